This design comes from an exercise in tuning for small area on the open sky130 flow, not from production work.
In this exercise RTL edits were held to simulation tests only and were not proved equivalent to the original.
Order is by start time. A run may have started before the one above it ended, and the first run may already hold edits.
The series may have gaps, and a smaller design here may also do less where the tests do not look.
Power figures rest on the tool's default switching activity, not on a simulated workload.

$ cat design.v
module dbi_classifier (
    input  wire [9:0]  raw,
    input  wire [59:0] center,    
    input  wire [59:0] tol,       
    input  wire        incl,      
    output reg  [2:0]  sym
);
    reg [5:0] hit;
    integer i;
    always @(*) begin : windows
        reg [9:0]  c, t;
        reg [10:0] lo, hi;
        for (i = 0; i < 6; i = i + 1) begin
            c  = center[i*10 +: 10];
            t  = tol[i*10 +: 10];
            lo = (c >= t) ? {1'b0, c - t} : 11'd0;
            hi = {1'b0, c} + {1'b0, t};
            if (incl)
                hit[i] = ({1'b0, raw} >= lo) && ({1'b0, raw} <= hi);
            else
                hit[i] = ({1'b0, raw} >  lo) && ({1'b0, raw} <  hi);
        end
    end
    always @(*) begin
        if      (hit[0]) sym = 3'd1;   
        else if (hit[1]) sym = 3'd2;   
        else if (hit[2]) sym = 3'd3;   
        else if (hit[3]) sym = 3'd4;   
        else if (hit[4]) sym = 3'd5;   
        else if (hit[5]) sym = 3'd6;   
        else             sym = 3'd0;   
    end
endmodule
module dbi_filter (
    input  wire        clk,
    input  wire        rst,
    input  wire [2:0]  sym,
    input  wire [15:0] n,          
    input  wire        oneshot,
    output reg  [2:0]  stable,
    output reg  [2:0]  fout,
    output wire [2:0]  fout_next   
);
    localparam [2:0] IDLE = 3'd0;
    reg  [15:0] dcount;
    reg         armed;
    reg  [15:0] dcount_next;
    reg  [2:0]  stable_next;
    reg  [2:0]  fout_nx;
    reg         armed_next;
    wire [16:0] count_inc = {1'b0, dcount} + 17'd1;
    always @(*) begin
        stable_next = stable;
        dcount_next = dcount;
        if (sym == stable) begin
            dcount_next = 16'd0;
        end else if (count_inc < {1'b0, n}) begin
            dcount_next = count_inc[15:0];
        end else begin
            stable_next = sym;
            dcount_next = 16'd0;
        end
        armed_next = armed;
        if (!oneshot) begin
            fout_nx = stable_next;
        end else if (stable_next == IDLE) begin
            fout_nx    = stable_next;
            armed_next = 1'b1;
        end else if (armed) begin
            fout_nx    = stable_next;
            armed_next = 1'b0;
        end else begin
            fout_nx = IDLE;
        end
    end
    assign fout_next = fout_nx;
    always @(posedge clk) begin
        if (rst) begin
            stable <= IDLE;
            dcount <= 16'd0;
            armed  <= 1'b1;
            fout   <= IDLE;
        end else begin
            stable <= stable_next;
            dcount <= dcount_next;
            armed  <= armed_next;
            fout   <= fout_nx;
        end
    end
endmodule
module dbi_encoder (
    input  wire       clk,
    input  wire       rst,
    input  wire       start,
    input  wire       advance,
    input  wire [6:0] cmd,
    input  wire [6:0] addr,
    output wire       level,
    output wire       last
);
    localparam [2:0] SEG_BUSRST = 3'd0,
                     SEG_AGC_LO = 3'd1,
                     SEG_AGC_HI = 3'd2,
                     SEG_MARK   = 3'd3,
                     SEG_SPACE  = 3'd4,
                     SEG_EXT    = 3'd5;
    reg [2:0] seg;
    reg [3:0] cnt;        
    reg [4:0] bitidx;     
    reg [1:0] frame;      
    reg [6:0] cmd_q;
    wire [16:0] frame_bits = {2'b11, cmd_q, addr, 1'b1};
    wire        cur_bit    = frame_bits[bitidx];
    assign level = (seg != SEG_AGC_LO) && (seg != SEG_MARK);
    assign last  = (seg == SEG_EXT) && (cnt == 4'd1) && (bitidx == 5'd16) && (frame == 2'd2);
    always @(posedge clk) begin
        if (rst) begin
            seg    <= SEG_BUSRST;
            cnt    <= 4'd0;
            bitidx <= 5'd0;
            frame  <= 2'd0;
            cmd_q  <= 7'd0;
        end else if (start) begin
            seg    <= SEG_BUSRST;
            cnt    <= 4'd0;
            bitidx <= 5'd0;
            frame  <= 2'd0;
            cmd_q  <= cmd;
        end else if (advance) begin
            case (seg)
                SEG_BUSRST: begin
                    seg <= SEG_AGC_LO;
                    cnt <= 4'd0;
                end
                SEG_AGC_LO: begin
                    if (cnt == 4'd15) begin
                        seg <= SEG_AGC_HI;
                        cnt <= 4'd0;
                    end else begin
                        cnt <= cnt + 4'd1;
                    end
                end
                SEG_AGC_HI: begin
                    if (cnt == 4'd7) begin
                        seg    <= SEG_MARK;
                        cnt    <= 4'd0;
                        bitidx <= 5'd0;
                    end else begin
                        cnt <= cnt + 4'd1;
                    end
                end
                SEG_MARK: begin
                    seg <= SEG_SPACE;
                end
                SEG_SPACE, SEG_EXT: begin
                    if (seg == SEG_SPACE && cur_bit) begin
                        seg <= SEG_EXT;
                        cnt <= 4'd0;
                    end else if (seg == SEG_EXT && cnt == 4'd0) begin
                        cnt <= 4'd1;
                    end else if (bitidx != 5'd16) begin
                        seg    <= SEG_MARK;
                        bitidx <= bitidx + 5'd1;
                    end else begin
                        seg    <= SEG_BUSRST;
                        cnt    <= 4'd0;
                        bitidx <= 5'd0;
                        frame  <= frame + 2'd1;
                    end
                end
                default: seg <= SEG_BUSRST;
            endcase
        end
    end
endmodule
module debounce_integrator (
    input  wire        clk,             
    input  wire        rst,             
    input  wire [9:0]  raw_sample,
    input  wire [59:0] cfg_center,      
    input  wire [59:0] cfg_tol,         
    input  wire        cfg_incl,        
    input  wire [15:0] cfg_n,           
    input  wire        cfg_oneshot,
    input  wire        cfg_held_same,
    input  wire [55:0] cfg_cmd,         
    input  wire [6:0]  cfg_addr,
    input  wire [15:0] cfg_repeat,      
    input  wire [7:0]  cfg_gap,         
    output wire        pin_out,
    output wire [2:0]  stable_out,
    output wire [2:0]  fout_out,
    output wire        busy,
    output reg         cmd_strobe,
    output reg  [6:0]  cmd_code
);
    localparam [1:0] MODE_READY = 2'd0,
                     MODE_TX    = 2'd1,
                     MODE_WAIT  = 2'd2;
    localparam [2:0] SYM_IDLE   = 3'd0,
                     SYM_VOLUP  = 3'd1,
                     SYM_VOLDN  = 3'd2,
                     SYM_SOURCE = 3'd3,
                     SYM_SEEKF  = 3'd4,
                     SYM_SEEKB  = 3'd5,
                     SYM_EXTRA  = 3'd6;
    wire [6:0] cmd_volup   = cfg_cmd[ 0 +: 7];
    wire [6:0] cmd_voldn   = cfg_cmd[ 7 +: 7];
    wire [6:0] cmd_source  = cfg_cmd[14 +: 7];
    wire [6:0] cmd_seekf_1 = cfg_cmd[21 +: 7];
    wire [6:0] cmd_seekf_h = cfg_cmd[28 +: 7];
    wire [6:0] cmd_seekb_1 = cfg_cmd[35 +: 7];
    wire [6:0] cmd_seekb_h = cfg_cmd[42 +: 7];
    wire [6:0] cmd_extra   = cfg_cmd[49 +: 7];
    reg  [1:0]  mode;
    reg  [2:0]  prev;
    reg         tx_vol;
    reg  [15:0] wait_left;
    wire [2:0] sym;
    wire [2:0] cur;
    dbi_classifier u_cls (
        .raw    (raw_sample),
        .center (cfg_center),
        .tol    (cfg_tol),
        .incl   (cfg_incl),
        .sym    (sym)
    );
    dbi_filter u_flt (
        .clk       (clk),
        .rst       (rst),
        .sym       (sym),
        .n         (cfg_n),
        .oneshot   (cfg_oneshot),
        .stable    (stable_out),
        .fout      (fout_out),
        .fout_next (cur)
    );
    wire tx_level;
    wire tx_last;
    reg  emit;
    reg  [6:0] emit_code;
    reg  emit_vol;
    dbi_encoder u_enc (
        .clk     (clk),
        .rst     (rst),
        .start   (emit),
        .advance (mode == MODE_TX && !tx_last),
        .cmd     (emit_code),
        .addr    (cfg_addr),
        .level   (tx_level),
        .last    (tx_last)
    );
    wire [16:0] post = (tx_vol ? {1'b0, cfg_repeat} : 17'd0) + {9'd0, cfg_gap};
    reg        eval;
    reg [1:0]  mode_sched;
    reg [15:0] wait_next;
    always @(*) begin
        eval       = 1'b0;
        mode_sched = mode;
        wait_next  = wait_left;
        case (mode)
            MODE_READY: eval = 1'b1;
            MODE_TX: begin
                if (tx_last) begin
                    if (post == 17'd0) begin
                        mode_sched = MODE_READY;
                        eval       = 1'b1;
                    end else begin
                        mode_sched = MODE_WAIT;
                        wait_next  = post[15:0] - 16'd1;
                    end
                end
            end
            MODE_WAIT: begin
                if (wait_left == 16'd0) begin
                    mode_sched = MODE_READY;
                    eval       = 1'b1;
                end else begin
                    wait_next = wait_left - 16'd1;
                end
            end
            default: mode_sched = MODE_READY;
        endcase
    end
    wire edge_det = (cur != prev);
    always @(*) begin
        emit      = 1'b0;
        emit_code = 7'd0;
        emit_vol  = 1'b0;
        if (eval) begin
            case (cur)
                SYM_VOLUP: begin
                    emit = 1'b1; emit_code = cmd_volup; emit_vol = 1'b1;
                end
                SYM_VOLDN: begin
                    emit = 1'b1; emit_code = cmd_voldn; emit_vol = 1'b1;
                end
                SYM_SOURCE: begin
                    emit = edge_det; emit_code = cmd_source;
                end
                SYM_SEEKF: begin
                    emit = 1'b1;
                    emit_code = (edge_det || cfg_held_same) ? cmd_seekf_1 : cmd_seekf_h;
                end
                SYM_SEEKB: begin
                    emit = 1'b1;
                    emit_code = (edge_det || cfg_held_same) ? cmd_seekb_1 : cmd_seekb_h;
                end
                SYM_EXTRA: begin
                    emit = edge_det; emit_code = cmd_extra;
                end
                default: ;
            endcase
        end
    end
    always @(posedge clk) begin
        if (rst) begin
            mode       <= MODE_READY;
            prev       <= SYM_IDLE;
            tx_vol     <= 1'b0;
            wait_left  <= 16'd0;
            cmd_strobe <= 1'b0;
            cmd_code   <= 7'd0;
        end else begin
            wait_left  <= wait_next;
            cmd_strobe <= emit;
            if (eval)
                prev <= cur;
            if (emit) begin
                mode     <= MODE_TX;
                tx_vol   <= emit_vol;
                cmd_code <= emit_code;
            end else begin
                mode <= mode_sched;
            end
        end
    end
    assign busy    = (mode != MODE_READY);
    assign pin_out = (mode != MODE_TX) || tx_level;
endmodule
$ cat run.sh
#!/bin/bash
# synth_recipe.tcl (not shown) runs the flow's synth.tcl, then flattens the netlist and writes it again
# the make line also repeats each setting of config.mk as NAME=value (left out here)
make -C /OpenROAD-flow-scripts/flow DESIGN_CONFIG=/design/flow/config.mk WORK_HOME=/design/flow/orfs CLKGATE_MAP_FILE= SYNTH_SCRIPT=/design/flow/synth_recipe.tcl finish
$ cat config.mk
export PLATFORM = sky130hd
export DESIGN_NAME = debounce_integrator
export DESIGN_NICKNAME = debounce_integrator
export VERILOG_FILES = /design/flow/design.v
export SDC_FILE = /design/flow/constraint.sdc
export NUM_CORES = 4
export LEC_CHECK = 0
export CAP_MARGIN = 20
export CORE_MARGIN = 2
export CORE_UTILIZATION = 40
export SLEW_MARGIN = 20
$ cat constraint.sdc
create_clock -name core_clock -period 15.0 [get_ports {clk}]
set_input_delay 3.0000 -clock core_clock [delete_from_list [all_inputs] [get_ports {clk}]]
set_output_delay 3.0000 -clock core_clock [all_outputs]
set_load 0.01 [all_outputs]
==> flow_summary.toml, run 1 <==
[pwr]
powerDensity_nw_per_um2 = 55.37
ir_drop_uv = 48.62
p_leak_nw = 7.457

[yosys]
synthAdderAreaFrac_pct = 27.40
synthMuxAreaShare_pct = 2.667
synth_most_common_cell = "ha_1"
yosys-top-cells-area = "ha_1 (25%), dfxtp_1 (10%), xnor2_1 (5.8%), a21oi_1 (5.1%), inv_1 (4.6%)"
yosys_warnings = 4
synth_xor_area_share_pct = 8.743
synth-seq-cells = 67
yosysSeqAreaShare_pct = 10.07
ys_types = 93
synth_compound_area_share_pct = 22.23
yosys-top-cells-count = "ha_1 (271), inv_1 (165), nor2_1 (162)"
synth_top_area_cell = "ha_1"
synth_ff_type = "dfxtp_1"
netlist.area_leader.share_pct = 25.45
netlist_instances = 1748
syn_area_um2 = 13320
synth_simple_gate_area_share_pct = 22.06
synthArstFlopShare_pct = 0
synth_comb_area_leader = "adder cells"
synth_edf_count = 0
avgSynthCellArea_um2 = 7.622
synth_nets = 2270

[clocking]
clock-sinks = 67
cts_buffers = 9
cts_max_level = 3
post_cts.repair.setup_buffers = 0
clk_path_buf_depth = 2
path_clk_slew_ns = 0.06
cts_repair_resize_count = 0
cts_root_buffer = "clkbuf_16"
clock_latency_ns = 0.33
cts_tree = "done"
postCtsHoldBufs = 0

[floorplanning]
die_h_um = 186.5
initial_core_util_pct = 40.74
die-area_um2 = 34780
fp.dieW_um = 186.5
num_io_pins = 254
core-area_um2 = 32700
num_rows = 66

[critical_path]
cp-start-kind = "primary input"
cp-end-kind = "flop"
crit_family = "compound AO/OA/AOI/OAI gates"
worst_path_max_delay_cell = "a2111oi_0"
cp.required_ns = 15.19
ff2ff_setup_slack_ns = 9.81
worst_path_most_repeated_cell = "nor2_1"
r2r_cells = 20
worstPathArrival_ns = 9.43
cp_max_fo = 21
cp.depth = 30
worst-path-buf-inv = 3
path_class = "primary input to flop"
cp_slowest_stage_delay_ns = 0.66

[drt]
wl_um = 38120
vias = 13003
dr.pass1.iters = 6
drc = 0
antenna_left = 0
wl_per_cell_um = 15.86
avgViaCountPerCell = 5.411
drt_iter0_drc = 685

[cells_and_area]
fillCellCount = 3224
regArea_um2 = 1341
final_util_pct = 50.48
multi_input_area_um2 = 11080
nets = 2478
syn_to_final_growth_pct = 23.90
drive_gt1_share_pct = 4.589
diodes = 0

[global_routing]
grt_usage_pct = 21.57
grt_remaining_overflow = 0
grt_max_degree = 45
grt_pass1_vias = 12839
grt_pass1_wl_um = 63340
antenna_found_initial = 0

[sta]
max-slew-margin-rel_pct = 32.13
maxSlewViolCount = 0
timing.final.crit_period_ns = 9.244
setup_viol = 0
rsz0062_at_grt = "no"
finalClockSkew_ns = 0.007589
hold_violations = 0
fin_crit_sh_pct = 61.63
worst_slew_pin_slew_ns = 1.012
timing.fmax_ghz = 0.1082
finalSetupTns_ns = 0

[run]
cap_violations = 0

[placement]
io_buffers = 253
gp_congestion = 0.8757
hpwl_um = 31330

[outcome]
outcome = "complete, no violations"

[worst_hold_path]
hold_path_depth = 1
hp-class = "flop to flop"
per-stage QoR:
step / power (mW) / hold WS (ns) / cell area, um^2 / instances / worst slack, ns
2_1_floorplan: 0.5179 / 0.4262 / 13320 / 1748 / 6.811
3_3_place_gp: 0.6760 / 0.4435 / 16180 / 2387 / 5.534
3_5_place_dp: 0.6860 / 0.4542 / 16180 / 2387 / 5.368
4_1_cts: 0.9201 / 0.4667 / 16500 / 2403 / 5.725
5_1_grt: 0.9935 / 0.4801 / 16510 / 2403 / 5.183
6_report: 0.9140 / 0.4599 / 16510 / 2403 / 5.756
state kept, by name, summed over array words and instances, names as in the netlist, 3 cells and up:
name	cells
u_enc.bitidx	5
u_enc.cnt	4
u_enc.cmd_q	7
u_flt.stable	3
u_flt.fout	3
u_flt.dcount	16
prev	3
u_enc.seg	3
wait_left	16
logic make-up after synthesis:
family | count (synthesis)
buffers and inverters | 231
AND/OR/NAND/NOR | 584
AO/OA/AOI/OAI | 418
XOR/XNOR | 133
adder cells (fa/ha/maj) | 284
flip-flops | 67
multiplexers | 31
cells in the final DEF, fill, tap and decap left out, drive strengths merged, types with 14 or more instances in the layout:
cell type,count
a211oi,26
a21o,46
a21oi,140
and2,20
and3,34
clkdlybuf4s50,252
dfxtp,67
ha,271
inv,168
mux2i,22
nand2,122
nand3,50
nand4,43
nor2,163
nor2b,20
nor3,59
o21ai,40
o21bai,39
o31ai,19
or2,14
xnor2,88
xor2,45
final timing paths:
path / start / end
worst min register to register: u_flt.dcount[0]$_SDFF_PP0_ / u_flt.dcount[0]$_SDFF_PP0_
worst min-delay path: u_flt.dcount[0]$_SDFF_PP0_ / u_flt.dcount[0]$_SDFF_PP0_
worst max-delay path: cfg_tol[21] / tx_vol$_SDFFE_PP0P_
worst max register to register: u_flt.dcount[0]$_SDFF_PP0_ / tx_vol$_SDFFE_PP0P_
cell type report:
class / instances / area share (%)
clock inverter: 4 / 0.4472
sequential: 67 / 8.126
inverter: 168 / 3.820
tap: 442 / 3.350
timing repair buffer: 260 / 15.63
clock buffer: 12 / 1.493
multi-input combinational: 1450 / 67.13
layer usage:
layer / GRT usage [%] / share of wire [%] / vias up
li1: - / - / 6663
met1: 28.77 / 48 / 5992
met2: 37.67 / 47 / 315
met3: 2.163 / 4.0 / 33
met4: 4.518 / 1.6 / 0
met5: 0 / 0 / -
report_power, final:
part / internal (mW) / switching, mW
sequential: 0.180 / 0.00160
combinational: 0.235 / 0.268
clock: 0.150 / 0.0785
==> run 2, diff against run 1 <==
==> design.v (replaced) <==
module dbi_classifier (
    input  wire [9:0]  raw,
    input  wire [59:0] center,
    input  wire [59:0] tol,
    input  wire        incl,
    output reg  [2:0]  sym
);
    reg [5:0] hit;
    integer i;
    wire nz = incl | (|raw);
    always @(*) begin : windows
        reg [9:0]  c, t, m;
        reg [10:0] d, tm;
        reg [11:0] a;
        for (i = 0; i < 6; i = i + 1) begin
            c  = center[i*10 +: 10];
            t  = tol[i*10 +: 10];
            d  = {1'b0, raw} - {1'b0, c};           
            m  = d[10] ? (~d[9:0] + 10'd1) : d[9:0];  
            tm = {1'b0, t} - {10'b0, ~incl};         
            hit[i] = !tm[10] && (m <= tm[9:0]) && nz;
        end
    end
    always @(*) begin
        if      (hit[0]) sym = 3'd1;
        else if (hit[1]) sym = 3'd2;
        else if (hit[2]) sym = 3'd3;
        else if (hit[3]) sym = 3'd4;
        else if (hit[4]) sym = 3'd5;
        else if (hit[5]) sym = 3'd6;
        else             sym = 3'd0;
    end
endmodule
module dbi_filter (
    input  wire        clk,
    input  wire        rst,
    input  wire [2:0]  sym,
    input  wire [15:0] n,          
    input  wire        oneshot,
    output reg  [2:0]  stable,
    output wire [2:0]  fout,
    output wire [2:0]  fout_next   
);
    reg  [15:0] run;
    reg         show;
    wire        match       = (sym == stable);
    wire        commit      = !match && (run == n);
    wire [2:0]  stable_next = commit ? sym : stable;
    wire        hide        = oneshot && (stable != 3'd0);
    assign fout_next = hide ? 3'd0 : stable_next;
    assign fout      = show ? stable : 3'd0;
    always @(posedge clk) begin
        show <= !hide;
        if (rst || match || commit)
            run <= 16'd1;
        else
            run <= run + 16'd1;
        if (rst)
            stable <= 3'd0;
        else
            stable <= stable_next;
    end
endmodule
module dbi_encoder (
    input  wire        clk,
    input  wire        tx,         
    input  wire        start,      
    input  wire        load_r,     
    input  wire        load_g,     
    input  wire        vol,        
    input  wire [6:0]  cmd,
    input  wire [6:0]  addr,
    input  wire [15:0] r,
    input  wire [7:0]  g,
    output wire        level,
    output wire        tx_vol,     
    output wire        first,      
    output wire        last,
    output wire        wend
);
    reg  [15:0] u;
    wire        agc     = u[6] & u[5];
    wire [4:0]  bi      = u[6:2];
    wire [7:0]  abits   = {addr, 1'b1};
    wire [7:0]  cbits   = {1'b1, cmd};
    wire        cur_bit = bi[4] | (bi[3] ? cbits[bi[2:0]] : abits[bi[2:0]]);
    wire        fend    = (u[6:0] == 7'd67);
    assign level = agc ? ~(u[4] ^ u[3]) : (u[1] | u[0]);
    assign last  = fend & u[8] & u[7];
    assign wend  = (u == 16'hfffe);
    assign tx_vol = u[9];
    assign first = (u[8:0] == 9'd103);
    wire        skip    = tx & ~agc & ~u[1] & u[0] & ~cur_bit;
    wire        jump    = tx & fend;
    wire [15:0] inc     = (u | {14'd0, skip, 1'b0}) + 16'd1;
    wire [15:0] step    = inc | {10'd0, jump, 3'd0, jump, jump};
    always @(posedge clk) begin
        if (start)
            u <= {step[15:10], vol, 9'd103};
        else if (load_r)
            u <= ~r;
        else if (load_g)
            u <= {8'hff, ~g};
        else
            u <= step;
    end
endmodule
module debounce_integrator (
    input  wire        clk,             
    input  wire        rst,             
    input  wire [9:0]  raw_sample,
    input  wire [59:0] cfg_center,
    input  wire [59:0] cfg_tol,
    input  wire        cfg_incl,
    input  wire [15:0] cfg_n,
    input  wire        cfg_oneshot,
    input  wire        cfg_held_same,
    input  wire [55:0] cfg_cmd,
    input  wire [6:0]  cfg_addr,
    input  wire [15:0] cfg_repeat,
    input  wire [7:0]  cfg_gap,
    output wire        pin_out,
    output wire [2:0]  stable_out,
    output wire [2:0]  fout_out,
    output wire        busy,
    output wire        cmd_strobe,
    output reg  [6:0]  cmd_code
);
    localparam [1:0] MODE_READY = 2'd0,
                     MODE_TX    = 2'd1,
                     MODE_WR    = 2'd2,    
                     MODE_WG    = 2'd3;    
    reg  [1:0] mode;
    reg  [2:0] prev;
    wire       tx_vol;
    wire       tx_first;
    wire [2:0] sym;
    wire [2:0] cur;
    dbi_classifier u_cls (
        .raw    (raw_sample),
        .center (cfg_center),
        .tol    (cfg_tol),
        .incl   (cfg_incl),
        .sym    (sym)
    );
    dbi_filter u_flt (
        .clk       (clk),
        .rst       (rst),
        .sym       (sym),
        .n         (cfg_n),
        .oneshot   (cfg_oneshot),
        .stable    (stable_out),
        .fout      (fout_out),
        .fout_next (cur)
    );
    wire is_tx = (mode == MODE_TX);
    wire tx_level, tx_last, wend;
    wire r_nz  = |cfg_repeat;
    wire g_nz  = |cfg_gap;
    wire tx_end = is_tx & tx_last;
    wire w_end  = mode[1] & wend;
    wire load_r = tx_end & tx_vol & r_nz;
    wire load_g = ((tx_end & ~(tx_vol & r_nz)) | (w_end & ~mode[0])) & g_nz;
    wire eval   = (mode == MODE_READY) | ((tx_end | w_end) & ~load_r & ~load_g);
    wire       edge_det = (cur != prev);
    wire       first    = edge_det | cfg_held_same;
    reg        emit;
    reg  [2:0] idx;
    always @(*) begin
        emit = eval;
        idx  = 3'd0;
        case (cur)
            3'd1: idx = 3'd0;
            3'd2: idx = 3'd1;
            3'd3: begin idx = 3'd2; emit = eval & edge_det; end
            3'd4: idx = first ? 3'd3 : 3'd4;
            3'd5: idx = first ? 3'd5 : 3'd6;
            3'd6: begin idx = 3'd7; emit = eval & edge_det; end
            default: emit = 1'b0;
        endcase
    end
    wire [6:0] emit_code = cfg_cmd[idx*7 +: 7];
    wire       emit_vol  = (cur == 3'd1) | (cur == 3'd2);
    dbi_encoder u_enc (
        .clk    (clk),
        .tx     (is_tx),
        .start  (emit),
        .load_r (load_r),
        .load_g (load_g),
        .vol    (emit_vol),
        .cmd    (cmd_code),
        .addr   (cfg_addr),
        .r      (cfg_repeat),
        .g      (cfg_gap),
        .level  (tx_level),
        .tx_vol (tx_vol),
        .first  (tx_first),
        .last   (tx_last),
        .wend   (wend)
    );
    always @(posedge clk) begin
        if (rst) begin
            mode       <= MODE_READY;
            prev       <= 3'd0;
            cmd_code   <= 7'd0;
        end else begin
            if (eval)
                prev <= cur;
            if (emit) begin
                mode     <= MODE_TX;
                cmd_code <= emit_code;
            end else if (eval)
                mode <= MODE_READY;
            else if (load_r)
                mode <= MODE_WR;
            else if (load_g)
                mode <= MODE_WG;
        end
    end
    assign cmd_strobe = is_tx & tx_first;
    assign busy    = (mode != MODE_READY);
    assign pin_out = ~is_tx | tx_level;
endmodule
==> flow/run.sh (new file) <==
#!/bin/bash
# Layout flow: the standard synthesis, then the combinational logic between
# the standard synthesis's registers is re-mapped for area with ABC (registers,
# their cells and names untouched; the result is proven equivalent to the
# standard netlist), then the standard ORFS flow from floorplan to finish, with
# the smallest buffer cell on the ports.
set -euo pipefail
HERE=$(pwd)
RES=$HERE/orfs/results/$FLOW_PLATFORM/debounce_integrator/base
LOGD=$HERE/orfs/logs/$FLOW_PLATFORM/debounce_integrator/base
LIB=$FLOW_HOME/platforms/$FLOW_PLATFORM/lib/sky130_fd_sc_hd__tt_025C_1v80.lib
SEQ="sky130_fd_sc_hd__*df* sky130_fd_sc_hd__*dl* sky130_fd_sc_hd__conb_1"

bash standard.sh synth > synth_std.log 2>&1
cp $RES/1_2_yosys.v std_synth.v
DU=$(grep -o -- '-dont_use [^ ]*' $LOGD/1_2_yosys.log | sort -u | tr '\n' ' ')

cat > resyn.ys <<EOY
read_liberty -ignore_miss_func $LIB
read_verilog std_synth.v
hierarchy -top $FLOW_TOP
blackbox $SEQ
flatten
rename -hide w:*.*
opt_clean -purge
abc -script $HERE/flow/area.abc -liberty $LIB $DU
opt_clean -purge
hilomap -singleton -hicell sky130_fd_sc_hd__conb_1 HI -locell sky130_fd_sc_hd__conb_1 LO
insbuf -buf sky130_fd_sc_hd__buf_4 A X
splitnets
opt_clean -purge
stat -liberty $LIB
write_verilog -noattr -nohex -nodec -selected resyn.v
EOY
yosys -l resyn.log -s resyn.ys > /dev/null

cat > equiv.ys <<EOY
read_liberty -ignore_miss_func $LIB
blackbox $SEQ
read_verilog std_synth.v
rename $FLOW_TOP gold
read_verilog resyn.v
rename $FLOW_TOP gate
flatten gold gate
expose -evert gold/t:sky130_fd_sc_hd__*df* gate/t:sky130_fd_sc_hd__*df*
miter -equiv -flatten -make_assert gold gate miter
hierarchy -top miter
sat -verify -prove-asserts miter
EOY
yosys -l equiv.log -s equiv.ys > /dev/null

cp resyn.v $RES/1_2_yosys.v
rm -f $RES/1_synth.odb $RES/1_synth.sdc
bash standard.sh BUFFER_PORTS_ARGS="-buffer_cell sky130_fd_sc_hd__buf_1" CTS_ARGS="-sink_clustering_enable -repair_clock_nets -dont_use_dummy_load -buf_list {sky130_fd_sc_hd__clkbuf_4 sky130_fd_sc_hd__clkbuf_8}" finish > flow_std.log 2>&1
==> flow/area.abc (new file) <==
strash
&get -n
&fraig -x
&deepsyn -T 60
&put
strash
&get -n
&dch -f
&nf -R 1000
&put
==> standard.sh (new file) <==
#!/bin/bash
# synth_recipe.tcl (not shown) runs the flow's synth.tcl, then flattens the netlist and writes it again
# the make line also repeats each setting of config.mk as NAME=value (left out here)
make -C /OpenROAD-flow-scripts/flow DESIGN_CONFIG=/design/flow/config.mk WORK_HOME=/design/flow/orfs CLKGATE_MAP_FILE= SYNTH_SCRIPT=/design/flow/synth_recipe.tcl "${@:-finish}"
--- a/config.mk
+++ b/config.mk
@@ -7,5 +7,5 @@
 export LEC_CHECK = 0
 export CAP_MARGIN = 20
 export CORE_MARGIN = 2
-export CORE_UTILIZATION = 40
+export CORE_UTILIZATION = 45
 export SLEW_MARGIN = 20
removed: run.sh
==> flow_summary.toml, run 2 <==
[drt]
wl_um = 19140
drt_iter0_drc = 422
drc = 0
dr.pass1.iters = 5
wl_per_cell_um = 14.61
antenna_left = 0
vias = 7079
avgViaCountPerCell = 5.404

[cells_and_area]
final_common_cell = "buf_1"
fillCellCount = 1430
regArea_um2 = 960.9
multi_input_area_um2 = 4877
layout_common_cells = "buf_1 (253), xnor2_1 (104), nor2_1 (95)"
diodes = 0
reg_top3 = "u_enc.u: 16 flops, u_flt.run: 16 flops, cmd_code: 7 flops"
syn_to_final_growth_pct = 21.21
final_cells = 1310
drive_gt1_share_pct = 1.058
nets = 1374

[yosys]
avgSynthCellArea_um2 = 6.859
netlist_instances = 872
yosys_warnings = 4
synth_nets = 1110
syn_area_um2 = 5981

[sta]
fin_crit_sh_pct = 76.17
timing.final.crit_period_ns = 11.43
finalClockSkew_ns = 0.01593
rsz0062_at_grt = "no"
worst_slew_pin_slew_ns = 1.080
maxSlewViolCount = 0
setup_viol = 0
fin_ws_ns = 3.575
hold_violations = 0
finalSetupTns_ns = 0
timing.fmax_ghz = 0.08753
max-slew-margin-rel_pct = 27.45

[placement]
place_ws_ns = 3.229
gp_congestion = 0.8861
dp.cells = 1305
io_buffers = 253
hpwl_um = 16250

[global_routing]
grt_max_degree = 17
antenna_found_initial = 0
grt_pass1_vias = 6468
grt_pass1_wl_um = 30530
grt_usage_pct = 25.99
grt_remaining_overflow = 0

[clocking]
clock-sinks = 48
path_clk_slew_ns = 0.09
post_cts.repair.setup_buffers = 0
cts_max_level = 2
cts_tree = "done"
cts_repair_resize_count = 0
cts_root_buffer = "clkbuf_8"
postCtsHoldBufs = 0
clock_latency_ns = 0.30
cts_buffers = 5
clk_path_buf_depth = 2

[worst_hold_path]
hp-class = "flop to flop"
hold_path_depth = 1

[pwr]
p_leak_nw = 2.441
p_total_uw = 553.2
ir_drop_uv = 30.94
powerDensity_nw_per_um2 = 76.31

[critical_path]
worst_path_max_delay_cell = "a21oi_1"
cp-end-kind = "flop"
worst_path_most_repeated_cell = "a21oi_1"
path_class = "primary input to flop"
cp_max_fo = 12
cp.required_ns = 15.24
r2r_cells = 14
cp_slowest_stage_delay_ns = 0.68
cp-start-kind = "primary input"
worstPathArrival_ns = 11.66

[floorplanning]
num_rows = 42
core-area_um2 = 13090
die-area_um2 = 14230
fp.dieW_um = 119.3
initial_core_util_pct = 45.71
num_io_pins = 254
die_h_um = 119.3

[run]
cap_violations = 0

[outcome]
outcome = "complete, no violations"
## run 2: path summary, 6_finish.rpt
| check | slack [ns] | startpoint | end |
|---|---|---|---|
| worst min-delay path | 0.46 | u_flt.run[0]$_SDFF_PP1_ | u_flt.run[0]$_SDFF_PP1_ |
| worst max register to register | 10.97 | u_enc.u[2]$_SDFF_PP1_ | cmd_code[3]$_SDFFE_PP0P_ |
| worst max-delay path | 3.57 | raw_sample[0] | cmd_code[3]$_SDFFE_PP0P_ |
| worst min register to register | 0.46 | u_flt.run[0]$_SDFF_PP1_ | u_flt.run[0]$_SDFF_PP1_ |
## run 2: per-stage QoR
| step | utilization [%] | hold WS [ns] | instance area, um^2 |
|---|---|---|---|
| 4_1_cts | 55.40 | 0.4687 | 7249 |
| 5_1_grt | 55.40 | 0.4872 | 7249 |
| 6_report | 55.40 | 0.4592 | 7249 |
| 2_1_floorplan | - | 0.4142 | 5981 |
| 3_5_place_dp | 54.88 | 0.4504 | 7181 |
| 3_3_place_gp | 54.88 | 0.4461 | 7181 |
## run 2: area by class of cell
class,count,area share (%)
Timing Repair Buffer,258,13.62
Tap cell,176,3.038
Clock buffer,5,0.9493
Sequential cell,48,13.26
Inverter,36,1.864
Multi-Input combinational cell,787,67.28
## run 2: critical path, delay by kind of cell
kind / cells / cell delay [ns]
simple gates: 12 / 1.73
compound gates: 18 / 4.24
xor+xnor: 2 / 0.26
fa+ha+maj: 5 / 1.70
buf+inv: 2 / 0.70
## run 2: power breakdown
group          switching (mW)  total (mW)  internal (mW)
Sequential             0.0311       0.178          0.146
Clock                  0.0382      0.0683         0.0301
Combinational           0.160       0.307          0.147
Total                   0.230       0.553          0.323
## run 2: routing by layer
metal | global-route usage, % | up-vias | share of wire [%]
met3 | 3.879 | 13 | 6.2
li1 | - | 3671 | -
met4 | 5.580 | 0 | 1.1
met5 | 0 | - | 0
met1 | 33.37 | 3184 | 45
met2 | 45.94 | 211 | 47
==> run 3, diff against run 2 <==
--- a/design.v
+++ b/design.v
@@ -124,7 +124,7 @@
     output wire [2:0]  fout_out,
     output wire        busy,
     output wire        cmd_strobe,
-    output reg  [6:0]  cmd_code
+    output wire [6:0]  cmd_code
 );
     localparam [1:0] MODE_READY = 2'd0,
                      MODE_TX    = 2'd1,
@@ -179,7 +179,9 @@
             default: emit = 1'b0;
         endcase
     end
-    wire [6:0] emit_code = cfg_cmd[idx*7 +: 7];
+    reg  [2:0] code_idx;
+    reg        code_ok;
+    assign cmd_code = code_ok ? cfg_cmd[code_idx*7 +: 7] : 7'd0;
     wire       emit_vol  = (cur == 3'd1) | (cur == 3'd2);
     dbi_encoder u_enc (
         .clk    (clk),
@@ -202,13 +204,14 @@
         if (rst) begin
             mode       <= MODE_READY;
             prev       <= 3'd0;
-            cmd_code   <= 7'd0;
+            code_ok    <= 1'b0;
         end else begin
             if (eval)
                 prev <= cur;
             if (emit) begin
                 mode     <= MODE_TX;
-                cmd_code <= emit_code;
+                code_idx <= idx;
+                code_ok  <= 1'b1;
             end else if (eval)
                 mode <= MODE_READY;
             else if (load_r)
--- a/flow/run.sh
+++ b/flow/run.sh
@@ -3,7 +3,8 @@
 # the standard synthesis's registers is re-mapped for area with ABC (registers,
 # their cells and names untouched; the result is proven equivalent to the
 # standard netlist), then the standard ORFS flow from floorplan to finish, with
-# the smallest buffer cell on the ports.
+# the smallest buffer cell on the ports and small clock buffers. ABC runs with
+# four seeds and the smallest result is kept.
 set -euo pipefail
 HERE=$(pwd)
 RES=$HERE/orfs/results/$FLOW_PLATFORM/debounce_integrator/base
@@ -15,7 +16,10 @@
 cp $RES/1_2_yosys.v std_synth.v
 DU=$(grep -o -- '-dont_use [^ ]*' $LOGD/1_2_yosys.log | sort -u | tr '\n' ' ')
 
-cat > resyn.ys <<EOY
+# four ABC runs with different seeds; keep the smallest netlist
+resyn() {
+  local S=$1
+  cat > resyn$S.ys <<EOY
 read_liberty -ignore_miss_func $LIB
 read_verilog std_synth.v
 hierarchy -top $FLOW_TOP
@@ -23,16 +27,23 @@
 flatten
 rename -hide w:*.*
 opt_clean -purge
-abc -script $HERE/flow/area.abc -liberty $LIB $DU
+abc -script $HERE/flow/area$S.abc -liberty $LIB $DU
 opt_clean -purge
 hilomap -singleton -hicell sky130_fd_sc_hd__conb_1 HI -locell sky130_fd_sc_hd__conb_1 LO
-insbuf -buf sky130_fd_sc_hd__buf_4 A X
+insbuf -buf sky130_fd_sc_hd__buf_1 A X
 splitnets
 opt_clean -purge
-stat -liberty $LIB
-write_verilog -noattr -nohex -nodec -selected resyn.v
+tee -o resyn$S.stat stat -liberty $LIB
+write_verilog -noattr -nohex -nodec -selected resyn$S.v
 EOY
-yosys -l resyn.log -s resyn.ys > /dev/null
+  yosys -l resyn$S.log -s resyn$S.ys > /dev/null
+}
+for S in 0 1 2 3; do resyn $S & done
+wait
+BEST=$(for S in 0 1 2 3; do [ -s resyn$S.stat ] && grep -q "Chip area" resyn$S.stat && echo "$(grep 'Chip area' resyn$S.stat | awk '{print $NF}') $S"; done | sort -g | head -1 | awk '{print $2}')
+echo "best resynthesis: $BEST" > resyn_pick.log
+cat resyn*.stat | grep 'Chip area' >> resyn_pick.log
+cp resyn$BEST.v resyn.v
 
 cat > equiv.ys <<EOY
 read_liberty -ignore_miss_func $LIB
==> flow/area0.abc (new file) <==
strash
&get -n
&fraig -x
&deepsyn -T 60 -S 0
&put
strash
&get -n
&dch -f
&nf -R 1000 -p -C 32 -F 8 -A 8
&put
==> flow/area1.abc (new file) <==
strash
&get -n
&fraig -x
&deepsyn -T 60 -S 1
&put
strash
&get -n
&dch -f
&nf -R 1000 -p -C 32 -F 8 -A 8
&put
==> flow/area2.abc (new file) <==
strash
&get -n
&fraig -x
&deepsyn -T 60 -S 2
&put
strash
&get -n
&dch -f
&nf -R 1000 -p -C 32 -F 8 -A 8
&put
==> flow/area3.abc (new file) <==
strash
&get -n
&fraig -x
&deepsyn -T 60 -S 3
&put
strash
&get -n
&dch -f
&nf -R 1000 -p -C 32 -F 8 -A 8
&put
--- a/config.mk
+++ b/config.mk
@@ -6,6 +6,6 @@
 export NUM_CORES = 4
 export LEC_CHECK = 0
 export CAP_MARGIN = 20
-export CORE_MARGIN = 2
-export CORE_UTILIZATION = 45
+export CORE_AREA = 2 2 117.285 117.285
+export DIE_AREA = 0 0 119.285 119.285
 export SLEW_MARGIN = 20
removed: flow/area.abc
==> flow_summary.toml, run 3 <==
[critical_path]
cp_slowest_stage_delay_ns = 0.63
path_class = "primary input to flop"
cp.required_ns = 15.16
cp-start-kind = "primary input"
r2r_cells = 17
worst_path_max_delay_cell = "a21oi_1"
cp_max_fo = 10
cp-end-kind = "flop"
worstPathArrival_ns = 11.48
worst_path_most_repeated_cell = "maj3_1"

[yosys]
syn_area_um2 = 5897
yosys_warnings = 4
netlist_instances = 834
avgSynthCellArea_um2 = 7.071
synth_nets = 1072

[clocking]
cts_root_buffer = "clkbuf_8"
cts_max_level = 2
clock_latency_ns = 0.29
cts_tree = "done"
clk_path_buf_depth = 2
postCtsHoldBufs = 0
path_clk_slew_ns = 0.08
clock-sinks = 45
cts_buffers = 5
post_cts.repair.setup_buffers = 0
cts_repair_resize_count = 0

[cells_and_area]
regArea_um2 = 930.9
layout_common_cells = "buf_1 (253), xnor2_1 (106), nor2_1 (97)"
reg_top3 = "u_enc.u: 16 flops, u_flt.run: 16 flops"
nets = 1338
final_cells = 1274
drive_gt1_share_pct = 1.184
fillCellCount = 1372
multi_input_area_um2 = 4773
syn_to_final_growth_pct = 21.94
diodes = 0
final_util_pct = 54.95
final_common_cell = "buf_1"

[global_routing]
grt_remaining_overflow = 0
grt_pass1_vias = 6484
grt_usage_pct = 26.89
grt_pass1_wl_um = 31460
antenna_found_initial = 0
grt_max_degree = 18

[pwr]
p_leak_nw = 2.405
powerDensity_nw_per_um2 = 73.35
ir_drop_uv = 34.05

[worst_hold_path]
hold_path_depth = 1
hp-class = "flop to flop"

[drt]
wl_um = 19680
antenna_left = 0
dr.pass1.iters = 6
drt_iter0_drc = 442
avgViaCountPerCell = 5.495
drc = 0
vias = 7001
wl_per_cell_um = 15.45

[floorplanning]
num_io_pins = 254
fp.dieW_um = 119.3
die_h_um = 119.3
core-area_um2 = 13090
die-area_um2 = 14230
num_rows = 42
initial_core_util_pct = 45.07

[outcome]
outcome = "complete, no violations"

[run]
cap_violations = 0

[sta]
finalSetupTns_ns = 0
rsz0062_at_grt = "no"
timing.final.crit_period_ns = 11.32
max-slew-margin-rel_pct = 35.63
finalClockSkew_ns = 0.01508
timing.fmax_ghz = 0.08834
fin_crit_sh_pct = 75.47
hold_violations = 0
holdWs_ns = 0.4706
setup_viol = 0
worst_slew_pin_slew_ns = 0.9635
maxSlewViolCount = 0

[placement]
gp_congestion = 0.9488
dp.cells = 1269
hpwl_um = 16380
io_buffers = 253
run 3: cell count changes in the layout (fill, tap and decap cells not counted), moves of 8 or more:
cell and change:
nor2b_1 -18, a31oi_1 +8, o21ai_0 -24, a21oi_1 +12, nand2b_1 -30, clkinv_1 +16
o22ai_1 -20, xor2_1 +11, nand2_1 -20, a222oi_1 +13, maj3_1 +20
run 3: routing by layer:
metal	GRT usage, %	routed length [um]
met1	34.52	8671
met2	47.45	9317
met3	3.736	1303
met4	6.250	387
met5	0	0
run 3: layout make-up:
class | count | area share (%)
tap | 176 | 3.062
inverter | 52 | 2.714
clock buffer | 5 | 0.9570
sequential | 45 | 12.95
timing repair buffer | 260 | 13.94
multi-input combinational | 736 | 66.38
run 3: worst max-delay path, delay by kind of cell:
family                     cells  cell delay [ns]
AOI/OAI and AO/OA             14             3.43
adders and majority gates      6             2.42
buffers and inverters          3             1.21
and+or+nand+nor                9             0.89
muxes                          1             0.42
xor gates and xnor gates       1             0.10
run 3: through the flow:
stage / power [mW] / cell area, um^2 / setup slack [ns]
floorplan: 0.3777 / 5897 / 4.822
global placement: 0.4598 / 7122 / 3.615
global route: 0.5752 / 7191 / 2.801
detailed placement: 0.4589 / 7122 / 3.455
finish: 0.5275 / 7191 / 3.680
CTS: 0.5280 / 7191 / 3.747
run 3: worst paths after layout:
path	start	slack, ns	to
max	raw_sample[1]	3.68	u_enc.u[8]$_SDFF_PP0_
min	u_flt.run[0]$_SDFF_PP1_	0.47	u_flt.run[0]$_SDFF_PP1_
max reg2reg	code_idx[0]$_DFFE_PP_	10.59	u_enc.u[15]$_DFF_P_
min reg2reg	u_flt.run[0]$_SDFF_PP1_	0.47	u_flt.run[0]$_SDFF_PP1_
run 3: power by group:
group / switching, mW / internal [mW]
registers: 0.0250 / 0.133
logic: 0.163 / 0.139
clock network: 0.0368 / 0.0301
total: 0.225 / 0.303
==> run 4, diff against run 3 <==
--- a/config.mk
+++ b/config.mk
@@ -8,4 +8,5 @@
 export CAP_MARGIN = 20
 export CORE_AREA = 2 2 117.285 117.285
 export DIE_AREA = 0 0 119.285 119.285
+export GPL_TIMING_DRIVEN = 0
 export SLEW_MARGIN = 20
==> flow_summary.toml, run 4 <==
[critical_path]
ff2ff_setup_slack_ns = 10.62
r2r_cells = 17
cp_max_fo = 11
cp.required_ns = 15.18
path_class = "primary input to flop"
worst_path_max_delay_cell = "o21ai_0"
worst-path-buf-inv = 3
cp-end-kind = "flop"
crit-reg2reg-launch = "code_idx[0]$_DFFE_PP_"
cp-start-kind = "primary input"
regToRegEndpoint = "u_enc.u[15]$_DFF_P_"
crit_family = "compound AO/OA/AOI/OAI gates"
cp_slowest_stage_delay_ns = 0.76
worstPathArrival_ns = 12.00

[cells_and_area]
drive_gt1_share_pct = 0.5495
nets = 1332
reg_top3 = "u_enc.u: 16 flops, u_flt.run: 16 flops"
final_common_cell = "buf_1"
fillCellCount = 1390
final_util_pct = 54.62
layout_common_cells = "buf_1 (254), xnor2_1 (106), nor2_1 (97)"
syn_to_final_growth_pct = 21.20

[drt]
vias = 6990
wl_um = 19280
dr_wl_met3_um = 1479
dr.pass1.iters = 5
m1WireLength_um = 8290
avgViaCountPerCell = 5.504
drc = 0
antenna_left = 0
wl_per_cell_um = 15.18
maxUsedRoutingLayer = "met4"
drt_iter0_drc = 375
routed-wl-met2_um = 8753

[clocking]
cts_buffers = 5
cts_tree = "done"
clk_path_buf_depth = 2
cts_root_buffer = "clkbuf_8"
path_clk_slew_ns = 0.08
clock_latency_ns = 0.31
post_cts.repair.setup_buffers = 0
cts_repair_resize_count = 0
postCtsHoldBufs = 0
clock-sinks = 45
cts_max_level = 2

[pwr]
power_switching_uw = 222.5
powerDensity_nw_per_um2 = 73.31
power.share.clock_pct = 13.0
sw_frac_of_total_pct = 42.48
comb_power_share_pct = 57.0
p_leak_nw = 2.374
p_seq_share_pct = 30.0
ir_drop_uv = 59.15
p_int_uw = 301.4

[sta]
timing.fmax_ghz = 0.08465
finalClockSkew_ns = 0.02868
rsz0062_at_grt = "no"
finalSetupTns_ns = 0
maxSlewViolCount = 0
fin_crit_sh_pct = 78.76
timing.final.crit_period_ns = 11.81
holdWs_ns = 0.4724
max-slew-margin-rel_pct = 33.55
fin_ws_ns = 3.186
setup_viol = 0
worst_slew_pin_slew_ns = 0.9931
hold_violations = 0

[worst_hold_path]
hold_path_depth = 1
hp-class = "flop to flop"
min_to = "u_flt.run[0]$_SDFF_PP1_"
hold_start = "u_flt.run[0]$_SDFF_PP1_"

[global_routing]
antenna_found_initial = 2
grt_pass1_wl_um = 30770
grt_max_degree = 18
grt_remaining_overflow = 0
grt_pass1_vias = 6479
grt_usage_pct = 26.66

[placement]
hpwl_um = 16010
place_ws_ns = 2.487
io_buffers = 253
gp_congestion = 0.8920

[yosys]
avgSynthCellArea_um2 = 7.071
netlist_instances = 834
syn_area_um2 = 5897
synth_nets = 1072
yosys_warnings = 4

[floorplanning]
num_io_pins = 254
die-area_um2 = 14230
fp.dieW_um = 119.3
die_h_um = 119.3
core-area_um2 = 13090
initial_core_util_pct = 45.07
num_rows = 42

[run]
cap_violations = 0

[outcome]
outcome = "complete, no violations"
[run 4: power groups by stage]
stage	sequential, mW	combinational, mW	clock (mW)
floorplan	0.153	0.225	0
CTS	0.157	0.298	0.0714
detailed placement	0.159	0.296	0
global route	0.161	0.339	0.0776
global placement	0.160	0.294	0
finish	0.157	0.299	0.0682
[run 4: worst max path at each step]
stage          cells past startpoint      startpoint  slack, ns               endpoint
6_report                          32   raw_sample[1]       3.19  u_enc.u[8]$_SDFF_PP0_
4_1_cts                           32   raw_sample[1]       2.78  u_enc.u[8]$_SDFF_PP0_
3_3_place_gp                      32   raw_sample[1]       2.49  u_enc.u[8]$_SDFF_PP0_
5_1_grt                           34   raw_sample[1]       2.36  u_enc.u[8]$_SDFF_PP0_
2_1_floorplan                     37  cfg_center[30]       4.82  code_idx[0]$_DFFE_PP_
3_5_place_dp                      32   raw_sample[1]       2.49  u_enc.u[8]$_SDFF_PP0_
[run 4: metrics by stage]
step	instance area [um^2]	cells	total power, mW
after detailed placement	7067	1263	0.4556
after floorplan	5897	834	0.3777
after global routing	7147	1270	0.5769
after global placement	7067	1263	0.4538
final	7147	1270	0.5239
after CTS	7136	1268	0.5264
[run 4: worst reg2reg max path: stages, from the launching register on]
cell      delay [ns]
edfxtp_1        0.42
and2_0          0.46
a222oi_1        0.55
nand2_1         0.11
nand2_1         0.11
a31oi_1         0.07
o221a_1         0.30
o22ai_1         0.17
a22o_1          0.18
and2_0          0.25
nand3_1         0.20
nor2_1          0.31
and3_1          0.32
and4_1          0.29
nand4_1         0.17
a21oi_1         0.18
o21a_1          0.14
a21oi_1         0.03
[run 4: per-layer routing]
layer | track usage (%) | vias to the layer above
met4 | 9.896 | 0
met3 | 5.843 | 46
met1 | 32.56 | 3136
met5 | 0 | -
li1 | - | 3566
met2 | 45.73 | 242
[run 4: cell type report]
type                            count  area [um^2]  area share, %
Tap cell                          176        220.2          3.081
Clock buffer                        5        68.82         0.9629
Timing Repair Buffer              253        949.7          13.29
Inverter                           52        195.2          2.731
Multi-Input combinational cell    736         4773          66.79
Sequential cell                    45        930.9          13.03
Buffer                              1        3.754        0.05252
Antenna cell                        2        5.005        0.07003
==> run 5, diff against run 4 <==
--- a/config.mk
+++ b/config.mk
@@ -5,6 +5,7 @@
 export SDC_FILE = /design/flow/constraint.sdc
 export NUM_CORES = 4
 export LEC_CHECK = 0
+export ABC_AREA = 1
 export CAP_MARGIN = 20
 export CORE_AREA = 2 2 117.285 117.285
 export DIE_AREA = 0 0 119.285 119.285
==> flow_summary.toml, run 5 <==
[outcome]
outcome = "complete, no violations"

[drt]
antenna_left = 0
vias = 6933
avgViaCountPerCell = 5.455
dr.pass1.iters = 5
drc = 0
wl_um = 19440
drt_iter0_drc = 300
wl_per_cell_um = 15.29

[cells_and_area]
reg_top3 = "u_enc.u: 16 flops, u_flt.run: 16 flops"
layout_common_cells = "buf_1 (253), xnor2_1 (100), nor2_1 (85)"
syn_to_final_growth_pct = 21.61
nets = 1335
final_common_cell = "buf_1"
drive_gt1_share_pct = 1.005
diodes = 0
fillCellCount = 1403
final_util_pct = 54.50

[pwr]
powerDensity_nw_per_um2 = 72.09
ir_drop_uv = 37.35
p_leak_nw = 2.328

[sta]
setup_viol = 0
finalSetupTns_ns = 0
rsz0062_at_grt = "no"
timing.final.crit_period_ns = 11.94
max-slew-margin-rel_pct = 37.17
hold_violations = 0
holdWs_ns = 0.4867
fin_crit_sh_pct = 79.59
worst_slew_pin_slew_ns = 0.9405
timing.fmax_ghz = 0.08377
maxSlewViolCount = 0
finalClockSkew_ns = 0.01301
fin_ws_ns = 3.062

[run]
cap_violations = 0

[critical_path]
ff2ff_setup_slack_ns = 10.46
regToRegEndpoint = "u_enc.u[13]$_DFF_P_"
cp.required_ns = 14.98
crit-reg2reg-launch = "code_idx[0]$_DFFE_PP_"
cp_slowest_stage_delay_ns = 0.75
worst_path_most_repeated_cell = "a21oi_1"
cp_max_fo = 13
cp.depth = 37
path_class = "primary input to flop"
worst-path-buf-inv = 3
cp-end-kind = "flop"
r2r_cells = 16
crit_family = "compound AO/OA/AOI/OAI gates"
worst_path_max_delay_cell = "a21oi_1"
worstPathArrival_ns = 11.91
cp-start-kind = "primary input"

[clocking]
path_clk_slew_ns = 0.08
postCtsHoldBufs = 0
post_cts.repair.setup_buffers = 0
cts_tree = "done"
clock-sinks = 45
cts_root_buffer = "clkbuf_8"
cts_repair_resize_count = 0
clock_latency_ns = 0.29
cts_buffers = 5
cts_max_level = 2
clk_path_buf_depth = 2

[global_routing]
grt_use_met3_pct = 5.172
grt_remaining_overflow = 0
met1_usage_pct = 32.41
grt_pass1_vias = 6482
grt_usage_pct = 26.36
antenna_found_initial = 0
grt_max_degree = 17
grt_pass1_wl_um = 30680
use_met2_pct = 47.27
top_usage_layer = "met2"

[floorplanning]
num_io_pins = 254
num_rows = 42
die-area_um2 = 14230
core-area_um2 = 13090
die_h_um = 119.3
fp.dieW_um = 119.3
initial_core_util_pct = 44.82

[placement]
place_ws_ns = 2.869
gp_congestion = 0.9159
hpwl_um = 16320
io_buffers = 253

[yosys]
avgSynthCellArea_um2 = 7.023
synth_nets = 1073
yosys_warnings = 4
syn_area_um2 = 5864
netlist_instances = 835

[worst_hold_path]
min_to = "u_flt.run[0]$_SDFF_PP1_"
hold_path_depth = 1
hp-class = "flop to flop"
hold_start = "u_flt.run[0]$_SDFF_PP1_"
==> run 5: per-stage QoR <==
stage          std cells  total power [mW]  area, um^2
2_1_floorplan        835            0.3661        5864
3_3_place_gp        1264            0.4422        7034
3_5_place_dp        1266            0.4457        7063
4_1_cts             1271            0.5154        7132
5_1_grt             1271            0.5599        7132
6_report            1271            0.5141        7132
==> run 5: final cells by class <==
| type | instances | area, um^2 | share of cell area, % |
|---|---|---|---|
| multi-input cells | 742 | 4763 | 66.79 |
| repair buffers | 255 | 968.4 | 13.58 |
| flip-flops and latches | 45 | 930.9 | 13.05 |
| well taps | 176 | 220.2 | 3.088 |
| inverters | 48 | 180.2 | 2.526 |
| clock buffers | 5 | 68.82 | 0.9649 |
==> run 5: power breakdown <==
group | leakage [nW] | switching, mW | internal, mW
Clock | 0.0359 | 0.0384 | 0.0301
Combinational | 1.91 | 0.153 | 0.135
Sequential | 0.380 | 0.0221 | 0.135
==> run 5: metal layers <==
metal | vias up | wire [um]
li1 | 3575 | -
met1 | 3097 | 8527
met2 | 237 | 9191
met3 | 24 | 1361
met4 | 0 | 354
met5 | - | 0
==> run 5: worst max-delay path by stage <==
stage / from / end / slack [ns]
floorplan: raw_sample[1] / code_idx[0]$_DFFE_PP_ / 5.19
global placement: raw_sample[1] / u_flt.run[13]$_SDFF_PP0_ / 2.88
detailed placement: raw_sample[1] / code_idx[0]$_DFFE_PP_ / 2.87
CTS: raw_sample[1] / code_idx[0]$_DFFE_PP_ / 3.16
global route: raw_sample[1] / code_idx[1]$_DFFE_PP_ / 1.93
finish: raw_sample[1] / code_idx[0]$_DFFE_PP_ / 3.06
==> run 6, diff against run 5 <==
--- a/flow/run.sh
+++ b/flow/run.sh
@@ -62,4 +62,4 @@
 
 cp resyn.v $RES/1_2_yosys.v
 rm -f $RES/1_synth.odb $RES/1_synth.sdc
-bash standard.sh BUFFER_PORTS_ARGS="-buffer_cell sky130_fd_sc_hd__buf_1" CTS_ARGS="-sink_clustering_enable -repair_clock_nets -dont_use_dummy_load -buf_list {sky130_fd_sc_hd__clkbuf_4 sky130_fd_sc_hd__clkbuf_8}" finish > flow_std.log 2>&1
+bash standard.sh BUFFER_PORTS_ARGS="-buffer_cell sky130_fd_sc_hd__buf_1" CTS_ARGS="-sink_clustering_enable -repair_clock_nets -dont_use_dummy_load -root_buf sky130_fd_sc_hd__clkbuf_8 -buf_list {sky130_fd_sc_hd__clkbuf_4}" finish > flow_std.log 2>&1
==> flow_summary.toml, run 6 <==
[sta]
max-slew-margin-rel_pct = 37.17
timing.final.crit_period_ns = 11.94
rsz0062_at_grt = "no"
timing.fmax_ghz = 0.08377
hold_violations = 0
setup_viol = 0
fin_crit_sh_pct = 79.59
finalClockSkew_ns = 0.01301
worst_slew_pin_slew_ns = 0.9405
fin_ws_ns = 3.062
maxSlewViolCount = 0
finalSetupTns_ns = 0

[clocking]
clk_path_buf_depth = 2
post_cts.repair.setup_buffers = 0
postCtsHoldBufs = 0
clock-sinks = 45
path_clk_slew_ns = 0.08
cts_max_level = 2
cts_tree = "done"
cts_buffers = 5
clock_latency_ns = 0.29
cts_repair_resize_count = 0
cts_root_buffer = "clkbuf_8"

[floorplanning]
die-area_um2 = 14230
die_h_um = 119.3
num_io_pins = 254
core-area_um2 = 13090
fp.dieW_um = 119.3
num_rows = 42
initial_core_util_pct = 44.82

[placement]
hpwl_um = 16320
io_buffers = 253
dp.cells = 1266
place_ws_ns = 2.869
gp_congestion = 0.9159

[yosys]
avgSynthCellArea_um2 = 7.023
syn_area_um2 = 5864
netlist_instances = 835
synth_nets = 1073
yosys_warnings = 4

[critical_path]
crit-reg2reg-launch = "code_idx[0]$_DFFE_PP_"
ff2ff_setup_slack_ns = 10.46
regToRegEndpoint = "u_enc.u[13]$_DFF_P_"
path_class = "primary input to flop"
r2r_cells = 16
cp.required_ns = 14.98
worst_path_most_repeated_cell = "a21oi_1"
worstPathArrival_ns = 11.91
cp_slowest_stage_delay_ns = 0.75
cp_max_fo = 13
worst_path_max_delay_cell = "a21oi_1"
cp-end-kind = "flop"
cp-start-kind = "primary input"

[worst_hold_path]
min_to = "u_flt.run[0]$_SDFF_PP1_"
hold_start = "u_flt.run[0]$_SDFF_PP1_"
hp-class = "flop to flop"
hold_path_depth = 1

[global_routing]
antenna_found_initial = 0
grt_remaining_overflow = 0
grt_pass1_vias = 6482
grt_pass1_wl_um = 30680
grt_usage_pct = 26.36
grt_max_degree = 17

[drt]
wl_um = 19440
wl_per_cell_um = 15.29
antenna_left = 0
vias = 6933
drc = 0
avgViaCountPerCell = 5.455
drt_iter0_drc = 300
dr.pass1.iters = 5

[pwr]
powerDensity_nw_per_um2 = 72.09
ir_drop_uv = 37.35
p_leak_nw = 2.328

[outcome]
outcome = "complete, no violations"

[cells_and_area]
reg_top3 = "u_enc.u: 16 flops, u_flt.run: 16 flops"
drive_gt1_share_pct = 1.005
diodes = 0
layout_common_cells = "buf_1 (253), xnor2_1 (100), nor2_1 (85)"
nets = 1335
syn_to_final_growth_pct = 21.61
final_cells = 1271
fillCellCount = 1403
final_common_cell = "buf_1"

[run]
cap_violations = 0
run 6: cell counts in the layout (fill, tap and decap cells not counted):
Identical to the previous run, type by type.
run 6: worst max-delay path: cells and delay by family:
kind / cells / cell delay [ns]
buffers and inverters: 3 / 1.21
AND/OR/NAND/NOR: 8 / 1.31
XOR/XNOR: 1 / 0.09
AO/OA/AOI/OAI: 20 / 4.32
adder cells (fa/ha/maj): 5 / 1.96
run 6: how the worst max path moves through the flow:
stage | start | end | slack, ns | cells after the start
2_1_floorplan | raw_sample[1] | code_idx[0]$_DFFE_PP_ | 5.19 | 36
3_3_place_gp | raw_sample[1] | u_flt.run[13]$_SDFF_PP0_ | 2.88 | 35
3_5_place_dp | raw_sample[1] | code_idx[0]$_DFFE_PP_ | 2.87 | 37
4_1_cts | raw_sample[1] | code_idx[0]$_DFFE_PP_ | 3.16 | 37
5_1_grt | raw_sample[1] | code_idx[1]$_DFFE_PP_ | 1.93 | 37
6_report | raw_sample[1] | code_idx[0]$_DFFE_PP_ | 3.06 | 37
run 6: layout make-up:
| type | instances | area [um^2] | area share, % |
|---|---|---|---|
| Multi-Input combinational cell | 742 | 4763 | 66.79 |
| Inverter | 48 | 180.2 | 2.526 |
| Tap cell | 176 | 220.2 | 3.088 |
| Clock buffer | 5 | 68.82 | 0.9649 |
| Timing Repair Buffer | 255 | 968.4 | 13.58 |
| Sequential cell | 45 | 930.9 | 13.05 |
run 6: through the flow:
stage	instance area [um^2]	utilization, %	power, mW	hold WS (ns)
5_1_grt	7132	54.50	0.5599	0.5334
4_1_cts	7132	54.50	0.5154	0.4920
2_1_floorplan	5864	-	0.3661	0.4278
6_report	7132	54.50	0.5141	0.4867
3_3_place_gp	7034	53.76	0.4422	0.4517
3_5_place_dp	7063	53.98	0.4457	0.4565
run 6: layer usage:
layer / track usage [%] / wire [um] / vias up
met5: 0 / 0 / -
met4: 5.952 / 354 / 0
met3: 5.172 / 1361 / 24
met2: 47.27 / 9191 / 237
met1: 32.41 / 8527 / 3097
li1: - / - / 3575
run 6: power breakdown:
part	total, mW	internal, mW	switching, mW
clock network	0.0685	0.0301	0.0384
registers	0.157	0.135	0.0221
logic	0.289	0.135	0.153
total	0.514	0.300	0.214
==> run 7, diff against run 6 <==
--- a/flow/run.sh
+++ b/flow/run.sh
@@ -16,7 +16,8 @@
 cp $RES/1_2_yosys.v std_synth.v
 DU=$(grep -o -- '-dont_use [^ ]*' $LOGD/1_2_yosys.log | sort -u | tr '\n' ' ')
 
-# four ABC runs with different seeds; keep the smallest netlist
+# four ABC runs, each two rounds of deepsyn with different seeds; keep the
+# smallest netlist
 resyn() {
   local S=$1
   cat > resyn$S.ys <<EOY
@@ -62,4 +63,4 @@
 
 cp resyn.v $RES/1_2_yosys.v
 rm -f $RES/1_synth.odb $RES/1_synth.sdc
-bash standard.sh BUFFER_PORTS_ARGS="-buffer_cell sky130_fd_sc_hd__buf_1" CTS_ARGS="-sink_clustering_enable -repair_clock_nets -dont_use_dummy_load -root_buf sky130_fd_sc_hd__clkbuf_8 -buf_list {sky130_fd_sc_hd__clkbuf_4}" finish > flow_std.log 2>&1
+bash standard.sh BUFFER_PORTS_ARGS="-buffer_cell sky130_fd_sc_hd__buf_1" CTS_ARGS="-sink_clustering_enable -repair_clock_nets -dont_use_dummy_load -buf_list {sky130_fd_sc_hd__clkbuf_4 sky130_fd_sc_hd__clkbuf_8}" finish > flow_std.log 2>&1
==> flow/area0.abc (replaced) <==
strash
&get -n
&fraig -x
&deepsyn -T 60 -S 0
&deepsyn -T 60 -S 3
&put
strash
&get -n
&dch -f
&nf -R 1000 -p -C 32 -F 8 -A 8
&put
==> flow/area1.abc (replaced) <==
strash
&get -n
&fraig -x
&deepsyn -T 60 -S 0
&deepsyn -T 60 -S 1
&put
strash
&get -n
&dch -f
&nf -R 1000 -p -C 32 -F 8 -A 8
&put
==> flow/area2.abc (replaced) <==
strash
&get -n
&fraig -x
&deepsyn -T 60 -S 0
&deepsyn -T 60 -S 2
&put
strash
&get -n
&dch -f
&nf -R 1000 -p -C 32 -F 8 -A 8
&put
==> flow/area3.abc (replaced) <==
strash
&get -n
&fraig -x
&deepsyn -T 60 -S 2
&deepsyn -T 60 -S 0
&put
strash
&get -n
&dch -f
&nf -R 1000 -p -C 32 -F 8 -A 8
&put
==> flow_summary.toml, run 7 <==
[cells_and_area]
final_util_pct = 54.06
drive_gt1_share_pct = 0.6512
final_common_cell = "buf_1"
layout_common_cells = "buf_1 (253), xnor2_1 (95), nor2_1 (75)"
reg_top3 = "u_enc.u: 16 flops, u_flt.run: 16 flops"
nets = 1315
syn_to_final_growth_pct = 21.54
fillCellCount = 1383

[drt]
drc = 0
antenna_left = 0
wl_per_cell_um = 15.15
vias = 6848
drt_iter0_drc = 418
dr.pass1.iters = 5
avgViaCountPerCell = 5.470
wl_um = 18970

[clocking]
path_clk_slew_ns = 0.09
cts_root_buffer = "clkbuf_8"
cts_max_level = 2
cts_repair_resize_count = 0
post_cts.repair.setup_buffers = 0
clk_path_buf_depth = 2
cts_tree = "done"
cts_buffers = 5
clock_latency_ns = 0.31
postCtsHoldBufs = 0
clock-sinks = 45

[global_routing]
grt_pass1_wl_um = 31160
grt_remaining_overflow = 0
grt_usage_pct = 26.57
grt_max_degree = 19
grt_pass1_vias = 6502
antenna_found_initial = 1

[critical_path]
cp.required_ns = 15.02
cp-end-kind = "flop"
worst_path_max_delay_cell = "o21ai_1"
cp_max_fo = 12
worst_path_most_repeated_cell = "maj3_1"
path_class = "primary input to flop"
cp_slowest_stage_delay_ns = 0.78
worstPathArrival_ns = 12.00
cp-start-kind = "primary input"

[yosys]
netlist_instances = 816
syn_area_um2 = 5821
avgSynthCellArea_um2 = 7.133
synth_nets = 1054
yosys_warnings = 4

[sta]
rsz0062_at_grt = "no"
timing.final.crit_period_ns = 11.99
max-slew-margin-rel_pct = 31.61
finalSetupTns_ns = 0
timing.fmax_ghz = 0.08343
fin_crit_sh_pct = 79.91
worst_slew_pin_slew_ns = 1.024
maxSlewViolCount = 0
finalClockSkew_ns = 0.02094
hold_violations = 0
setup_viol = 0

[floorplanning]
die-area_um2 = 14230
initial_core_util_pct = 44.48
num_rows = 42
die_h_um = 119.3
fp.dieW_um = 119.3
core-area_um2 = 13090
num_io_pins = 254

[placement]
io_buffers = 253
hpwl_um = 15980
gp_congestion = 0.9162

[pwr]
powerDensity_nw_per_um2 = 71.95
ir_drop_uv = 58.06
p_leak_nw = 2.322

[worst_hold_path]
hp-class = "flop to flop"

[run]
cap_violations = 0

[outcome]
outcome = "complete, no violations"
run 7: final timing paths:
check                                from                      end  slack (ns)  depth (start not counted)
setup reg to reg    code_idx[0]$_DFFE_PP_      u_enc.u[15]$_DFF_P_       10.34                         16
setup / recovery            raw_sample[1]    code_idx[2]$_DFFE_PP_        3.01                         32
hold / removal    u_flt.run[0]$_SDFF_PP1_  u_flt.run[0]$_SDFF_PP1_        0.47                          1
hold reg to reg   u_flt.run[0]$_SDFF_PP1_  u_flt.run[0]$_SDFF_PP1_        0.47                          1
run 7: power by group:
| group | internal (mW) | total, mW | leakage (nW) | switching, mW |
|---|---|---|---|---|
| registers | 0.135 | 0.154 | 0.370 | 0.0196 |
| clock network | 0.0301 | 0.0701 | 0.0360 | 0.0400 |
| logic | 0.131 | 0.285 | 1.92 | 0.153 |
| total | 0.296 | 0.509 | 2.32 | 0.213 |
run 7: final cells by class:
type / instances / area, um^2 / share of cell area (%)
repair buffers: 254 / 957.2 / 13.53
diodes: 1 / 2.502 / 0.03537
multi-input cells: 724 / 4718 / 66.70
inverters: 47 / 176.4 / 2.494
flip-flops and latches: 45 / 930.9 / 13.16
clock buffers: 5 / 68.82 / 0.9728
well taps: 176 / 220.2 / 3.113
run 7: per-layer routing:
| layer | vias up | share of wire, % | track usage, % | wire, um |
|---|---|---|---|---|
| met4 | 0 | 1.2 | 4.092 | 228 |
| met2 | 213 | 47 | 46.41 | 8942 |
| met1 | 3093 | 45 | 34.49 | 8519 |
| met5 | - | 0 | 0 | 0 |
| met3 | 20 | 6.7 | 5.077 | 1280 |
| li1 | 3522 | - | - | - |
run 7: critical path, delay by kind of cell:
| family | cells | cell delay [ns] |
|---|---|---|
| adder cells (fa/ha/maj) | 10 | 4.10 |
| AND/OR/NAND/NOR | 3 | 0.47 |
| buffers and inverters | 2 | 0.96 |
| XOR/XNOR | 1 | 0.09 |
| AO/OA/AOI/OAI | 16 | 3.37 |
run 7: per-stage QoR:
stage          total power, mW  hold slack [ns]  cells  setup WS [ns]  cell area (um^2)
5_1_grt                 0.5556           0.4867   1252          2.296              7074
6_report                0.5090           0.4700   1252          3.014              7074
3_5_place_dp            0.4385           0.4368   1246          2.786              7003
4_1_cts                 0.5089           0.4628   1251          3.072              7072
3_3_place_gp            0.4371           0.4308   1245          2.439              6990
2_1_floorplan           0.3615           0.4121    816          4.456              5821
==> run 8, diff against run 7 <==
--- a/flow/run.sh
+++ b/flow/run.sh
@@ -16,7 +16,8 @@
 cp $RES/1_2_yosys.v std_synth.v
 DU=$(grep -o -- '-dont_use [^ ]*' $LOGD/1_2_yosys.log | sort -u | tr '\n' ' ')
 
-# four ABC runs, each two rounds of deepsyn with different seeds; keep the
+# four ABC runs, each two or three rounds of deepsyn with different seeds;
+# keep the
 # smallest netlist
 resyn() {
   local S=$1
==> flow/area0.abc (replaced) <==
strash
&get -n
&fraig -x
&deepsyn -T 60 -S 0
&deepsyn -T 60 -S 3
&deepsyn -T 60 -S 5
&put
strash
&get -n
&dch -f
&nf -R 1000 -p -C 32 -F 8 -A 8
&put
==> flow/area1.abc (replaced) <==
strash
&get -n
&fraig -x
&deepsyn -T 60 -S 0
&deepsyn -T 60 -S 3
&put
strash
&get -n
&dch -f
&nf -R 1000 -p -C 32 -F 8 -A 8
&put
==> flow/area2.abc (replaced) <==
strash
&get -n
&fraig -x
&deepsyn -T 60 -S 0
&deepsyn -T 60 -S 3
&deepsyn -T 60 -S 4
&put
strash
&get -n
&dch -f
&nf -R 1000 -p -C 32 -F 8 -A 8
&put
==> flow/area3.abc (replaced) <==
strash
&get -n
&fraig -x
&deepsyn -T 60 -S 0
&deepsyn -T 60 -S 3
&deepsyn -T 60 -S 6
&put
strash
&get -n
&dch -f
&nf -R 1000 -p -C 32 -F 8 -A 8
&put
==> flow_summary.toml, run 8 <==
[critical_path]
worst_path_max_delay_cell = "nor2b_1"
worst_path_most_repeated_cell = "a21oi_1"
cp-end-kind = "flop"
path_class = "primary input to flop"
cp-start-kind = "primary input"
ff2ff_setup_slack_ns = 10.10
worstPathArrival_ns = 11.10
crit_family = "compound AO/OA/AOI/OAI gates"
cp_slowest_stage_delay_ns = 0.57
worst-path-buf-inv = 3
regToRegEndpoint = "u_enc.u[15]$_DFF_P_"
cp_max_fo = 11
r2r_cells = 20
crit-reg2reg-launch = "code_idx[0]$_DFFE_PP_"
cp.required_ns = 14.99
worstSetupStartpoint = "raw_sample[1]"

[clocking]
cts_repair_resize_count = 0
clock-sinks = 45
post_cts.repair.setup_buffers = 0
cts_tree = "done"
cts_root_buffer = "clkbuf_8"
postCtsHoldBufs = 0
clk_path_buf_depth = 2
path_clk_slew_ns = 0.08
clock_latency_ns = 0.30
cts_max_level = 2
cts_buffers = 5

[worst_hold_path]
hp-class = "flop to flop"
min_to = "u_flt.run[0]$_SDFF_PP1_"
hold_start = "u_flt.run[0]$_SDFF_PP1_"
hold_path_depth = 1

[pwr]
sw_frac_of_total_pct = 41.24
comb_power_share_pct = 55.9
power_switching_uw = 209.7
p_seq_share_pct = 30.9
p_leak_nw = 2.350
power.share.clock_pct = 13.2
p_int_uw = 298.8
p_total_uw = 508.5
powerDensity_nw_per_um2 = 71.87
ir_drop_uv = 39.89

[yosys]
syn_area_um2 = 5812
synth_nets = 1076
netlist_instances = 838
avgSynthCellArea_um2 = 6.935
yosys_warnings = 4

[drt]
antenna_left = 0
dr.pass1.iters = 5
avgViaCountPerCell = 5.440
wl_per_cell_um = 14.77
vias = 6936
drt_iter0_drc = 336
drc = 0
wl_um = 18830

[sta]
timing.final.crit_period_ns = 11.11
fin_ws_ns = 3.894
worst_slew_pin_slew_ns = 0.9792
finalSetupTns_ns = 0
maxSlewViolCount = 0
rsz0062_at_grt = "no"
hold_violations = 0
fin_crit_sh_pct = 74.04
timing.fmax_ghz = 0.09004
finalClockSkew_ns = 0.02118
setup_viol = 0
holdWs_ns = 0.4697
max-slew-margin-rel_pct = 34.03

[cells_and_area]
layout_common_cells = "buf_1 (253), a21oi_1 (108), nor2_1 (98)"
regArea_um2 = 930.9
reg_top3 = "u_enc.u: 16 flops, u_flt.run: 16 flops"
final_cells = 1275
drive_gt1_share_pct = 0.9116
final_util_pct = 54.06
fin_area_um2 = 7074
fillCellCount = 1433
nets = 1337
multi_input_area_um2 = 4731
final_common_cell = "buf_1"
syn_to_final_growth_pct = 21.72

[placement]
place_ws_ns = 3.585
io_buffers = 253
hpwl_um = 16170
dp.cells = 1268
gp_congestion = 0.9241
place_area_um2 = 6994

[global_routing]
antenna_found_initial = 0
grt_pass1_vias = 6615
grt_pass1_wl_um = 30840
grt_max_degree = 17
grt_remaining_overflow = 0
grt_usage_pct = 26.30

[run]
cap_violations = 0

[outcome]
outcome = "complete, no violations"

[floorplanning]
core-area_um2 = 13090
initial_core_util_pct = 44.42
num_io_pins = 254
num_rows = 42
die_h_um = 119.3
die-area_um2 = 14230
fp.dieW_um = 119.3
-- run 8: per-layer routing --
layer	share of wire (%)	wire length, um	GRT usage, %
met1	45	8442	33.89
met2	46	8639	44.40
met3	7.2	1357	5.843
met4	2.1	390	6.622
met5	0	0	0
-- run 8: cell type report --
type                       count  share of cell area (%)
multi-input combinational    750                   66.87
clock buffer                   5                  0.9728
timing repair buffer         254                   13.53
tap                          176                   3.113
inverter                      43                   2.282
sequential                    45                   13.16
antenna                        2                 0.07075
-- run 8: worst max-delay path by stage --
stage | endpoint | slack, ns | cells past startpoint
2_1_floorplan | code_idx[0]$_DFFE_PP_ | 5.56 | 36
3_5_place_dp | code_idx[1]$_DFFE_PP_ | 3.58 | 37
3_3_place_gp | code_idx[0]$_DFFE_PP_ | 3.57 | 37
6_report | code_idx[1]$_DFFE_PP_ | 3.89 | 37
5_1_grt | code_idx[2]$_DFFE_PP_ | 2.96 | 37
4_1_cts | code_idx[2]$_DFFE_PP_ | 3.87 | 37
-- run 8: power by group through the flow --
| stage | combinational, mW | clock [mW] | sequential [mW] |
|---|---|---|---|
| 2_1_floorplan | 0.214 | 0 | 0.152 |
| 3_3_place_gp | 0.281 | 0 | 0.159 |
| 3_5_place_dp | 0.283 | 0 | 0.159 |
| 4_1_cts | 0.285 | 0.0695 | 0.156 |
| 5_1_grt | 0.322 | 0.0746 | 0.160 |
| 6_report | 0.284 | 0.0671 | 0.157 |
==> run 9, diff against run 8 <==
--- a/design.v
+++ b/design.v
@@ -96,7 +96,7 @@
     wire [15:0] step    = inc | {10'd0, jump, 3'd0, jump, jump};
     always @(posedge clk) begin
         if (start)
-            u <= {step[15:10], vol, 9'd103};
+            u <= {~r[15:10], vol, 9'd103};
         else if (load_r)
             u <= ~r;
         else if (load_g)
--- a/flow/run.sh
+++ b/flow/run.sh
@@ -17,8 +17,7 @@
 DU=$(grep -o -- '-dont_use [^ ]*' $LOGD/1_2_yosys.log | sort -u | tr '\n' ' ')
 
 # four ABC runs, each two or three rounds of deepsyn with different seeds;
-# keep the
-# smallest netlist
+# keep the smallest netlist
 resyn() {
   local S=$1
   cat > resyn$S.ys <<EOY
==> flow/area0.abc (replaced) <==
strash
&get -n
&fraig -x
&deepsyn -T 60 -S 0
&deepsyn -T 60 -S 3
&put
strash
&get -n
&dch -f
&nf -R 1000 -p -C 32 -F 8 -A 8
&put
==> flow/area1.abc (replaced) <==
strash
&get -n
&fraig -x
&deepsyn -T 60 -S 0
&deepsyn -T 60 -S 3
&deepsyn -T 60 -S 5
&put
strash
&get -n
&dch -f
&nf -R 1000 -p -C 32 -F 8 -A 8
&put
==> flow/area2.abc (replaced) <==
strash
&get -n
&fraig -x
&deepsyn -T 60 -S 0
&deepsyn -T 60 -S 1
&put
strash
&get -n
&dch -f
&nf -R 1000 -p -C 32 -F 8 -A 8
&put
==> flow/area3.abc (replaced) <==
strash
&get -n
&fraig -x
&deepsyn -T 60 -S 0
&deepsyn -T 60 -S 2
&put
strash
&get -n
&dch -f
&nf -R 1000 -p -C 32 -F 8 -A 8
&put
==> flow_summary.toml, run 9 <==
[sta]
finalClockSkew_ns = 0.01594
rsz0062_at_grt = "no"
holdWs_ns = 0.4679
timing.fmax_ghz = 0.08819
hold_violations = 0
worst_slew_pin_slew_ns = 1.019
finalSetupTns_ns = 0
fin_ws_ns = 3.661
timing.final.crit_period_ns = 11.34
fin_crit_sh_pct = 75.59
max-slew-margin-rel_pct = 31.46
setup_viol = 0
maxSlewViolCount = 0

[global_routing]
grt_pass1_wl_um = 30520
grt_pass1_vias = 6420
antenna_found_initial = 0
grt_remaining_overflow = 0
grt_max_degree = 17
grt_usage_pct = 26.20

[pwr]
ir_drop_uv = 46.02
powerDensity_nw_per_um2 = 69.49
sw_frac_of_total_pct = 41.42
p_total_uw = 498.2
p_leak_nw = 2.419
p_int_uw = 291.9
power.share.clock_pct = 13.7
power_switching_uw = 206.3
comb_power_share_pct = 55.5
p_seq_share_pct = 30.8

[drt]
avgViaCountPerCell = 5.509
wl_um = 19050
drt_iter0_drc = 404
vias = 7040
drc = 0
antenna_left = 0
dr.pass1.iters = 7
wl_per_cell_um = 14.90

[cells_and_area]
final_common_cell = "buf_1"
drive_gt1_share_pct = 0.5445
syn_to_final_growth_pct = 21.04
final_cells = 1278
final_util_pct = 54.79
reg_top3 = "u_enc.u: 16 flops, u_flt.run: 16 flops"
diodes = 0
nets = 1342
fin_area_um2 = 7169
fillCellCount = 1393
layout_common_cells = "buf_1 (253), nor2_1 (83), xnor2_1 (79)"

[clocking]
cts_tree = "done"
cts_buffers = 5
cts_repair_resize_count = 0
cts_max_level = 2
clk_path_buf_depth = 2
clock_latency_ns = 0.30
clock-sinks = 45
post_cts.repair.setup_buffers = 0
postCtsHoldBufs = 0
path_clk_slew_ns = 0.09
cts_root_buffer = "clkbuf_8"

[yosys]
avgSynthCellArea_um2 = 7.026
syn_area_um2 = 5923
netlist_instances = 843
yosys_warnings = 4
synth_nets = 1081

[critical_path]
crit-reg2reg-launch = "code_idx[0]$_DFFE_PP_"
path_class = "primary input to flop"
cp_slowest_stage_delay_ns = 0.58
cp.required_ns = 14.99
worstPathArrival_ns = 11.33
cp-start-kind = "primary input"
worst_path_most_repeated_cell = "a21oi_1"
cp_max_fo = 10
r2r_cells = 18
regToRegEndpoint = "u_enc.u[15]$_DFF_P_"
worst_path_max_delay_cell = "o21ai_1"
cp-end-kind = "flop"
ff2ff_setup_slack_ns = 10.50

[placement]
hpwl_um = 16150
gp_congestion = 0.8974
dp.cells = 1273
place_ws_ns = 3.137
io_buffers = 253
place_area_um2 = 7101

[worst_hold_path]
hold_start = "u_flt.run[0]$_SDFF_PP1_"
hold_path_depth = 1
hp-class = "flop to flop"
min_to = "u_flt.run[0]$_SDFF_PP1_"

[floorplanning]
core-area_um2 = 13090
initial_core_util_pct = 45.27
fp.dieW_um = 119.3
num_io_pins = 254
die-area_um2 = 14230
die_h_um = 119.3
num_rows = 42

[run]
cap_violations = 0

[outcome]
outcome = "complete, no violations"
==> run 9: worst max-delay path by stage <==
stage | startpoint | end | depth (start not counted)
global route | raw_sample[0] | code_idx[2]$_DFFE_PP_ | 38
detailed placement | raw_sample[0] | code_idx[1]$_DFFE_PP_ | 38
CTS | raw_sample[0] | code_idx[2]$_DFFE_PP_ | 38
finish | raw_sample[0] | code_idx[2]$_DFFE_PP_ | 38
floorplan | raw_sample[0] | code_idx[0]$_DFFE_PP_ | 36
global placement | raw_sample[0] | code_idx[1]$_DFFE_PP_ | 37
==> run 9: cell type report <==
type / instances / area (um^2) / area share [%]
repair buffers: 254 / 957.2 / 13.35
clock buffers: 5 / 68.82 / 0.9599
multi-input cells: 750 / 4812 / 67.12
well taps: 176 / 220.2 / 3.072
inverters: 48 / 180.2 / 2.513
flip-flops and latches: 45 / 930.9 / 12.98
==> run 9: worst max-delay path: cells and delay by family <==
kind	cells	cell delay, ns
mux	1	0.45
fa+ha+maj	4	1.45
simple gates	13	1.99
buf+inv	4	1.10
compound gates	15	3.13
xor+xnor	1	0.19
==> run 9: metal layers <==
metal | GRT usage [%] | share of wire, %
met2 | 45.47 | 46
met3 | 4.981 | 7.1
met1 | 34.26 | 46
met5 | 0 | 0
met4 | 4.092 | 1.3
==> run 9: power groups by stage <==
stage | clock network (mW) | registers, mW | logic, mW
6_report | 0.0682 | 0.153 | 0.277
5_1_grt | 0.0754 | 0.157 | 0.314
4_1_cts | 0.0697 | 0.153 | 0.276
3_5_place_dp | 0 | 0.156 | 0.274
3_3_place_gp | 0 | 0.157 | 0.274
2_1_floorplan | 0 | 0.150 | 0.207

separate check: timing with driven ports:
The flow's constraints put no driver on any port. The routed layouts listed below were extracted and timed again, unchanged, in two steps.
Step 1 (the two cells are an assumption about what drives the block):
set clk [get_ports {clk}]
set_driving_cell -lib_cell sky130_fd_sc_hd__clkbuf_16 $clk
set_driving_cell -lib_cell sky130_fd_sc_hd__buf_2 [delete_from_list [all_inputs] $clk]
Step 2 adds t to the input delays and takes it off the output delays; t is the mean of the earliest and latest rising clock arrival at the registers after step 1. Input paths then give back, and output paths get back, about the clock's delay inside the block.
Slacks: ideal / step 1 / step 2; pairs: ideal / step 1.
run | t (ns) | setup slack, ns | worst hold slack (ns) | worst setup path after step 2 | latest minus earliest clock arrival (ns)
run 1 | 0.366 | 5.756 / 5.769 / 5.403 | 0.460 / 0.460 / 0.460 | input to register | 0.008 / 0.008
run 2 | 0.328 | 3.575 / 3.585 / 3.257 | 0.459 / 0.459 / 0.459 | input to register | 0.015 / 0.016
run 3 | 0.316 | 3.680 / 3.691 / 3.375 | 0.471 / 0.471 / 0.471 | input to register | 0.015 / 0.016
run 4 | 0.328 | 3.186 / 3.192 / 2.864 | 0.472 / 0.472 / 0.472 | input to register | 0.028 / 0.029
run 5 | 0.321 | 3.062 / 3.067 / 2.746 | 0.487 / 0.487 / 0.487 | input to register | 0.013 / 0.013
run 6 | 0.321 | 3.062 / 3.067 / 2.746 | 0.487 / 0.487 / 0.487 | input to register | 0.013 / 0.013
run 7 | 0.329 | 3.014 / 3.021 / 2.692 | 0.470 / 0.470 / 0.470 | input to register | 0.021 / 0.021
run 8 | 0.319 | 3.894 / 3.903 / 3.585 | 0.470 / 0.470 / 0.470 | input to register | 0.021 / 0.021
run 9 | 0.320 | 3.661 / 3.669 / 3.349 | 0.468 / 0.468 / 0.468 | input to register | 0.016 / 0.016
After both steps setup and hold are still met in every run listed. The setup slack of run 1, which loses most, moves by +0.013 ns with the drivers and by -0.353 ns with both steps.
